Source: an optimization exercise on an open RTL-to-GDS flow (aim: small area). Production flows keep margins and buffers that such runs may drop. At most, simulation tests tie the RTL to the original design; equivalence was not proved. Runs are listed by start time; runs that overlapped did not see each other's results, and the first one shown may already differ from the original design. Not every run is shown, and edits may drop behaviour that the tests do not exercise. Function not checked in runs 1 and 4 to 6: the RTL went through the layout flow alone. Power is estimated from default activity; no workload was simulated.

<file path="config.mk">
export PLATFORM = sky130hd
export DESIGN_NAME = emsg_rx
export DESIGN_NICKNAME = emsg_rx
export VERILOG_FILES = /design/flow/design.v
export SDC_FILE = /design/flow/constraint.sdc
export NUM_CORES = 4
export LEC_CHECK = 0
export CAP_MARGIN = 20
export CORE_MARGIN = 2
export CORE_UTILIZATION = 40
export SLEW_MARGIN = 20
</file>
<file path="constraint.sdc">
create_clock -name core_clock -period 10.0 [get_ports {clk}]
set_input_delay 2.0000 -clock core_clock [delete_from_list [all_inputs] [get_ports {clk}]]
set_output_delay 2.0000 -clock core_clock [all_outputs]
set_load 0.01 [all_outputs]
</file>
<file path="design.v">
module emsg_crc8 (
    input  wire [31:0] crc_in,
    input  wire [7:0]  d,
    output reg  [31:0] crc_out
);
    integer i;
    reg [31:0] c;
    always @* begin
        c = crc_in ^ {24'd0, d};
        for (i = 0; i < 8; i = i + 1)
            c = c[0] ? ((c >> 1) ^ 32'hEDB88320) : (c >> 1);
        crc_out = c;
    end
endmodule
module emsg_rx (
    input  wire        clk,
    input  wire        rst,         
    input  wire        rx_valid,    
    input  wire [7:0]  rx_data,
    input  wire        rx_error,    
    input  wire        csr_req,
    input  wire        csr_we,
    input  wire [11:0] csr_addr,
    input  wire [31:0] csr_wdata,
    output reg  [31:0] csr_rdata,
    output wire        msg_avail
);
    localparam integer M  = 32;
    localparam integer QD = 8;
    localparam [2:0] S_PRE     = 3'd0;
    localparam [2:0] S_ADDR    = 3'd1;
    localparam [2:0] S_SIZE    = 3'd2;
    localparam [2:0] S_PAYLOAD = 3'd3;
    localparam [2:0] S_CKSUM   = 3'd4;
    localparam [31:0] PARAMS = 32'h0044_0820;    
    reg  [2:0]     pstate;
    reg  [7:0]     pcount;
    reg  [7:0]     rx_dst;
    reg  [7:0]     rx_src;
    reg  [7:0]     rx_len;
    reg  [8*M-1:0] rx_buf;
    reg  [31:0]    rx_ck;
    reg  [31:0]    crc;           
    reg  [31:0]    preamble;
    reg  [31:0]    timeout;
    reg  [31:0]    idle_cnt;
    reg  [31:0]    cnt_ok;
    reg  [31:0]    cnt_crcerr;
    reg  [31:0]    cnt_qdrop;
    reg  [31:0]    cnt_lenclamp;
    reg  [31:0]    cnt_timeout;
    reg  [7:0]     q_src  [0:QD-1];
    reg  [7:0]     q_size [0:QD-1];
    reg  [8*M-1:0] q_data [0:QD-1];
    reg  [2:0]     q_head;
    reg  [3:0]     q_len;
    wire q_avail = (q_len != 4'd0);
    wire q_full  = (q_len == QD);
    assign msg_avail = q_avail;
    wire [9:0] csr_word = csr_addr[11:2];
    wire       csr_rd   = csr_req & ~csr_we;
    wire       csr_wr   = csr_req &  csr_we;
    wire wr_preamble = csr_wr && (csr_word == 10'h000);
    wire wr_ctrl     = csr_wr && (csr_word == 10'h001);
    wire wr_timeout  = csr_wr && (csr_word == 10'h009);
    wire cmd_pop    = wr_ctrl & csr_wdata[0];
    wire cmd_clear  = wr_ctrl & csr_wdata[1];
    wire cmd_resync = wr_ctrl & csr_wdata[2];
    wire cmd_cntclr = wr_ctrl & csr_wdata[3];
    wire [8*M-1:0] head_data = q_data[q_head];
    wire [7:0]     head_size = q_size[q_head];
    wire [7:0]     head_src  = q_src[q_head];
    reg [31:0] head_word;
    reg [7:0]  lane_idx;
    integer    j;
    always @* begin
        head_word = 32'd0;
        for (j = 0; j < 4; j = j + 1) begin
            lane_idx = {csr_addr[7:2], j[1:0]};
            if (q_avail && (lane_idx < head_size) && (lane_idx < M))
                head_word[8*j +: 8] = head_data[8*lane_idx[4:0] +: 8];
        end
    end
    wire [31:0] status_word = {8'd0, 4'd0, q_len, pcount, 3'd0, pstate, q_full, q_avail};
    wire [31:0] head_info   = q_avail ? {16'd0, head_size, head_src} : 32'd0;
    always @* begin
        csr_rdata = 32'd0;
        if (csr_rd && !rst) begin
            if (csr_addr[11:8] == 4'h1) begin
                csr_rdata = head_word;                   
            end else begin
                case (csr_word)
                    10'h000: csr_rdata = preamble;
                    10'h001: csr_rdata = 32'd0;          
                    10'h002: csr_rdata = status_word;
                    10'h003: csr_rdata = head_info;
                    10'h004: csr_rdata = cnt_ok;
                    10'h005: csr_rdata = cnt_crcerr;
                    10'h006: csr_rdata = cnt_qdrop;
                    10'h007: csr_rdata = cnt_lenclamp;
                    10'h008: csr_rdata = cnt_timeout;
                    10'h009: csr_rdata = timeout;
                    10'h00A: csr_rdata = PARAMS;
                    default: csr_rdata = 32'd0;          
                endcase
            end
        end
    end
    wire [31:0] pre_w     = wr_preamble ? csr_wdata : preamble;
    wire [31:0] timeout_w = wr_timeout  ? csr_wdata : timeout;
    wire [31:0] idle_w    = (wr_timeout || cmd_resync) ? 32'd0 : idle_cnt;
    wire        do_pop    = cmd_pop && q_avail;
    wire [2:0]  q_head_w  = do_pop ? q_head + 3'd1 : q_head;
    wire [3:0]  q_len_w   = cmd_clear ? 4'd0 : (do_pop ? q_len - 4'd1 : q_len);
    wire [2:0]  pstate_w  = cmd_resync ? S_PRE : pstate;
    wire [7:0]  pcount_w  = cmd_resync ? 8'd0  : pcount;
    wire [31:0] cnt_ok_w       = cmd_cntclr ? 32'd0 : cnt_ok;
    wire [31:0] cnt_crcerr_w   = cmd_cntclr ? 32'd0 : cnt_crcerr;
    wire [31:0] cnt_qdrop_w    = cmd_cntclr ? 32'd0 : cnt_qdrop;
    wire [31:0] cnt_lenclamp_w = cmd_cntclr ? 32'd0 : cnt_lenclamp;
    wire [31:0] cnt_timeout_w  = cmd_cntclr ? 32'd0 : cnt_timeout;
    wire [7:0]  len_clamped = (rx_data > M) ? M[7:0] : rx_data;
    wire [7:0]  crc_byte    = (pstate_w == S_SIZE) ? len_clamped : rx_data;
    wire [31:0] crc_next;
    emsg_crc8 u_crc (
        .crc_in  (crc),
        .d       (crc_byte),
        .crc_out (crc_next)
    );
    wire [1:0]  pre_idx     = (pstate_w == S_PRE) ? pcount_w[1:0] : 2'd0;
    wire [7:0]  pre_byte    = pre_w[8*pre_idx +: 8];
    wire [31:0] rx_ck_full  = {rx_data, rx_ck[23:0]};
    wire        ck_match    = (rx_ck_full == ~crc);
    wire [2:0]  q_tail      = q_head_w + q_len_w[2:0];
    wire        idle_parser = (pstate_w == S_PRE) && (pcount_w == 8'd0);
    always @(posedge clk) begin
        if (rst) begin
            pstate       <= S_PRE;
            pcount       <= 8'd0;
            rx_dst       <= 8'd0;
            rx_src       <= 8'd0;
            rx_len       <= 8'd0;
            rx_buf       <= {8*M{1'b0}};
            rx_ck        <= 32'd0;
            crc          <= 32'd0;
            preamble     <= 32'hDDCC_BBAA;
            timeout      <= 32'd0;
            idle_cnt     <= 32'd0;
            cnt_ok       <= 32'd0;
            cnt_crcerr   <= 32'd0;
            cnt_qdrop    <= 32'd0;
            cnt_lenclamp <= 32'd0;
            cnt_timeout  <= 32'd0;
            q_head       <= 3'd0;
            q_len        <= 4'd0;
        end else begin
            preamble     <= pre_w;
            timeout      <= timeout_w;
            idle_cnt     <= idle_w;
            q_head       <= q_head_w;
            q_len        <= q_len_w;
            pstate       <= pstate_w;
            pcount       <= pcount_w;
            cnt_ok       <= cnt_ok_w;
            cnt_crcerr   <= cnt_crcerr_w;
            cnt_qdrop    <= cnt_qdrop_w;
            cnt_lenclamp <= cnt_lenclamp_w;
            cnt_timeout  <= cnt_timeout_w;
            if (rx_valid) begin
                idle_cnt <= 32'd0;
                case (pstate_w)
                    S_ADDR: begin
                        crc <= crc_next;
                        if (pcount_w == 8'd0) begin
                            rx_dst <= rx_data;
                            pcount <= 8'd1;
                        end else begin
                            rx_src <= rx_data;
                            pstate <= S_SIZE;
                            pcount <= 8'd0;
                        end
                    end
                    S_SIZE: begin
                        crc    <= crc_next;
                        rx_len <= len_clamped;
                        pcount <= 8'd0;
                        if (rx_data > M)
                            cnt_lenclamp <= cnt_lenclamp_w + 32'd1;
                        pstate <= (len_clamped == 8'd0) ? S_CKSUM : S_PAYLOAD;
                    end
                    S_PAYLOAD: begin
                        crc <= crc_next;
                        rx_buf[8*pcount_w[4:0] +: 8] <= rx_data;
                        if (pcount_w + 8'd1 == rx_len) begin
                            pstate <= S_CKSUM;
                            pcount <= 8'd0;
                        end else begin
                            pcount <= pcount_w + 8'd1;
                        end
                    end
                    S_CKSUM: begin
                        rx_ck[8*pcount_w[1:0] +: 8] <= rx_data;
                        if (pcount_w != 8'd3) begin
                            pcount <= pcount_w + 8'd1;
                        end else begin
                            pstate <= S_PRE;
                            pcount <= 8'd0;
                            if (ck_match) begin
                                if (q_len_w != QD) begin
                                    q_src[q_tail]  <= rx_src;
                                    q_size[q_tail] <= rx_len;
                                    q_data[q_tail] <= rx_buf;
                                    q_len          <= q_len_w + 4'd1;
                                    cnt_ok         <= cnt_ok_w + 32'd1;
                                end else begin
                                    cnt_qdrop      <= cnt_qdrop_w + 32'd1;
                                end
                            end else begin
                                cnt_crcerr <= cnt_crcerr_w + 32'd1;
                            end
                        end
                    end
                    default: begin
                        pstate <= S_PRE;
                        if (rx_data == pre_byte) begin
                            if (pre_idx == 2'd3) begin
                                pstate <= S_ADDR;
                                pcount <= 8'd0;
                                crc    <= 32'hFFFF_FFFF;
                            end else begin
                                pcount <= {6'd0, pre_idx} + 8'd1;
                            end
                        end else begin
                            pcount <= 8'd0;
                        end
                    end
                endcase
            end else begin
                if (timeout_w == 32'd0 || idle_parser) begin
                    idle_cnt <= 32'd0;
                end else if ({1'b0, idle_w} + 33'd1 >= {1'b0, timeout_w}) begin
                    pstate      <= S_PRE;
                    pcount      <= 8'd0;
                    idle_cnt    <= 32'd0;
                    cnt_timeout <= cnt_timeout_w + 32'd1;
                end else begin
                    idle_cnt <= idle_w + 32'd1;
                end
            end
        end
    end
endmodule
</file>
<file path="run.sh">
#!/bin/bash
# synth_recipe.tcl (not shown) runs the flow's synth.tcl, then flattens the netlist and writes it again
# the make line also repeats each setting of config.mk as NAME=value (left out here)
make -C /OpenROAD-flow-scripts/flow DESIGN_CONFIG=/design/flow/config.mk WORK_HOME=/design/flow/orfs CLKGATE_MAP_FILE= SYNTH_SCRIPT=/design/flow/synth_recipe.tcl finish
</file>
==> impl_metrics.py, run 1 <==
metrics = {
    "sta": {
        "final.min_clock_period_ns": 8.80,
        "fmax_mhz": 114,
        "hold_viol": 0,
        "slew_headroom": 0.203,
        "setup_violations": 0,
        "worst_slew_pin_slew_ns": 1.19,
        "whs_ns": 0.486,
        "slew_violations": 0,
        "finalCritPeriodShare": 0.880,
        "clock_skew_ns": 0.0439,
        "rsz0062_at_grt": "no",
    },
    "die": {
        "fp-row-count": 194,
        "die-area_sq_mm": 0.284,
        "core_sq_mm": 0.279,
        "initial_utilization": 0.401,
        "io_pins": 91,
        "die_w_um": 532,
        "die_h_um": 532,
    },
    "route": {
        "postRouteAntennaNets": 0,
        "drc_errors": 0,
        "routed-via-count": 64261,
        "wl_per_cell_um": 28.1,
        "vias_per_cell": 5.91,
        "drt_iter0_markers": 7378,
        "finalWirelength_um": 306000,
        "first_pass_iters": 10,
    },
    "placed_design": {
        "gp_congestion": 0.945,
        "hpwlAfterDp_um": 170000,
        "numPortBuffers": 87,
    },
    "global_route": {
        "antenna_found_initial": 10,
        "grt_start_max_net_pins": 149,
        "grt_pass1_vias": 64107,
        "grt.overflow.total": 0,
        "grt_pass1_wl_um": 443000,
        "grtUsageTotal": 0.211,
    },
    "setup_path": {
        "crit_buf_inv": 4,
        "crit_path_top_delay_cell": "clkdlybuf4s50_1",
        "critPathTopFamily": "buffers and inverters",
        "critical_path.cell_chain": "clkdlybuf4s50_1, inv_1, nand2_2, buf_4, o22ai_1, a2111oi_0, a31oi_1, or2_2, a31oi_1, clkdlybuf4s50_1",
        "critPathMaxStageDelay_ns": 0.94,
        "critPathKind": "in -> out",
        "endpoint_kind": "primary output",
        "critPathMaxFanout": 12,
        "cp-start-kind": "input port",
        "arrival_ns": 6.80,
        "crit_required_ns": 8.00,
    },
    "clock_tree": {
        "insertion_delay_ns": 0.93,
        "clk_pin_slew_ns": 0.06,
        "cts_tree": "done",
        "cts_root_buffer": "clkbuf_16",
        "cts_resized": 0,
        "cts_buffers": 297,
        "clockBufferDepth": 4,
        "holdBufCountCts": 0,
        "htree_levels": 5,
        "cts_sinks": 2778,
        "cts_setup_buffers": 0,
    },
    "synth": {
        "yosys-top-cells-area": "edfxtp_1 (58%), mux4_2 (11%), dfxtp_1 (11%)",
        "syn-num-nets": 6930,
        "ys_ff_latch": 2778,
        "synth_cell_types": 79,
        "synthCells": 6810,
        "yosysTopAreaCell": "edfxtp_1",
        "synth-seq-area-share": 0.693,
        "postSynth.topFlopCell": "edfxtp_1",
        "syn_area_sq_mm": 0.112,
        "avgSynthCellArea_sq_um": 16.4,
        "synth_edf_count": 2176,
        "yosys_warnings": 2,
        "synth_top_area_frac": 0.585,
        "synthArstFlopShare": 0,
    },
    "power": {
        "p_per_area_mw_per_mm2": 184,
        "ir_drop_mv": 0.198,
        "p_leak_nw": 42.3,
    },
    "job": {
        "cap_violations": 0,
    },
    "finish": {
        "finalNetCount": 7051,
        "drive_above_1_share": 0.179,
        "area_growth_syn_to_layout_pct": 13.5,
        "fin_util": 0.455,
    },
    "outcome": {
        "status": "no timing/DRC/antenna violations",
    },
    "worst_hold_path": {
        "worstHoldPathType": "reg -> reg",
    },
}
sequential cells by signal (all words and copies together), names as in the netlist:
signal and count:
cnt_ok 32, rx_ck 24, q_data 2048, crc 32, rx_len 8, q_size 64
cnt_lenclamp 32, timeout 32, cnt_qdrop 32, rx_buf 256, cnt_crcerr 32, cnt_timeout 32
rx_src 8, preamble 32, q_head 3, pcount 8, q_len 4, pstate 3
q_src 64, idle_cnt 32
through the flow:
step | setup TNS (ns) | std cells | cell area [sq um] | power, W | worst slack (ns)
finish | 0 | 10879 | 127000 | 0.0233 | 1.20
global route | 0 | 10878 | 127000 | 0.0239 | 1.14
CTS | 0 | 10877 | 127000 | 0.0235 | 1.18
detailed placement | 0 | 10356 | 117000 | 0.0129 | 1.17
global placement | 0 | 10355 | 117000 | 0.0129 | 1.30
floorplan | -3671.55 | 6810 | 112000 | 0.0127 | -1.90
layout by cell type (no fill, tap or decap), drive strengths merged, types with 61 or more instances in the layout:
master	synthesis	routed
edfxtp	2176	2176
nor2	612	612
dfxtp	602	602
mux4	544	544
clkbuf	323	410
mux2i	332	332
nand2	255	255
a32oi	193	193
xnor2	176	176
buf	103	171
a22oi	145	145
nand3	118	118
xor2	87	87
a21oi	86	86
inv	83	86
o21ai	84	84
clkinv	0	82
nor3	79	79
clkdlybuf4s50	0	77
a31oi	63	63
ha	61	61
nand4	61	61
and3	61	61
cell usage after synthesis, types with 8 or more instances:
master,number
o31ai_1,22
nand2_1,255
nand2b_1,10
o21ai_0,80
or4_1,25
a211oi_1,30
buf_1,61
or3_1,39
xor2_1,87
o2111ai_1,8
mux2i_1,332
a21o_1,11
and4_1,14
buf_2,35
nor4_1,37
or2_2,14
mux2_2,57
mux4_2,544
xnor2_1,171
a221oi_1,32
inv_1,83
nand4_1,59
a222oi_1,21
a31oi_1,62
a21oi_1,86
edfxtp_1,2176
and3_1,61
and2_1,32
a311oi_1,9
o22ai_1,36
dfxtp_1,602
nor2_1,612
clkbuf_1,323
a22o_1,27
a2111oi_0,29
nor2b_1,45
nor3_1,75
nand3_1,118
a32oi_1,193
o21a_1,8
ha_1,61
a22oi_1,145
report_power, final:
part           switching [W]  leakage [nW]  internal [W]
Combinational       0.000308          9.75     0.0000959
Sequential       0.000000258          27.9        0.0123
Clock                0.00436          4.60       0.00630
cell type report:
| class | instances | area (sq um) |
|---|---|---|
| antenna | 2 | 5.00 |
| clock buffer | 410 | 8330 |
| clock inverter | 111 | 1040 |
| fill | 24017 | 152000 |
| inverter | 83 | 322 |
| multi-input combinational | 3523 | 32700 |
| sequential | 2778 | 77400 |
| tap | 3724 | 4660 |
| timing repair buffer | 248 | 2380 |
worst paths after layout:
kind                                       from         endpoint  slack (ns)  cells past startpoint
worst max-delay path                csr_addr[2]    csr_rdata[26]        1.20                     10
worst min-delay path            cnt_timeout[31]  cnt_timeout[31]        0.49                      2
worst max register to register         q_len[0]   q_data[2][145]        4.26                     16
worst min register to register  cnt_timeout[31]  cnt_timeout[31]        0.49                      2
cell families after synthesis:
kind of cell / Yosys count / share of synthesized area
DFF: 2778 / 0.693
buffers and inverters: 509 / 0.0179
xor gates and xnor gates: 265 / 0.0214
and+or+nand+nor: 1426 / 0.0602
adders and majority gates: 62 / 0.00701
AOI/OAI and AO/OA: 837 / 0.0557
muxes: 933 / 0.145
worst min-delay path, delay by kind of cell, from the launching register on:
| family | cells | cell delay (ns) |
|---|---|---|
| flops | 1 | 0.32 |
| compound gates | 2 | 0.12 |
per-layer routing:
layer	global-route usage	part of all wire	wire length, um	vias up
met3	0.0362	0.076	23300	568
met2	0.344	0.48	146000	2726
met1	0.285	0.41	126000	33626
met5	0	0.00010	32	-
met4	0.0709	0.035	10600	4
li1	-	-	-	27337
==> inputs of run 2 (changes only) <==
==> design.v (replaced) <==
module emsg_crc8 (
    input  wire [31:0] crc_in,
    input  wire [7:0]  d,
    output reg  [31:0] crc_out
);
    integer i;
    reg [31:0] c;
    always @* begin
        c = crc_in ^ {24'd0, d};
        for (i = 0; i < 8; i = i + 1)
            c = c[0] ? ((c >> 1) ^ 32'hEDB88320) : (c >> 1);
        crc_out = c;
    end
endmodule
module emsg_rx (
    input  wire        clk,
    input  wire        rst,         
    input  wire        rx_valid,    
    input  wire [7:0]  rx_data,
    input  wire        rx_error,    
    input  wire        csr_req,
    input  wire        csr_we,
    input  wire [11:0] csr_addr,
    input  wire [31:0] csr_wdata,
    output reg  [31:0] csr_rdata,
    output wire        msg_avail
);
    localparam integer M  = 32;
    localparam integer QD = 8;
    localparam [2:0] S_PRE     = 3'd0;
    localparam [2:0] S_ADDR    = 3'd1;
    localparam [2:0] S_SIZE    = 3'd2;
    localparam [2:0] S_PAYLOAD = 3'd3;
    localparam [2:0] S_CKSUM   = 3'd4;
    localparam [31:0] PARAMS = 32'h0044_0820;    
    localparam [31:0] CRC_RESIDUE = 32'hDEBB_20E3;
    reg  [2:0]     pstate;
    reg  [4:0]     pcount;        
    reg  [7:0]     rx_src;
    reg  [5:0]     rx_len;        
    reg  [8*M-1:0] rx_buf;
    reg  [31:0]    crc;           
    reg  [31:0]    preamble;
    reg  [31:0]    timeout;
    reg  [31:0]    idle_cnt;
    reg  [31:0]    cnt_ok;
    reg  [31:0]    cnt_crcerr;
    reg  [31:0]    cnt_qdrop;
    reg  [31:0]    cnt_lenclamp;
    reg  [31:0]    cnt_timeout;
    reg  [7:0]     q_src  [0:QD-1];
    reg  [5:0]     q_size [0:QD-1];
    reg  [8*M-1:0] q_data [0:QD-1];
    reg  [2:0]     q_head;
    reg  [3:0]     q_len;
    wire q_avail = (q_len != 4'd0);
    wire q_full  = q_len[3];
    assign msg_avail = q_avail;
    wire [9:0] csr_word = csr_addr[11:2];
    wire       csr_rd   = csr_req & ~csr_we;
    wire       csr_wr   = csr_req &  csr_we;
    wire wr_preamble = csr_wr && (csr_word == 10'h000);
    wire wr_ctrl     = csr_wr && (csr_word == 10'h001);
    wire wr_timeout  = csr_wr && (csr_word == 10'h009);
    wire cmd_pop    = wr_ctrl & csr_wdata[0];
    wire cmd_clear  = wr_ctrl & csr_wdata[1];
    wire cmd_resync = wr_ctrl & csr_wdata[2];
    wire cmd_cntclr = wr_ctrl & csr_wdata[3];
    wire [5:0] head_size = q_size[q_head];
    wire [7:0] head_src  = q_src[q_head];
    wire hd_en = csr_rd && !rst && q_avail && (csr_addr[11:8] == 4'h1) && (csr_addr[7:5] == 3'd0);
    reg  [31:0] hd_raw;
    reg  [31:0] head_word;
    integer s, w, j;
    always @* begin
        hd_raw = 32'd0;
        for (s = 0; s < QD; s = s + 1)
            for (w = 0; w < 8; w = w + 1)
                hd_raw = hd_raw | ({32{(q_head == s) && (csr_addr[4:2] == w)}} & q_data[s][32*w +: 32]);
        for (j = 0; j < 4; j = j + 1)
            head_word[8*j +: 8] = ({1'b0, csr_addr[4:2], j[1:0]} < head_size && hd_en) ? hd_raw[8*j +: 8] : 8'd0;
    end
    wire [31:0] status_word = {8'd0, 4'd0, q_len, 3'd0, pcount, 3'd0, pstate, q_full, q_avail};
    wire [31:0] head_info   = q_avail ? {16'd0, 2'd0, head_size, head_src} : 32'd0;
    reg [31:0] reg_rdata;
    always @* begin
        reg_rdata = 32'd0;
        if (csr_rd && !rst && csr_addr[11:6] == 6'd0) begin
            case (csr_word[3:0])
                4'h0: reg_rdata = preamble;
                4'h2: reg_rdata = status_word;
                4'h3: reg_rdata = head_info;
                4'h4: reg_rdata = cnt_ok;
                4'h5: reg_rdata = cnt_crcerr;
                4'h6: reg_rdata = cnt_qdrop;
                4'h7: reg_rdata = cnt_lenclamp;
                4'h8: reg_rdata = cnt_timeout;
                4'h9: reg_rdata = timeout;
                4'hA: reg_rdata = PARAMS;
                default: reg_rdata = 32'd0;
            endcase
        end
        csr_rdata = reg_rdata | head_word;
    end
    wire [31:0] pre_w     = wr_preamble ? csr_wdata : preamble;
    wire [31:0] timeout_w = wr_timeout  ? csr_wdata : timeout;
    wire        do_pop    = cmd_pop && q_avail;
    wire [2:0]  q_head_w  = do_pop ? q_head + 3'd1 : q_head;
    wire [3:0]  q_len_w   = cmd_clear ? 4'd0 : (do_pop ? q_len - 4'd1 : q_len);
    wire [2:0]  pstate_w  = cmd_resync ? S_PRE : pstate;
    wire [4:0]  pcount_w  = cmd_resync ? 5'd0  : pcount;
    wire [31:0] cnt_ok_w       = cmd_cntclr ? 32'd0 : cnt_ok;
    wire [31:0] cnt_crcerr_w   = cmd_cntclr ? 32'd0 : cnt_crcerr;
    wire [31:0] cnt_qdrop_w    = cmd_cntclr ? 32'd0 : cnt_qdrop;
    wire [31:0] cnt_lenclamp_w = cmd_cntclr ? 32'd0 : cnt_lenclamp;
    wire [31:0] cnt_timeout_w  = cmd_cntclr ? 32'd0 : cnt_timeout;
    wire        len_big     = (rx_data > M);
    wire [7:0]  len_clamped = len_big ? M[7:0] : rx_data;
    wire [7:0]  crc_byte    = (pstate_w == S_SIZE) ? len_clamped : rx_data;
    wire [31:0] crc_next;
    emsg_crc8 u_crc (
        .crc_in  (crc),
        .d       (crc_byte),
        .crc_out (crc_next)
    );
    wire [1:0]  pre_idx     = pcount_w[1:0];
    wire [7:0]  pre_byte    = pre_w[8*pre_idx +: 8];
    wire        ck_match    = (crc_next == CRC_RESIDUE);
    wire [2:0]  q_tail      = q_head_w + q_len_w[2:0];
    wire        idle_parser = (pstate_w == S_PRE) && (pcount_w == 5'd0);
    wire [31:0] idle_inc    = ((wr_timeout | cmd_resync) ? 32'd0 : idle_cnt) + 32'd1;
    wire        tmo_zero    = (timeout_w == 32'd0);
    wire        tmo_fire    = !rx_valid && !tmo_zero && !idle_parser && (idle_inc == timeout_w);
    wire        idle_clr    = rx_valid | idle_parser | tmo_fire;
    wire        push_ok     = rx_valid && (pstate_w == S_CKSUM) && (pcount_w[1:0] == 2'd3) &&
                              ck_match && !q_len_w[3];
    always @(posedge clk) begin
        if (rx_valid) begin
            crc <= (pstate_w == S_PRE) ? 32'hFFFF_FFFF : crc_next;
            if (pstate_w == S_ADDR && pcount_w[0])
                rx_src <= rx_data;
            if (pstate_w == S_SIZE)
                rx_len <= len_clamped[5:0];
            if (pstate_w == S_PAYLOAD)
                rx_buf[8*pcount_w +: 8] <= rx_data;
        end
        idle_cnt <= idle_clr ? 32'd0 : idle_inc;
        if (push_ok) begin
            q_src[q_tail]  <= rx_src;
            q_size[q_tail] <= rx_len;
            q_data[q_tail] <= rx_buf;
        end
        if (rst) begin
            pstate       <= S_PRE;
            pcount       <= 5'd0;
            preamble     <= 32'hDDCC_BBAA;
            timeout      <= 32'd0;
            cnt_ok       <= 32'd0;
            cnt_crcerr   <= 32'd0;
            cnt_qdrop    <= 32'd0;
            cnt_lenclamp <= 32'd0;
            cnt_timeout  <= 32'd0;
            q_head       <= 3'd0;
            q_len        <= 4'd0;
        end else begin
            preamble     <= pre_w;
            timeout      <= timeout_w;
            q_head       <= q_head_w;
            q_len        <= q_len_w;
            pstate       <= pstate_w;
            pcount       <= pcount_w;
            cnt_ok       <= cnt_ok_w;
            cnt_crcerr   <= cnt_crcerr_w;
            cnt_qdrop    <= cnt_qdrop_w;
            cnt_lenclamp <= cnt_lenclamp_w;
            cnt_timeout  <= cnt_timeout_w;
            if (rx_valid) begin
                case (pstate_w)
                    S_ADDR: begin
                        if (pcount_w[0] == 1'b0) begin
                            pcount <= 5'd1;
                        end else begin
                            pstate <= S_SIZE;
                            pcount <= 5'd0;
                        end
                    end
                    S_SIZE: begin
                        pcount <= 5'd0;
                        if (len_big)
                            cnt_lenclamp <= cnt_lenclamp_w + 32'd1;
                        pstate <= (rx_data == 8'd0) ? S_CKSUM : S_PAYLOAD;
                    end
                    S_PAYLOAD: begin
                        if ({1'b0, pcount_w} + 6'd1 == rx_len) begin
                            pstate <= S_CKSUM;
                            pcount <= 5'd0;
                        end else begin
                            pcount <= pcount_w + 5'd1;
                        end
                    end
                    S_CKSUM: begin
                        if (pcount_w[1:0] != 2'd3) begin
                            pcount <= pcount_w + 5'd1;
                        end else begin
                            pstate <= S_PRE;
                            pcount <= 5'd0;
                            if (ck_match) begin
                                if (!q_len_w[3]) begin
                                    q_len  <= q_len_w + 4'd1;
                                    cnt_ok <= cnt_ok_w + 32'd1;
                                end else begin
                                    cnt_qdrop <= cnt_qdrop_w + 32'd1;
                                end
                            end else begin
                                cnt_crcerr <= cnt_crcerr_w + 32'd1;
                            end
                        end
                    end
                    default: begin
                        pstate <= S_PRE;
                        if (rx_data == pre_byte) begin
                            if (pre_idx == 2'd3) begin
                                pstate <= S_ADDR;
                                pcount <= 5'd0;
                            end else begin
                                pcount <= {3'd0, pre_idx} + 5'd1;
                            end
                        end else begin
                            pcount <= 5'd0;
                        end
                    end
                endcase
            end else if (tmo_fire) begin
                pstate      <= S_PRE;
                pcount      <= 5'd0;
                cnt_timeout <= cnt_timeout_w + 32'd1;
            end
        end
    end
endmodule
--- a/config.mk
+++ b/config.mk
@@ -8,4 +8,5 @@
 export CAP_MARGIN = 20
 export CORE_MARGIN = 2
 export CORE_UTILIZATION = 40
+export CTS_BUF_LIST = sky130_fd_sc_hd__clkbuf_4 sky130_fd_sc_hd__clkbuf_8
 export SLEW_MARGIN = 20
==> run 2 against run 1 <==
Final area decreased by 2.9%. Routed wire length rose by 35%. Die area down 3.7%. Still clean on timing, DRC and antenna. Largest power group unchanged. Worst setup slack got worse by 0.61 ns. Largest cell class unchanged. Via count grew 14%.
==> impl_metrics.py, run 2 <==
metrics = {
    "outcome": {
        "status": "no timing/DRC/antenna violations",
    },
    "die": {
        "fp-row-count": 190,
        "die_h_um": 523,
        "die-area_sq_mm": 0.273,
        "io_pins": 91,
        "initial_utilization": 0.402,
        "die_w_um": 523,
        "core_sq_mm": 0.268,
    },
    "synth": {
        "synth_comb_area_leader": "compound AO/OA/AOI/OAI gates",
        "synthMuxAreaShare": 0.0248,
        "synthArstFlopShare": 0,
        "yosys_warnings": 2,
        "yosysMostFrequentCell": "edfxtp_1",
        "synth_top_area_frac": 0.687,
        "yosys-top-cells-area": "edfxtp_1 (69%), a22o_1 (5.1%), dfxtp_1 (5.0%)",
        "syn-num-nets": 6903,
        "postSynth.topFlopCell": "edfxtp_1",
        "ys_ff_latch": 2733,
        "synthSimpleGateAreaFrac": 0.0692,
        "synthCells": 6816,
        "yosysTopAreaCell": "edfxtp_1",
        "avgSynthCellArea_sq_um": 15.8,
        "syn_area_sq_mm": 0.108,
        "synth_cell_types": 98,
        "yosys-top-cells-count": "edfxtp_1 (2,462), a22o_1 (623), a221oi_1 (425), clkbuf_1 (340), nand2_1 (313)",
        "synthAdderAreaFrac": 0.00344,
        "synth-seq-area-share": 0.738,
        "synth_edf_count": 2462,
        "synth-compound-area-share": 0.129,
        "synth-xor-area-share": 0.0188,
    },
    "sta": {
        "slew_headroom": 0.113,
        "slew_violations": 0,
        "rsz0062_at_grt": "no",
        "final.min_clock_period_ns": 9.41,
        "worst_slew_pin_slew_ns": 1.33,
        "fmax_mhz": 106,
        "whs_ns": 0.488,
        "hold_viol": 0,
        "clock_skew_ns": 0.116,
        "finalCritPeriodShare": 0.941,
        "setup_violations": 0,
    },
    "setup_path": {
        "arrival_ns": 7.41,
        "critical_path.cell_chain": "clkdlybuf4s50_1, or3_1, nor2_4, buf_4, a22o_1, a221oi_1, nand4_1, o31ai_2, buf_4, o21ai_0, clkdlybuf4s50_1",
        "crit_required_ns": 8.00,
        "critPathMaxFanout": 21,
        "critPathMaxStageDelay_ns": 0.95,
        "crit_buf_inv": 4,
        "endpoint_kind": "primary output",
        "critPathKind": "in -> out",
        "critPathTopFamily": "buffers and inverters",
        "cp-start-kind": "input port",
        "crit_path_top_delay_cell": "or3_1",
    },
    "global_route": {
        "grt_start_max_net_pins": 114,
        "grt.overflow.total": 0,
        "grtUsageTotal": 0.295,
        "antenna_found_initial": 26,
        "grt_pass1_wl_um": 563000,
        "grt_pass1_vias": 69119,
    },
    "placed_design": {
        "place_area_sq_mm": 0.115,
        "gp_congestion": 0.960,
        "numPortBuffers": 87,
        "placed_cells": 10316,
        "hpwlAfterDp_um": 242000,
    },
    "finish": {
        "finalNetCount": 7294,
        "finish.instance_area_sq_mm": 0.123,
        "drive_above_1_share": 0.162,
        "largest_register_ffs": 2048,
        "final_common_cell": "edfxtp_1",
        "largest-register": "q_data",
        "final_cells": 11100,
        "reg.largest.list": "q_data x2048, rx_buf x256, q_src x64",
        "fillers": 23196,
        "area_growth_syn_to_layout_pct": 14.5,
        "layout_common_cells": "edfxtp_1 (2,462), a22o_1 (623), clkbuf_8 (466)",
    },
    "clock_tree": {
        "holdBufCountCts": 0,
        "clockBufferDepth": 4,
        "cts_buffers": 441,
        "cts_tree": "done",
        "cts_sinks": 2733,
        "clk_pin_slew_ns": 0.06,
        "cts_setup_buffers": 0,
        "cts_root_buffer": "clkbuf_8",
        "cts_resized": 0,
        "htree_levels": 5,
        "insertion_delay_ns": 1.16,
    },
    "route": {
        "drc_errors": 0,
        "finalWirelength_um": 414000,
        "drt_iter0_markers": 12270,
        "postRouteAntennaNets": 0,
        "routed-via-count": 73535,
        "first_pass_iters": 9,
        "vias_per_cell": 6.62,
        "wl_per_cell_um": 37.3,
    },
    "worst_hold_path": {
        "worstHoldPathType": "reg -> reg",
    },
    "power": {
        "p_leak_nw": 34.4,
        "p_per_area_mw_per_mm2": 179,
        "ir_drop_mv": 0.156,
    },
    "job": {
        "cap_violations": 0,
    },
}
## run 2: cell count changes after synthesis, sizes merged, moves of 129 or more
cell	before	now
a22o	27	623
mux4	544	28
nor2	612	307
nand4	61	190
mux2i	332	113
dfxtp	602	271
a32oi	193	2
a221oi	32	425
edfxtp	2176	2462
## run 2: worst register-to-register path, stage by stage (launching register included)
cell	delay, ns
dfxtp_1	0.56
or3b_1	0.36
nor2_1	0.09
a31o_2	0.26
a211oi_2	0.48
xnor3_2	0.61
nor3_4	0.20
o2111ai_4	0.14
nor4_4	0.45
nand3_2	0.54
nor3_4	0.89
buf_4	0.62
## run 2: per-layer routing
metal,up-vias,routed length (um),global-route usage
met5,-,226,0
met4,34,23500,0.147
li1,28810,-,-
met2,6103,182000,0.441
met1,37440,151000,0.391
met3,1148,57400,0.0887
## run 2: cell type report
| class | count | area [sq um] | area share |
|---|---|---|---|
| flip-flops and latches | 2733 | 79400 | 0.644 |
| multi-input cells | 3614 | 27200 | 0.221 |
| clock buffers | 600 | 7420 | 0.0602 |
| well taps | 3552 | 4440 | 0.0361 |
| repair buffers | 363 | 3640 | 0.0296 |
| clock inverters | 170 | 841 | 0.00683 |
| inverters | 54 | 203 | 0.00165 |
| diodes | 14 | 35.0 | 0.000284 |
## run 2: path summary, 6_finish.rpt
kind,startpoint,to,slack [ns],cells past startpoint
worst min-delay path,cnt_ok[31],cnt_ok[31],0.49,2
worst max register to register,pstate[2],q_data[4][70],4.34,11
worst max-delay path,csr_addr[4],csr_rdata[0],0.59,11
worst min register to register,cnt_ok[31],cnt_ok[31],0.49,2
## run 2: power by group
group	switching (W)	internal [W]	total [W]	leakage, nW
Sequential	0.0000000831	0.0123	0.0123	18.8
Combinational	0.000317	0.000139	0.000457	11.2
Clock	0.00447	0.00487	0.00933	4.38
Total	0.00478	0.0173	0.0220	34.4
## run 2: per-stage QoR
stage | util | total power (W) | setup slack, ns | TNS, ns
after global placement | 0.428 | 0.0129 | 0.889 | 0
after detailed placement | 0.429 | 0.0129 | 0.879 | 0
final | 0.460 | 0.0220 | 0.587 | 0
after CTS | 0.460 | 0.0220 | 0.864 | 0
after floorplan | - | 0.0127 | -3.85 | -7006.91
after global routing | 0.460 | 0.0225 | 0.707 | 0
## run 2: cell families (layout without fill, tap and decap cells)
| family | Yosys count | after routing |
|---|---|---|
| AO/OA/AOI/OAI | 1730 | 1730 |
| XOR/XNOR | 213 | 213 |
| adder cells (fa/ha/maj) | 29 | 29 |
| buffers and inverters | 469 | 1187 |
| flip-flops | 2733 | 2733 |
| multiplexers | 220 | 220 |
| other | 0 | 14 |
| AND/OR/NAND/NOR | 1422 | 1422 |
==> inputs of run 3 (changes only) <==
--- a/config.mk
+++ b/config.mk
@@ -8,5 +8,6 @@
 export CAP_MARGIN = 20
 export CORE_MARGIN = 2
 export CORE_UTILIZATION = 40
-export CTS_BUF_LIST = sky130_fd_sc_hd__clkbuf_4 sky130_fd_sc_hd__clkbuf_8
+export CTS_BUF_LIST = sky130_fd_sc_hd__clkbuf_4
+export CTS_CLUSTER_SIZE = 20
 export SLEW_MARGIN = 20
==> run 3 against run 2 <==
Final cell count rose by 3.9%. Utilization rose by 0.13 points. Hold slack improved by 0.018 ns. Clock power rose by 1%.
==> impl_metrics.py, run 3 <==
metrics = {
    "die": {
        "die_w_um": 523,
        "die-area_sq_mm": 0.273,
        "initial_utilization": 0.402,
        "fp-row-count": 190,
        "io_pins": 91,
        "core_sq_mm": 0.268,
        "die_h_um": 523,
    },
    "synth": {
        "postSynth.topFlopCell": "edfxtp_1",
        "yosysMostFrequentCell": "edfxtp_1",
        "ys_ff_latch": 2733,
        "synth-seq-area-share": 0.738,
        "yosys-top-cells-area": "edfxtp_1 (69%), a22o_1 (5.1%), dfxtp_1 (5.0%)",
        "synthCells": 6816,
        "synth_edf_count": 2462,
        "yosys_warnings": 2,
        "synth_top_area_frac": 0.687,
        "synth_cell_types": 98,
        "yosys-top-cells-count": "edfxtp_1 (2,462), a22o_1 (623), a221oi_1 (425), clkbuf_1 (340), nand2_1 (313)",
        "avgSynthCellArea_sq_um": 15.8,
        "syn_area_sq_mm": 0.108,
        "yosysTopAreaCell": "edfxtp_1",
        "synthArstFlopShare": 0,
        "syn-num-nets": 6903,
    },
    "finish": {
        "fillers": 23423,
        "reg.largest.list": "q_data x2048, rx_buf x256, q_src x64",
        "register_area_sq_mm": 0.0794,
        "layout_common_cells": "edfxtp_1 (2,462), clkbuf_4 (996), a22o_1 (623)",
        "finalNetCount": 7554,
        "largest-register": "q_data",
        "largest_register_ffs": 2048,
        "area_growth_syn_to_layout_pct": 14.8,
        "final_common_cell": "edfxtp_1",
        "fin_util": 0.461,
        "drive_above_1_share": 0.202,
        "finish.instance_area_sq_mm": 0.124,
        "multi_input_area_sq_mm": 0.0272,
    },
    "route": {
        "postRouteAntennaNets": 0,
        "first_pass_iters": 6,
        "wl_per_cell_um": 36.0,
        "routed-via-count": 74987,
        "drc_errors": 0,
        "drt_iter0_markers": 12255,
        "vias_per_cell": 6.50,
        "finalWirelength_um": 415000,
    },
    "global_route": {
        "antenna_found_initial": 25,
        "grtUsageTotal": 0.297,
        "grt_pass1_vias": 71199,
        "grt_start_max_net_pins": 114,
        "grt.overflow.total": 0,
        "grt_pass1_wl_um": 567000,
    },
    "sta": {
        "finalCritPeriodShare": 0.943,
        "setup_violations": 0,
        "slew_violations": 0,
        "hold_viol": 0,
        "fmax_mhz": 106,
        "rsz0062_at_grt": "no",
        "whs_ns": 0.506,
        "worst_slew_pin_slew_ns": 1.25,
        "final.min_clock_period_ns": 9.43,
        "clock_skew_ns": 0.140,
        "slew_headroom": 0.169,
        "tns_ns": 0,
    },
    "clock_tree": {
        "htree_levels": 6,
        "cts_sinks": 2733,
        "cts_buffers": 700,
        "cts_setup_buffers": 0,
        "holdBufCountCts": 0,
        "cts_tree": "done",
        "clk_pin_slew_ns": 0.06,
        "cts_root_buffer": "clkbuf_4",
        "insertion_delay_ns": 1.53,
        "cts_resized": 0,
        "clockBufferDepth": 4,
    },
    "setup_path": {
        "crit_required_ns": 8.00,
        "cp-start-kind": "input port",
        "arrival_ns": 7.43,
        "critPathMaxFanout": 21,
        "endpoint_kind": "primary output",
        "critPathKind": "in -> out",
    },
    "power": {
        "ir_drop_mv": 0.124,
        "p_per_area_mw_per_mm2": 179,
        "p_leak_nw": 35.1,
    },
    "outcome": {
        "status": "no timing/DRC/antenna violations",
    },
    "placed_design": {
        "place_area_sq_mm": 0.115,
        "gp_congestion": 0.960,
        "numPortBuffers": 87,
        "hpwlAfterDp_um": 242000,
    },
    "worst_hold_path": {
        "worstHoldPathType": "reg -> reg",
    },
    "job": {
        "cap_violations": 0,
    },
}
[run 3: kinds of logic (layout without fill, tap and decap cells)]
kind of cell / Yosys count / in the layout / share of synthesized area
and+or+nand+nor: 1422 / 1422 / 0.0692
buffers and inverters: 469 / 1615 / 0.0170
xor gates and xnor gates: 213 / 213 / 0.0188
adders and majority gates: 29 / 29 / 0.00344
DFF: 2733 / 2733 / 0.738
AOI/OAI and AO/OA: 1730 / 1730 / 0.129
muxes: 220 / 220 / 0.0248
other: 0 / 14 / 0
[run 3: worst paths after layout]
| path | from | slack [ns] | cells past startpoint | to |
|---|---|---|---|---|
| hold / removal | cnt_qdrop[7] | 0.51 | 2 | cnt_qdrop[7] |
| hold reg to reg | cnt_qdrop[7] | 0.51 | 2 | cnt_qdrop[7] |
| setup / recovery | csr_addr[4] | 0.57 | 10 | csr_rdata[6] |
| setup reg to reg | pstate[2] | 4.36 | 11 | q_data[4][70] |
[run 3: report_power, final]
group	total [W]	leakage [nW]	internal, W	switching, W
combinational	0.000458	11.2	0.000139	0.000319
sequential	0.0123	18.8	0.0123	0.0000000831
clock	0.00946	5.11	0.00485	0.00461
[run 3: layout make-up]
type                       instances  area share
sequential                      2733       0.643
multi-input combinational       3614       0.220
clock buffer                     996      0.0605
tap                             3552      0.0360
timing repair buffer             364      0.0297
clock inverter                   201     0.00895
inverter                          54     0.00164
antenna                           14    0.000284
[run 3: critical path: stages]
cell	delay [ns]
clkdlybuf4s50_1	0.93
or3_1	0.95
nor2_4	0.96
buf_4	0.64
a221oi_1	0.19
nand3_1	0.15
nor4_1	0.06
nand2_1	0.42
a22o_1	0.45
clkdlybuf4s50_1	0.61
[run 3: metrics by stage]
step,power (W),cells,setup WS [ns]
after CTS,0.0222,11513,0.862
final,0.0222,11528,0.571
after global routing,0.0228,11519,0.666
after global placement,0.0129,10309,0.889
after detailed placement,0.0129,10316,0.879
after floorplan,0.0127,6816,-3.85
[run 3: layer usage]
| metal | track usage | vias up | share of wire |
|---|---|---|---|
| met3 | 0.102 | 1171 | 0.14 |
| met4 | 0.148 | 24 | 0.055 |
| li1 | - | 29750 | - |
| met5 | 0 | - | 0.00044 |
| met2 | 0.442 | 6168 | 0.44 |
| met1 | 0.386 | 37874 | 0.36 |
==> inputs of run 4 (changes only) <==
--- a/design.v
+++ b/design.v
@@ -48,8 +48,7 @@
     reg  [31:0]    cnt_qdrop;
     reg  [31:0]    cnt_lenclamp;
     reg  [31:0]    cnt_timeout;
-    reg  [7:0]     q_src  [0:QD-1];
-    reg  [5:0]     q_size [0:QD-1];
+    reg  [13:0]    q_fld  [0:QD-1];     
     reg  [8*M-1:0] q_data [0:QD-1];
     reg  [2:0]     q_head;
     reg  [3:0]     q_len;
@@ -66,42 +65,85 @@
     wire cmd_clear  = wr_ctrl & csr_wdata[1];
     wire cmd_resync = wr_ctrl & csr_wdata[2];
     wire cmd_cntclr = wr_ctrl & csr_wdata[3];
-    wire [5:0] head_size = q_size[q_head];
-    wire [7:0] head_src  = q_src[q_head];
     wire hd_en = csr_rd && !rst && q_avail && (csr_addr[11:8] == 4'h1) && (csr_addr[7:5] == 3'd0);
-    reg  [31:0] hd_raw;
+    wire [7:0]  head_oh;
+    wire [7:0]  word_oh;
+    wire [63:0] hd_sel;
+    wire [2047:0] hd_bits;       
+    genvar gs, gw, gb, gk;
+    generate
+        for (gs = 0; gs < 8; gs = gs + 1) begin : g_oh
+            assign head_oh[gs] = (q_head == gs);
+            assign word_oh[gs] = (csr_addr[4:2] == gs) && hd_en;
+        end
+        for (gs = 0; gs < 8; gs = gs + 1) begin : g_sel
+            for (gw = 0; gw < 8; gw = gw + 1) begin : g_w
+                assign hd_sel[8*gs+gw] = head_oh[gs] & word_oh[gw];
+                assign hd_bits[32*(8*gs+gw) +: 32] = q_data[gs][32*gw +: 32];
+            end
+        end
+    endgenerate
+    wire [31:0] hd_raw;
+    generate
+        for (gb = 0; gb < 32; gb = gb + 1) begin : g_bit
+            wire [21:0] t_n;
+            for (gk = 0; gk < 21; gk = gk + 1) begin : g_grp
+                emsg_aoi3 u_aoi (
+                    .s ({hd_sel[3*gk+2], hd_sel[3*gk+1], hd_sel[3*gk]}),
+                    .d ({hd_bits[32*(3*gk+2)+gb], hd_bits[32*(3*gk+1)+gb], hd_bits[32*(3*gk)+gb]}),
+                    .y_n(t_n[gk])
+                );
+            end
+            assign t_n[21] = ~(hd_sel[63] & hd_bits[32*63+gb]);
+            assign hd_raw[gb] = ~&t_n;
+        end
+    endgenerate
     reg  [31:0] head_word;
-    integer s, w, j;
+    integer j;
     always @* begin
-        hd_raw = 32'd0;
-        for (s = 0; s < QD; s = s + 1)
-            for (w = 0; w < 8; w = w + 1)
-                hd_raw = hd_raw | ({32{(q_head == s) && (csr_addr[4:2] == w)}} & q_data[s][32*w +: 32]);
         for (j = 0; j < 4; j = j + 1)
-            head_word[8*j +: 8] = ({1'b0, csr_addr[4:2], j[1:0]} < head_size && hd_en) ? hd_raw[8*j +: 8] : 8'd0;
+            head_word[8*j +: 8] = ({1'b0, csr_addr[4:2], j[1:0]} < head_size) ? hd_raw[8*j +: 8] : 8'd0;
     end
+    wire [13:0] head_fields;
+    generate
+        for (gb = 0; gb < 14; gb = gb + 1) begin : g_hf
+            wire [2:0] f_n;
+            emsg_aoi3 u_a0 (
+                .s  (head_oh[2:0]),
+                .d  ({q_fld[2][gb], q_fld[1][gb], q_fld[0][gb]}),
+                .y_n(f_n[0])
+            );
+            emsg_aoi3 u_a1 (
+                .s  (head_oh[5:3]),
+                .d  ({q_fld[5][gb], q_fld[4][gb], q_fld[3][gb]}),
+                .y_n(f_n[1])
+            );
+            assign f_n[2] = ~((head_oh[6] & q_fld[6][gb]) | (head_oh[7] & q_fld[7][gb]));
+            assign head_fields[gb] = ~&f_n;
+        end
+    endgenerate
+    wire [5:0] head_size = head_fields[13:8];
+    wire [7:0] head_src  = head_fields[7:0];
     wire [31:0] status_word = {8'd0, 4'd0, q_len, 3'd0, pcount, 3'd0, pstate, q_full, q_avail};
-    wire [31:0] head_info   = q_avail ? {16'd0, 2'd0, head_size, head_src} : 32'd0;
-    reg [31:0] reg_rdata;
-    always @* begin
-        reg_rdata = 32'd0;
-        if (csr_rd && !rst && csr_addr[11:6] == 6'd0) begin
-            case (csr_word[3:0])
-                4'h0: reg_rdata = preamble;
-                4'h2: reg_rdata = status_word;
-                4'h3: reg_rdata = head_info;
-                4'h4: reg_rdata = cnt_ok;
-                4'h5: reg_rdata = cnt_crcerr;
-                4'h6: reg_rdata = cnt_qdrop;
-                4'h7: reg_rdata = cnt_lenclamp;
-                4'h8: reg_rdata = cnt_timeout;
-                4'h9: reg_rdata = timeout;
-                4'hA: reg_rdata = PARAMS;
-                default: reg_rdata = 32'd0;
-            endcase
-        end
-        csr_rdata = reg_rdata | head_word;
-    end
+    wire [31:0] head_info   = {18'd0, head_size, head_src};
+    wire        rg_en = csr_rd && !rst && (csr_addr[11:6] == 6'd0);
+    wire [15:0] rg_sel;
+    generate
+        for (gs = 0; gs < 16; gs = gs + 1) begin : g_rsel
+            assign rg_sel[gs] = rg_en && (csr_word[3:0] == gs);
+        end
+    endgenerate
+    wire [31:0] reg_rdata = ({32{rg_sel[4'h0]}} & preamble)
+                          | ({32{rg_sel[4'h2]}} & status_word)
+                          | ({32{rg_sel[4'h3] & q_avail}} & head_info)
+                          | ({32{rg_sel[4'h4]}} & cnt_ok)
+                          | ({32{rg_sel[4'h5]}} & cnt_crcerr)
+                          | ({32{rg_sel[4'h6]}} & cnt_qdrop)
+                          | ({32{rg_sel[4'h7]}} & cnt_lenclamp)
+                          | ({32{rg_sel[4'h8]}} & cnt_timeout)
+                          | ({32{rg_sel[4'h9]}} & timeout)
+                          | ({32{rg_sel[4'hA]}} & PARAMS);
+    always @* csr_rdata = reg_rdata | head_word;
     wire [31:0] pre_w     = wr_preamble ? csr_wdata : preamble;
     wire [31:0] timeout_w = wr_timeout  ? csr_wdata : timeout;
     wire        do_pop    = cmd_pop && q_avail;
@@ -134,6 +176,13 @@
     wire        idle_clr    = rx_valid | idle_parser | tmo_fire;
     wire        push_ok     = rx_valid && (pstate_w == S_CKSUM) && (pcount_w[1:0] == 2'd3) &&
                               ck_match && !q_len_w[3];
+    generate
+        for (gb = 0; gb < M; gb = gb + 1) begin : g_rxb
+            always @(posedge clk)
+                if (rx_valid && pstate_w == S_PAYLOAD && pcount_w == gb)
+                    rx_buf[8*gb +: 8] <= rx_data;
+        end
+    endgenerate
     always @(posedge clk) begin
         if (rx_valid) begin
             crc <= (pstate_w == S_PRE) ? 32'hFFFF_FFFF : crc_next;
@@ -141,13 +190,10 @@
                 rx_src <= rx_data;
             if (pstate_w == S_SIZE)
                 rx_len <= len_clamped[5:0];
-            if (pstate_w == S_PAYLOAD)
-                rx_buf[8*pcount_w +: 8] <= rx_data;
         end
         idle_cnt <= idle_clr ? 32'd0 : idle_inc;
         if (push_ok) begin
-            q_src[q_tail]  <= rx_src;
-            q_size[q_tail] <= rx_len;
+            q_fld[q_tail]  <= {rx_len, rx_src};
             q_data[q_tail] <= rx_buf;
         end
         if (rst) begin
@@ -238,3 +284,10 @@
         end
     end
 endmodule
+module emsg_aoi3 (
+    input  wire [2:0] s,
+    input  wire [2:0] d,
+    output wire       y_n
+);
+    assign y_n = ~|(s & d);
+endmodule
==> flow/run.sh (new file) <==
#!/bin/bash
# The standard layout, with clock-tree synthesis told not to add dummy loads
# (and to use mid-size clock buffers in clusters of up to 16 sinks).
set -euo pipefail
export CTS_ARGS="-sink_clustering_enable -repair_clock_nets -buf_list sky130_fd_sc_hd__clkbuf_8 -sink_clustering_size 16 -sink_clustering_max_diameter 50 -dont_use_dummy_load"
bash standard.sh finish > standard_flow.log 2>&1
==> standard.sh (new file) <==
#!/bin/bash
# synth_recipe.tcl (not shown) runs the flow's synth.tcl, then flattens the netlist and writes it again
# the make line also repeats each setting of config.mk as NAME=value (left out here)
make -C /OpenROAD-flow-scripts/flow DESIGN_CONFIG=/design/flow/config.mk WORK_HOME=/design/flow/orfs CLKGATE_MAP_FILE= SYNTH_SCRIPT=/design/flow/synth_recipe.tcl "${@:-finish}"
--- a/config.mk
+++ b/config.mk
@@ -7,7 +7,9 @@
 export LEC_CHECK = 0
 export CAP_MARGIN = 20
 export CORE_MARGIN = 2
-export CORE_UTILIZATION = 40
-export CTS_BUF_LIST = sky130_fd_sc_hd__clkbuf_4
-export CTS_CLUSTER_SIZE = 20
+export CORE_UTILIZATION = 50
+export CTS_BUF_LIST = sky130_fd_sc_hd__clkbuf_8
+export CTS_CLUSTER_DIAMETER = 50
+export CTS_CLUSTER_SIZE = 16
 export SLEW_MARGIN = 20
+export SYNTH_HIERARCHICAL = 1
removed: run.sh
==> run 4 against run 3 <==
Total power is 18% lower. Sequential share of layout area is 7.0 points higher. Final cell count is 23% lower. Worst setup slack worse by 0.046 ns. Utilization is 9.5 points higher. Maximum frequency is 0.49% lower. Flip-flop and latch count stayed put. Register-to-register slack worse by 0.60 ns. Combinational power is 22% lower. Count of clock-buffer cells in the layout is 766 lower. Critical path depth is 4 higher. Critical path type unchanged. Critical endpoint is now csr_rdata[29]. Largest cell class unchanged.
==> impl_metrics.py, run 4 <==
metrics = {
    "route": {
        "wl_per_cell_um": 38.8,
        "routed-via-count": 63325,
        "finalWirelength_um": 345000,
        "drc_errors": 0,
        "drt_iter0_markers": 12683,
        "first_pass_iters": 10,
        "postRouteAntennaNets": 0,
        "vias_per_cell": 7.12,
    },
    "synth": {
        "synthCells": 5772,
        "avgSynthCellArea_sq_um": 17.5,
        "synthArstFlopShare": 0,
        "yosys_warnings": 8,
        "yosys-top-cells-area": "edfxtp_1 (73%), a222oi_1 (7.2%), dfxtp_1 (5.4%)",
        "yosys-top-cells-count": "edfxtp_1 (2,462), a222oi_1 (724), nor2_1 (387), dfxtp_1 (271), nand2_1 (211)",
        "synth_edf_count": 2462,
        "synth-seq-area-share": 0.787,
        "syn_area_sq_mm": 0.101,
        "synth_cell_types": 88,
        "ys_ff_latch": 2733,
        "syn-num-nets": 5856,
        "yosysMostFrequentCell": "edfxtp_1",
        "yosysTopAreaCell": "edfxtp_1",
        "postSynth.topFlopCell": "edfxtp_1",
        "synth_top_area_frac": 0.733,
    },
    "finish": {
        "area_growth_syn_to_layout_pct": 10.5,
        "layout_common_cells": "edfxtp_1 (2,462), a222oi_1 (724), nor2_1 (310)",
        "reg.largest.list": "q_data x2048, rx_buf x256, q_fld x112",
        "final_cells": 8894,
        "final_common_cell": "edfxtp_1",
        "largest_register_ffs": 2048,
        "finalNetCount": 6301,
        "drive_above_1_share": 0.103,
        "largest-register": "q_data",
        "fillers": 15548,
    },
    "worst_hold_path": {
        "holdPathStages": 1,
        "worstHoldPathType": "reg -> reg",
        "hp-start": "preamble[15]",
    },
    "global_route": {
        "antenna_found_initial": 21,
        "grt_pass1_vias": 59094,
        "grt_pass1_wl_um": 470000,
        "grt.overflow.total": 0,
        "grt_start_max_net_pins": 134,
        "grtUsageTotal": 0.331,
    },
    "sta": {
        "finalCritPeriodShare": 0.948,
        "worst_slew_pin_slew_ns": 1.30,
        "final.min_clock_period_ns": 9.48,
        "rsz0062_at_grt": "no",
        "hold_viol": 0,
        "setup_violations": 0,
        "clock_skew_ns": 0.177,
        "tns_ns": 0,
        "fmax_mhz": 106,
        "slew_violations": 0,
        "whs_ns": 0.500,
        "slew_headroom": 0.136,
    },
    "die": {
        "io_pins": 91,
        "die-area_sq_mm": 0.205,
        "die_h_um": 453,
        "initial_utilization": 0.504,
        "core_sq_mm": 0.200,
        "die_w_um": 453,
        "fp-row-count": 164,
    },
    "setup_path": {
        "cp-startpoint": "csr_addr[4]",
        "endpoint_kind": "primary output",
        "crit_required_ns": 8.00,
        "critPathMaxFanout": 21,
        "critPathKind": "in -> out",
        "arrival_ns": 7.48,
        "reg2reg_from": "pstate[1]",
        "cp-start-kind": "input port",
        "worst_r2r_path_depth": 16,
    },
    "clock_tree": {
        "insertion_delay_ns": 1.07,
        "cts_tree": "done",
        "holdBufCountCts": 0,
        "cts_buffers": 230,
        "cts_resized": 0,
        "clk_pin_slew_ns": 0.07,
        "cts_sinks": 2733,
        "clockBufferDepth": 3,
        "cts_setup_buffers": 0,
        "cts_root_buffer": "clkbuf_8",
        "htree_levels": 4,
    },
    "placed_design": {
        "gp_congestion": 0.923,
        "numPortBuffers": 87,
        "hpwlAfterDp_um": 200000,
        "placed_cells": 8641,
    },
    "outcome": {
        "status": "no timing/DRC/antenna violations",
    },
    "power": {
        "p_leak_nw": 33.9,
        "p_per_area_mw_per_mm2": 163,
        "ir_drop_mv": 0.131,
    },
    "job": {
        "cap_violations": 0,
    },
}
-- run 4: cell count changes in the layout (fill, tap and decap cells not counted), moves of 42 or more --
cell	delta
a221oi_1	-397
nand2_1	-105
a22oi_1	-182
mux2i_1	-44
or4_1	-42
nor2_1	+57
buf_4	-44
a222oi_1	+695
a22o_1	-616
clkinv_1	-156
clkbuf_4	-996
clkbuf_8	+230
mux2_2	-74
-- run 4: final cells by class --
class	count	area, sq um	area share
multi-input cells	2846	21400	0.192
flip-flops and latches	2733	79400	0.713
repair buffers	347	3840	0.0345
inverters	59	221	0.00199
diodes	23	57.6	0.000517
well taps	2656	3320	0.0299
clock buffers	230	3170	0.0284
-- run 4: worst max-delay path, stage by stage --
cell and delay, ns:
clkdlybuf4s50_1 0.66, nor4b_1 0.29, buf_4 0.18, nand2_1 0.69, nor2_4 0.08, buf_12 0.24, buf_4 0.29, a222oi_1 0.40
nand4_1 0.15, nor4_1 0.48, nand4_1 0.17, a21oi_1 0.96, o21ai_0 0.26, clkdlybuf4s50_1 0.54
-- run 4: per-module statistics from Yosys, one instance, submodules excluded --
| module | cells inside | times used |
|---|---|---|
| emsg_rx | 5007 | 1 |
| emsg_crc8 | 65 | 1 |
| emsg_aoi3 | 1 | 700 |
-- run 4: path summary, 6_finish.rpt --
kind	end	slack, ns
min	preamble[15]	0.50
max reg2reg	cnt_ok[31]	3.76
max	csr_rdata[29]	0.52
min reg2reg	preamble[15]	0.50
-- run 4: logic make-up (layout without fill, tap and decap cells) --
logic type | Yosys count | count (layout) | synth area share
flip-flops | 2733 | 2733 | 0.787
AND/OR/NAND/NOR | 1377 | 1377 | 0.0713
AO/OA/AOI/OAI | 1142 | 1142 | 0.0985
XOR/XNOR | 226 | 226 | 0.0236
buffers and inverters | 193 | 636 | 0.00771
multiplexers | 75 | 75 | 0.00835
adder cells (fa/ha/maj) | 26 | 26 | 0.00330
other | 0 | 23 | 0
-- run 4: routing by layer --
layer  up-vias  track usage  share of wire
met4        16        0.153          0.050
met2      4681        0.500           0.45
met1     32554        0.458           0.37
li1      25323            -              -
met5         -      0.00466        0.00059
met3       751       0.0761           0.13
-- run 4: report_power, final --
part | switching (W) | internal (W) | leakage (nW)
Clock | 0.00345 | 0.00203 | 1.65
Sequential | 0.00000747 | 0.0123 | 24.3
Combinational | 0.000202 | 0.000155 | 7.96
-- run 4: per-stage QoR --
stage / instance area (sq um) / util / power (W) / worst slack, ns
after global routing: 111000 / 0.556 / 0.0186 / 0.433
final: 111000 / 0.556 / 0.0181 / 0.524
after detailed placement: 108000 / 0.540 / 0.0129 / 0.719
after CTS: 111000 / 0.556 / 0.0182 / 0.717
after global placement: 108000 / 0.540 / 0.0129 / 0.700
after floorplan: 101000 / - / 0.0128 / -4.19
==> inputs of run 5 (changes only) <==
==> run.sh (new file) <==
#!/bin/bash
# synth_recipe.tcl (not shown) runs the flow's synth.tcl, then flattens the netlist and writes it again
# the make line also repeats each setting of config.mk as NAME=value (left out here)
make -C /OpenROAD-flow-scripts/flow DESIGN_CONFIG=/design/flow/config.mk WORK_HOME=/design/flow/orfs CLKGATE_MAP_FILE= SYNTH_SCRIPT=/design/flow/synth_recipe.tcl finish
removed: flow/run.sh
removed: standard.sh
==> run 5 against run 4 <==
Flip-flop and latch count unchanged. Critical endpoint unchanged. Final area up 1.3%. Largest cell class unchanged. First-iteration DRC count up 2.6%. Total power up 5.5%. Register-to-register slack worse by 0.02 ns. Global-route usage up 0.068 points. Synthesized cell count unchanged. Clock skew down 0.10 ns. Sequential share of layout area down 0.88 points.
==> impl_metrics.py, run 5 <==
metrics = {
    "finish": {
        "drive_above_1_share": 0.119,
        "finish.instance_area_sq_mm": 0.113,
        "fillers": 15461,
        "area_growth_syn_to_layout_pct": 11.8,
        "reg.largest.list": "q_data x2048, rx_buf x256, q_fld x112",
        "largest-register": "q_data",
        "final_cells": 9046,
        "finalNetCount": 6302,
        "final_common_cell": "edfxtp_1",
        "largest_register_ffs": 2048,
        "layout_common_cells": "edfxtp_1 (2,462), a222oi_1 (724), nor2_1 (310)",
    },
    "clock_tree": {
        "cts_setup_buffers": 0,
        "cts_resized": 0,
        "cts_root_buffer": "clkbuf_8",
        "clk_pin_slew_ns": 0.09,
        "cts_sinks": 2733,
        "clockBufferDepth": 3,
        "htree_levels": 4,
        "holdBufCountCts": 0,
        "cts_buffers": 230,
        "cts_tree": "done",
        "insertion_delay_ns": 1.08,
    },
    "synth": {
        "synth_comb_area_leader": "compound AO/OA/AOI/OAI gates",
        "synthAdderAreaFrac": 0.00330,
        "syn_area_sq_mm": 0.101,
        "synthCells": 5772,
        "yosysMostFrequentCell": "edfxtp_1",
        "synthArstFlopShare": 0,
        "synth_top_area_frac": 0.733,
        "yosys_warnings": 8,
        "synth-compound-area-share": 0.0985,
        "ys_ff_latch": 2733,
        "synth-seq-area-share": 0.787,
        "synth_edf_count": 2462,
        "yosys-top-cells-area": "edfxtp_1 (73%), a222oi_1 (7.2%), dfxtp_1 (5.4%)",
        "yosys-top-cells-count": "edfxtp_1 (2,462), a222oi_1 (724), nor2_1 (387), dfxtp_1 (271), nand2_1 (211)",
        "avgSynthCellArea_sq_um": 17.5,
        "synthSimpleGateAreaFrac": 0.0713,
        "syn-num-nets": 5856,
        "synth_cell_types": 88,
        "synthMuxAreaShare": 0.00835,
        "yosysTopAreaCell": "edfxtp_1",
        "synth-xor-area-share": 0.0236,
        "postSynth.topFlopCell": "edfxtp_1",
    },
    "job": {
        "cap_violations": 0,
    },
    "sta": {
        "finalCritPeriodShare": 0.946,
        "setup_violations": 0,
        "hold_viol": 0,
        "slew_headroom": 0.0945,
        "worst_slew_pin_slew_ns": 1.36,
        "whs_ns": 0.504,
        "slew_violations": 0,
        "final.min_clock_period_ns": 9.46,
        "rsz0062_at_grt": "no",
        "clock_skew_ns": 0.0724,
        "fmax_mhz": 106,
    },
    "die": {
        "fp-row-count": 164,
        "die_w_um": 453,
        "core_sq_mm": 0.200,
        "initial_utilization": 0.504,
        "die_h_um": 453,
        "die-area_sq_mm": 0.205,
        "io_pins": 91,
    },
    "outcome": {
        "status": "no timing/DRC/antenna violations",
    },
    "placed_design": {
        "hpwlAfterDp_um": 200000,
        "placed_cells": 8641,
        "numPortBuffers": 87,
        "place_area_sq_mm": 0.108,
        "gp_congestion": 0.923,
    },
    "worst_hold_path": {
        "worstHoldPathType": "reg -> reg",
    },
    "route": {
        "routed-via-count": 63857,
        "vias_per_cell": 7.06,
        "highest_layer": "met5",
        "wl_met3_um": 45500,
        "drc_errors": 0,
        "drt_iter0_markers": 13012,
        "met1Wirelength_um": 126000,
        "wl_per_cell_um": 38.3,
        "postRouteAntennaNets": 0,
        "finalWirelength_um": 346000,
        "first_pass_iters": 9,
        "wl_met2_um": 157000,
    },
    "setup_path": {
        "cp-start-kind": "input port",
        "endpoint_kind": "primary output",
        "crit_required_ns": 8.00,
        "critPathMaxFanout": 21,
        "critPathKind": "in -> out",
        "arrival_ns": 7.46,
    },
    "power": {
        "ir_drop_mv": 0.150,
        "p_leak_nw": 34.6,
        "p_total_w": 0.0191,
        "p_per_area_mw_per_mm2": 170,
    },
    "global_route": {
        "antenna_found_initial": 20,
        "grt_start_max_net_pins": 134,
        "grt_pass1_vias": 59490,
        "grtUsageTotal": 0.332,
        "grt.overflow.total": 0,
        "grt_pass1_wl_um": 471000,
    },
}
==> run 5: modules after synthesis, one instance, submodules excluded <==
module	copies in the design	cells inside	area (sq um)	flops+latches
emsg_aoi3	700	1	10.0	0
emsg_crc8	1	65	960	0
emsg_rx	1	5007	92800	2733
==> run 5: per-layer routing <==
metal,GRT usage,vias to the layer above
li1,-,25512
met3,0.0772,776
met4,0.150,12
met1,0.457,32714
met2,0.505,4843
met5,0.00466,-
==> run 5: path summary, 6_finish.rpt <==
check,start,endpoint,slack [ns],depth (start not counted)
worst max-delay path,csr_addr[4],csr_rdata[29],0.54,14
worst min-delay path,preamble[15],preamble[15],0.50,1
worst max register to register,pstate[1],cnt_ok[21],3.74,16
worst min register to register,preamble[15],preamble[15],0.50,1
==> run 5: through the flow <==
stage	worst slack, ns	util	setup TNS, ns
final	0.541	0.563	0
after global routing	0.479	0.563	0
after CTS	0.717	0.563	0
after detailed placement	0.719	0.540	0
after global placement	0.700	0.540	0
after floorplan	-4.19	-	-4923.71
==> run 5: final cells by class <==
cell class / count / area (sq um) / share of cell area
Antenna cell: 21 / 52.6 / 0.000466
Clock buffer: 235 / 3230 / 0.0287
Clock inverter: 148 / 1330 / 0.0118
Inverter: 59 / 221 / 0.00196
Multi-Input combinational cell: 2846 / 21400 / 0.190
Sequential cell: 2733 / 79400 / 0.704
Tap cell: 2656 / 3320 / 0.0295
Timing Repair Buffer: 348 / 3850 / 0.0342
==> run 5: where the power goes <==
part           internal (W)  total, W  switching (W)
Sequential           0.0123    0.0123     0.00000755
Clock               0.00250   0.00648        0.00398
Combinational      0.000155  0.000356       0.000202
Total                0.0149    0.0191        0.00419
==> run 5: kinds of logic (layout without fill, tap and decap cells) <==
| group | after synthesis | count (layout) |
|---|---|---|
| AND/OR/NAND/NOR | 1377 | 1377 |
| XOR/XNOR | 226 | 226 |
| flip-flops | 2733 | 2733 |
| multiplexers | 75 | 75 |
| buffers and inverters | 193 | 790 |
| AO/OA/AOI/OAI | 1142 | 1142 |
| other | 0 | 21 |
| adder cells (fa/ha/maj) | 26 | 26 |
==> run 5: critical path: stages <==
cell and delay (ns):
clkdlybuf4s50_1 0.67, nor4b_1 0.29, buf_4 0.18, nand2_1 0.69, nor2_4 0.08, buf_12 0.24, buf_4 0.29, a222oi_1 0.40
nand4_1 0.15, nor4_1 0.47, nand4_1 0.17, a21oi_1 0.96, o21ai_0 0.26, clkdlybuf4s50_1 0.54
==> inputs of run 6 (changes only) <==
--- a/design.v
+++ b/design.v
@@ -133,16 +133,27 @@
             assign rg_sel[gs] = rg_en && (csr_word[3:0] == gs);
         end
     endgenerate
-    wire [31:0] reg_rdata = ({32{rg_sel[4'h0]}} & preamble)
-                          | ({32{rg_sel[4'h2]}} & status_word)
-                          | ({32{rg_sel[4'h3] & q_avail}} & head_info)
-                          | ({32{rg_sel[4'h4]}} & cnt_ok)
-                          | ({32{rg_sel[4'h5]}} & cnt_crcerr)
-                          | ({32{rg_sel[4'h6]}} & cnt_qdrop)
-                          | ({32{rg_sel[4'h7]}} & cnt_lenclamp)
-                          | ({32{rg_sel[4'h8]}} & cnt_timeout)
-                          | ({32{rg_sel[4'h9]}} & timeout)
-                          | ({32{rg_sel[4'hA]}} & PARAMS);
+    wire [31:0] reg_rdata;
+    wire        sel_info = rg_sel[4'h3] & q_avail;
+    generate
+        for (gb = 0; gb < 32; gb = gb + 1) begin : g_rg
+            wire [3:0] r_n;
+            emsg_aoi3 u_r0 (
+                .s  ({rg_sel[4'h5], rg_sel[4'h4], rg_sel[4'h0]}),
+                .d  ({cnt_crcerr[gb], cnt_ok[gb], preamble[gb]}),
+                .y_n(r_n[0])
+            );
+            emsg_aoi3 u_r1 (
+                .s  ({rg_sel[4'h8], rg_sel[4'h7], rg_sel[4'h6]}),
+                .d  ({cnt_timeout[gb], cnt_lenclamp[gb], cnt_qdrop[gb]}),
+                .y_n(r_n[1])
+            );
+            assign r_n[2] = ~((rg_sel[4'h9] & timeout[gb]) | (rg_sel[4'h2] & status_word[gb]) |
+                              (sel_info & head_info[gb]));
+            assign r_n[3] = ~(rg_sel[4'hA] & PARAMS[gb]);
+            assign reg_rdata[gb] = ~&r_n;
+        end
+    endgenerate
     always @* csr_rdata = reg_rdata | head_word;
     wire [31:0] pre_w     = wr_preamble ? csr_wdata : preamble;
     wire [31:0] timeout_w = wr_timeout  ? csr_wdata : timeout;
@@ -151,11 +162,6 @@
     wire [3:0]  q_len_w   = cmd_clear ? 4'd0 : (do_pop ? q_len - 4'd1 : q_len);
     wire [2:0]  pstate_w  = cmd_resync ? S_PRE : pstate;
     wire [4:0]  pcount_w  = cmd_resync ? 5'd0  : pcount;
-    wire [31:0] cnt_ok_w       = cmd_cntclr ? 32'd0 : cnt_ok;
-    wire [31:0] cnt_crcerr_w   = cmd_cntclr ? 32'd0 : cnt_crcerr;
-    wire [31:0] cnt_qdrop_w    = cmd_cntclr ? 32'd0 : cnt_qdrop;
-    wire [31:0] cnt_lenclamp_w = cmd_cntclr ? 32'd0 : cnt_lenclamp;
-    wire [31:0] cnt_timeout_w  = cmd_cntclr ? 32'd0 : cnt_timeout;
     wire        len_big     = (rx_data > M);
     wire [7:0]  len_clamped = len_big ? M[7:0] : rx_data;
     wire [7:0]  crc_byte    = (pstate_w == S_SIZE) ? len_clamped : rx_data;
@@ -170,12 +176,52 @@
     wire        ck_match    = (crc_next == CRC_RESIDUE);
     wire [2:0]  q_tail      = q_head_w + q_len_w[2:0];
     wire        idle_parser = (pstate_w == S_PRE) && (pcount_w == 5'd0);
-    wire [31:0] idle_inc    = ((wr_timeout | cmd_resync) ? 32'd0 : idle_cnt) + 32'd1;
+    wire [31:0] idle_inc;
+    wire [32:0] idle_c;
+    assign idle_c[0] = 1'b1;
+    generate
+        for (gb = 0; gb < 32; gb = gb + 1) begin : g_idle
+            emsg_inc_bit u_inc (
+                .q (idle_cnt[gb]),
+                .k (~(wr_timeout | cmd_resync)),
+                .ci(idle_c[gb]),
+                .d (idle_inc[gb]),
+                .co(idle_c[gb+1])
+            );
+        end
+    endgenerate
     wire        tmo_zero    = (timeout_w == 32'd0);
     wire        tmo_fire    = !rx_valid && !tmo_zero && !idle_parser && (idle_inc == timeout_w);
     wire        idle_clr    = rx_valid | idle_parser | tmo_fire;
     wire        push_ok     = rx_valid && (pstate_w == S_CKSUM) && (pcount_w[1:0] == 2'd3) &&
                               ck_match && !q_len_w[3];
+    wire ck_end       = rx_valid && (pstate_w == S_CKSUM) && (pcount_w[1:0] == 2'd3);
+    wire inc_ok       = ck_end && ck_match && !q_len_w[3];
+    wire inc_qdrop    = ck_end && ck_match && q_len_w[3];
+    wire inc_crcerr   = ck_end && !ck_match;
+    wire inc_lenclamp = rx_valid && (pstate_w == S_SIZE) && len_big;
+    wire inc_timeout  = tmo_fire;
+    wire cnt_keep     = ~(rst | cmd_cntclr);
+    wire [4:0]   cnt_inc = {inc_timeout, inc_lenclamp, inc_qdrop, inc_crcerr, inc_ok};
+    wire [159:0] cnt_q   = {cnt_timeout, cnt_lenclamp, cnt_qdrop, cnt_crcerr, cnt_ok};
+    wire [159:0] cnt_d;
+    generate
+        for (gs = 0; gs < 5; gs = gs + 1) begin : g_cnt
+            wire [32:0] c;
+            assign c[0] = cnt_inc[gs] & ~rst;
+            for (gb = 0; gb < 32; gb = gb + 1) begin : g_b
+                emsg_inc_bit u_inc (
+                    .q (cnt_q[32*gs+gb]),
+                    .k (cnt_keep),
+                    .ci(c[gb]),
+                    .d (cnt_d[32*gs+gb]),
+                    .co(c[gb+1])
+                );
+            end
+        end
+    endgenerate
+    always @(posedge clk)
+        {cnt_timeout, cnt_lenclamp, cnt_qdrop, cnt_crcerr, cnt_ok} <= cnt_d;
     generate
         for (gb = 0; gb < M; gb = gb + 1) begin : g_rxb
             always @(posedge clk)
@@ -201,11 +247,6 @@
             pcount       <= 5'd0;
             preamble     <= 32'hDDCC_BBAA;
             timeout      <= 32'd0;
-            cnt_ok       <= 32'd0;
-            cnt_crcerr   <= 32'd0;
-            cnt_qdrop    <= 32'd0;
-            cnt_lenclamp <= 32'd0;
-            cnt_timeout  <= 32'd0;
             q_head       <= 3'd0;
             q_len        <= 4'd0;
         end else begin
@@ -215,11 +256,6 @@
             q_len        <= q_len_w;
             pstate       <= pstate_w;
             pcount       <= pcount_w;
-            cnt_ok       <= cnt_ok_w;
-            cnt_crcerr   <= cnt_crcerr_w;
-            cnt_qdrop    <= cnt_qdrop_w;
-            cnt_lenclamp <= cnt_lenclamp_w;
-            cnt_timeout  <= cnt_timeout_w;
             if (rx_valid) begin
                 case (pstate_w)
                     S_ADDR: begin
@@ -232,8 +268,6 @@
                     end
                     S_SIZE: begin
                         pcount <= 5'd0;
-                        if (len_big)
-                            cnt_lenclamp <= cnt_lenclamp_w + 32'd1;
                         pstate <= (rx_data == 8'd0) ? S_CKSUM : S_PAYLOAD;
                     end
                     S_PAYLOAD: begin
@@ -250,16 +284,8 @@
                         end else begin
                             pstate <= S_PRE;
                             pcount <= 5'd0;
-                            if (ck_match) begin
-                                if (!q_len_w[3]) begin
-                                    q_len  <= q_len_w + 4'd1;
-                                    cnt_ok <= cnt_ok_w + 32'd1;
-                                end else begin
-                                    cnt_qdrop <= cnt_qdrop_w + 32'd1;
-                                end
-                            end else begin
-                                cnt_crcerr <= cnt_crcerr_w + 32'd1;
-                            end
+                            if (ck_match && !q_len_w[3])
+                                q_len <= q_len_w + 4'd1;
                         end
                     end
                     default: begin
@@ -279,7 +305,6 @@
             end else if (tmo_fire) begin
                 pstate      <= S_PRE;
                 pcount      <= 5'd0;
-                cnt_timeout <= cnt_timeout_w + 32'd1;
             end
         end
     end
@@ -291,3 +316,14 @@
 );
     assign y_n = ~|(s & d);
 endmodule
+module emsg_inc_bit (
+    input  wire q,
+    input  wire k,
+    input  wire ci,
+    output wire d,
+    output wire co
+);
+    wire qm = q & k;
+    assign d  = qm ^ ci;
+    assign co = qm & ci;
+endmodule
==> flow/run.sh (new file) <==
#!/bin/bash
# The standard layout with two changes in how it is made:
#  - clock-tree synthesis adds no dummy loads and uses mid-size clock buffers
#    in clusters of up to 16 sinks;
#  - each input and output port still gets its own buffer, but a buf_1
#    instead of the larger delay buffer buffer_ports picks by default.
set -euo pipefail
export CTS_ARGS="-sink_clustering_enable -repair_clock_nets -buf_list sky130_fd_sc_hd__clkbuf_8 -sink_clustering_size 16 -sink_clustering_max_diameter 50 -dont_use_dummy_load"
export BUFFER_PORTS_ARGS="-buffer_cell sky130_fd_sc_hd__buf_1"
bash standard.sh finish > standard_flow.log 2>&1
==> standard.sh (new file) <==
#!/bin/bash
# synth_recipe.tcl (not shown) runs the flow's synth.tcl, then flattens the netlist and writes it again
# the make line also repeats each setting of config.mk as NAME=value (left out here)
make -C /OpenROAD-flow-scripts/flow DESIGN_CONFIG=/design/flow/config.mk WORK_HOME=/design/flow/orfs CLKGATE_MAP_FILE= SYNTH_SCRIPT=/design/flow/synth_recipe.tcl "${@:-finish}"
removed: run.sh
==> run 6 against run 5 <==
Synthesized cell count fell by 9.8%. The layout now fails its checks (setup timing). Worst setup slack got worse by 4.0 ns. Hold slack improved by 0.0062 ns. Final cell count fell by 6.7%. First-iteration DRC count fell by 5.1%. Highest routed layer unchanged. Utilization barely moved. Routed wire length fell by 3.9%. Final area fell by 1.6%. Via count fell by 7.6%. Global-route usage fell by 0.66 points. Non-clock buffer count rose by 75.
==> impl_metrics.py, run 6 <==
metrics = {
    "outcome": {
        "status": "failed layout checks",
        "failed_checks": "setup timing",
    },
    "synth": {
        "yosysMostFrequentCell": "edfxtp_1",
        "synthCells": 5206,
        "yosys_warnings": 8,
        "synth_edf_count": 2462,
        "synth-seq-area-share": 0.803,
        "synth_top_area_frac": 0.748,
        "yosys-top-cells-area": "edfxtp_1 (75%), a222oi_1 (7.8%), dfxtp_1 (5.5%)",
        "synth_cell_types": 76,
        "yosys-top-cells-count": "edfxtp_1 (2,462), a222oi_1 (766), dfxtp_1 (271), and2_1 (234), ha_1 (208)",
        "syn_area_sq_mm": 0.0988,
        "syn-num-nets": 5473,
        "avgSynthCellArea_sq_um": 19.0,
        "yosysTopAreaCell": "edfxtp_1",
        "synthArstFlopShare": 0,
        "postSynth.topFlopCell": "edfxtp_1",
        "ys_ff_latch": 2733,
    },
    "setup_path": {
        "critPathMaxStageDelay_ns": 0.57,
        "arrival_ns": 14.34,
        "crit_path_top_delay_cell": "or4_4",
        "worst_r2r_path_depth": 74,
        "reg2reg_from": "idle_cnt[0]",
        "critPathKind": "in -> reg",
        "cp-start-kind": "input port",
        "reg2reg_slack_ns": -1.65,
        "endpoint_kind": "register",
        "r2r_end": "cnt_timeout[31]",
        "critPathMaxFanout": 2,
        "crit_path_frequent_cell": "ha_4",
        "crit_required_ns": 10.86,
    },
    "worst_hold_path": {
        "hp-start": "timeout[18]",
        "holdPathStages": 2,
        "worstHoldPathType": "reg -> reg",
        "whs_endpoint": "timeout[18]",
    },
    "die": {
        "core_sq_mm": 0.197,
        "die_h_um": 449,
        "die_w_um": 449,
        "initial_utilization": 0.502,
        "io_pins": 91,
        "fp-row-count": 163,
        "die-area_sq_mm": 0.201,
    },
    "global_route": {
        "grt.overflow.total": 0,
        "grt_start_max_net_pins": 150,
        "grt_pass1_wl_um": 455000,
        "grtUsageTotal": 0.325,
        "antenna_found_initial": 13,
        "grt_pass1_vias": 56748,
    },
    "sta": {
        "worst_slack_ns": -3.47,
        "setup_violations": 41,
        "worst_slew_pin_slew_ns": 1.28,
        "rsz0062_at_grt": "yes",
        "hold_viol": 0,
        "final.min_clock_period_ns": 13.47,
        "finalCritPeriodShare": 1.35,
        "slew_headroom": 0.148,
        "slew_violations": 0,
        "tns_ns": -52.54,
        "clock_skew_ns": 0.125,
        "fmax_mhz": 74.2,
    },
    "clock_tree": {
        "clockBufferDepth": 3,
        "clk_pin_slew_ns": 0.07,
        "cts_tree": "done",
        "htree_levels": 4,
        "cts_root_buffer": "clkbuf_8",
        "cts_buffers": 226,
        "holdBufCountCts": 0,
        "cts_sinks": 2733,
        "insertion_delay_ns": 1.06,
    },
    "placed_design": {
        "gp_congestion": 0.917,
        "numPortBuffers": 87,
        "hpwlAfterDp_um": 194000,
    },
    "job": {
        "cap_violations": 0,
    },
    "finish": {
        "largest-register": "q_data",
        "fillers": 14983,
        "multi_input_area_sq_mm": 0.0208,
        "area_growth_syn_to_layout_pct": 12.2,
        "reg.largest.list": "q_data x2048, rx_buf x256, q_fld x112",
        "final_common_cell": "edfxtp_1",
        "finalNetCount": 6068,
        "register_area_sq_mm": 0.0794,
        "drive_above_1_share": 0.139,
        "largest_register_ffs": 2048,
        "layout_common_cells": "edfxtp_1 (2,462), a222oi_1 (766), dfxtp_1 (271)",
    },
    "route": {
        "vias_per_cell": 6.99,
        "first_pass_iters": 9,
        "postRouteAntennaNets": 0,
        "drt_iter0_markers": 12346,
        "finalWirelength_um": 332000,
        "routed-via-count": 58992,
        "drc_errors": 0,
        "wl_per_cell_um": 39.4,
    },
}
[run 6: changes by cell type in the layout (fill, tap and decap cells not counted), sizes merged, moves of 47 or more]
cell	before	now
a21oi	129	69
a22oi	64	1
and2	31	235
and3	59	8
buf	271	410
clkdlybuf4s50	77	0
clkinv	55	0
ha	25	208
inv	131	47
nand3	139	63
nor2	387	185
nor4	80	33
o21ai	99	41
xor2	98	28
[run 6: layout make-up]
cell class / instances / share of cell area
antenna: 4 / 0.0000903
multi-input combinational: 2370 / 0.188
timing repair buffer: 423 / 0.0370
sequential: 2733 / 0.716
tap: 2640 / 0.0298
inverter: 47 / 0.00159
clock buffer: 226 / 0.0280
[run 6: timing repair]
action | in CTS | in global routing
pin swaps | 19 | 5
setup buffers | 6 | 3
gates resized for setup | 61 | 6
endpoints found under the setup margin | 42 | 87
gates cloned | 1 | 1
[run 6: worst max path at each step]
stage	from	endpoint	slack, ns	cells past startpoint
floorplan	csr_addr[5]	q_data[0][0]	-4.59	15
global placement	csr_addr[5]	cnt_timeout[31]	-5.03	78
detailed placement	csr_addr[5]	cnt_timeout[31]	-5.13	78
CTS	csr_addr[11]	cnt_timeout[31]	-3.43	79
global route	csr_addr[11]	cnt_timeout[31]	-3.72	79
finish	csr_addr[11]	cnt_timeout[31]	-3.47	79
[run 6: critical path: cells and delay by family]
kind / cells / cell delay (ns)
and+or+nand+nor: 10 / 1.71
buffers and inverters: 3 / 0.38
adders and majority gates: 64 / 10.02
AOI/OAI and AO/OA: 2 / 0.14
[run 6: metal layers]
metal	track usage	share of wire	wire length (um)
met3	0.0816	0.13	43900
met4	0.145	0.049	16400
met1	0.455	0.38	125000
met5	0	0.000063	21
met2	0.485	0.44	147000
[run 6: cells by family after synthesis]
group,share of synthesized area
muxes,0.00415
xor gates and xnor gates,0.0137
DFF,0.803
and+or+nand+nor,0.0555
buffers and inverters,0.00446
other,0.0000379
AOI/OAI and AO/OA,0.0928
adders and majority gates,0.0265
[run 6: metrics by stage]
step	hold WS [ns]	std cells	instance area, sq um	setup slack, ns	util
after detailed placement	0.498	8202	107000	-5.13	0.544
after CTS	0.508	8434	111000	-3.43	0.563
final	0.510	8443	111000	-3.47	0.563
after global placement	0.487	8201	107000	-5.03	0.544
after floorplan	0.458	5206	99500	-4.59	-
after global routing	0.537	8442	111000	-3.72	0.563
[run 6: per-module statistics from Yosys (local to each module, per instance)]
module | flops+latches | area [sq um] | cells inside
emsg_aoi3 | 0 | 10.0 | 1
emsg_inc_bit | 0 | 18.8 | 2
emsg_crc8 | 0 | 960 | 65
emsg_rx | 2733 | 86600 | 3993
Power of run 6 is not shown: the default activity estimate is doubtful for this run.
==> inputs of run 7 (changes only) <==
--- a/design.v
+++ b/design.v
@@ -74,7 +74,7 @@
     generate
         for (gs = 0; gs < 8; gs = gs + 1) begin : g_oh
             assign head_oh[gs] = (q_head == gs);
-            assign word_oh[gs] = (csr_addr[4:2] == gs) && hd_en;
+            assign word_oh[gs] = (csr_addr[4:2] == gs);
         end
         for (gs = 0; gs < 8; gs = gs + 1) begin : g_sel
             for (gw = 0; gw < 8; gw = gw + 1) begin : g_w
@@ -102,7 +102,7 @@
     integer j;
     always @* begin
         for (j = 0; j < 4; j = j + 1)
-            head_word[8*j +: 8] = ({1'b0, csr_addr[4:2], j[1:0]} < head_size) ? hd_raw[8*j +: 8] : 8'd0;
+            head_word[8*j +: 8] = (hd_en && {1'b0, csr_addr[4:2], j[1:0]} < head_size) ? hd_raw[8*j +: 8] : 8'd0;
     end
     wire [13:0] head_fields;
     generate
@@ -176,20 +176,7 @@
     wire        ck_match    = (crc_next == CRC_RESIDUE);
     wire [2:0]  q_tail      = q_head_w + q_len_w[2:0];
     wire        idle_parser = (pstate_w == S_PRE) && (pcount_w == 5'd0);
-    wire [31:0] idle_inc;
-    wire [32:0] idle_c;
-    assign idle_c[0] = 1'b1;
-    generate
-        for (gb = 0; gb < 32; gb = gb + 1) begin : g_idle
-            emsg_inc_bit u_inc (
-                .q (idle_cnt[gb]),
-                .k (~(wr_timeout | cmd_resync)),
-                .ci(idle_c[gb]),
-                .d (idle_inc[gb]),
-                .co(idle_c[gb+1])
-            );
-        end
-    endgenerate
+    wire [31:0] idle_inc    = ((wr_timeout | cmd_resync) ? 32'd0 : idle_cnt) + 32'd1;
     wire        tmo_zero    = (timeout_w == 32'd0);
     wire        tmo_fire    = !rx_valid && !tmo_zero && !idle_parser && (idle_inc == timeout_w);
     wire        idle_clr    = rx_valid | idle_parser | tmo_fire;
@@ -207,17 +194,8 @@
     wire [159:0] cnt_d;
     generate
         for (gs = 0; gs < 5; gs = gs + 1) begin : g_cnt
-            wire [32:0] c;
-            assign c[0] = cnt_inc[gs] & ~rst;
-            for (gb = 0; gb < 32; gb = gb + 1) begin : g_b
-                emsg_inc_bit u_inc (
-                    .q (cnt_q[32*gs+gb]),
-                    .k (cnt_keep),
-                    .ci(c[gb]),
-                    .d (cnt_d[32*gs+gb]),
-                    .co(c[gb+1])
-                );
-            end
+            assign cnt_d[32*gs +: 32] = rst ? 32'd0 :
+                                        ((cmd_cntclr ? 32'd0 : cnt_q[32*gs +: 32]) + {31'd0, cnt_inc[gs]});
         end
     endgenerate
     always @(posedge clk)
@@ -316,14 +294,3 @@
 );
     assign y_n = ~|(s & d);
 endmodule
-module emsg_inc_bit (
-    input  wire q,
-    input  wire k,
-    input  wire ci,
-    output wire d,
-    output wire co
-);
-    wire qm = q & k;
-    assign d  = qm ^ ci;
-    assign co = qm & ci;
-endmodule
==> run 7 against run 6 <==
The run now finishes clean. Critical path depth fell by 65. Worst setup slack improved by 4.5 ns. Hold slack lost 0.0088 ns. Final area decreased by 1.3%. Synthesized cell count grew 7.9%. Maximum frequency increased by 51%. Sequential share of layout area grew 0.91 points. Final cell count increased by 3.3%. Via count rose by 5.4%. Die area increased by 1.1%. Utilization decreased by 1.4 points. Global-route usage increased by 0.44 points. Critical endpoint is now csr_rdata[19].
==> impl_metrics.py, run 7 <==
metrics = {
    "outcome": {
        "status": "no timing/DRC/antenna violations",
    },
    "placed_design": {
        "place_ws_ns": 0.924,
        "hpwlAfterDp_um": 203000,
        "placed_cells": 8470,
        "numPortBuffers": 87,
        "place_area_sq_mm": 0.106,
        "gp_congestion": 0.919,
    },
    "setup_path": {
        "critPathMaxStageDelay_ns": 0.87,
        "crit_required_ns": 8.00,
        "reg2reg_slack_ns": 3.23,
        "arrival_ns": 6.95,
        "reg2reg_from": "pstate[2]",
        "endpoint_kind": "primary output",
        "critPathMaxFanout": 14,
        "r2r_end": "cnt_ok[26]",
        "cp-start-kind": "register",
        "critPathKind": "reg -> out",
        "critical_path.cell_chain": "inv_1, ha_1, nand2_1, inv_1, a222oi_1, nand2_1, a221oi_1, ha_1, nand2_1, o21ai_0, a21oi_1, nand2b_1, o21ai_0, buf_1",
        "worst_r2r_path_depth": 23,
        "cp-startpoint": "q_head[0]",
        "crit_path_frequent_cell": "nand2_1",
        "critPathTopFamily": "compound AO/OA/AOI/OAI gates",
        "crit_path_top_delay_cell": "a21oi_1",
        "crit_buf_inv": 3,
    },
    "global_route": {
        "grt_pass1_wl_um": 464000,
        "antenna_found_initial": 19,
        "grt_start_max_net_pins": 145,
        "grt.overflow.total": 0,
        "grtUsageTotal": 0.330,
        "grt_pass1_vias": 58145,
    },
    "clock_tree": {
        "insertion_delay_ns": 1.10,
        "cts_tree": "done",
        "htree_levels": 4,
        "cts_root_buffer": "clkbuf_8",
        "cts_sinks": 2733,
        "holdBufCountCts": 0,
        "cts_resized": 0,
        "cts_setup_buffers": 0,
        "cts_buffers": 225,
        "clockBufferDepth": 3,
        "clk_pin_slew_ns": 0.07,
    },
    "die": {
        "io_pins": 91,
        "fp-row-count": 164,
        "die-area_sq_mm": 0.203,
        "initial_utilization": 0.501,
        "die_w_um": 451,
        "die_h_um": 451,
        "core_sq_mm": 0.199,
    },
    "power": {
        "ir_drop_mv": 0.159,
        "p_leak_nw": 33.9,
        "p_per_area_mw_per_mm2": 165,
    },
    "finish": {
        "final_common_cell": "edfxtp_1",
        "area_growth_syn_to_layout_pct": 9.62,
        "final_cells": 8720,
        "finalNetCount": 6134,
        "register_area_sq_mm": 0.0794,
        "largest-register": "q_data",
        "reg.largest.list": "q_data x2048, rx_buf x256, q_fld x112",
        "finish.instance_area_sq_mm": 0.110,
        "fin_util": 0.550,
        "layout_common_cells": "edfxtp_1 (2,462), a222oi_1 (764), nor2_1 (277)",
        "drive_above_1_share": 0.101,
        "multi_input_area_sq_mm": 0.0209,
        "fillers": 15485,
        "largest_register_ffs": 2048,
    },
    "synth": {
        "yosys_warnings": 8,
        "synth-seq-area-share": 0.794,
        "yosys-top-cells-count": "edfxtp_1 (2,462), a222oi_1 (764), nor2_1 (368), nand2_1 (274), dfxtp_1 (271)",
        "synthArstFlopShare": 0,
        "synth_comb_area_leader": "compound AO/OA/AOI/OAI gates",
        "synthAdderAreaFrac": 0.00396,
        "synth_cell_types": 75,
        "synthSimpleGateAreaFrac": 0.0686,
        "synth-compound-area-share": 0.0944,
        "synth-xor-area-share": 0.0257,
        "synthMuxAreaShare": 0.00723,
        "ys_ff_latch": 2733,
        "yosysMostFrequentCell": "edfxtp_1",
        "synth_edf_count": 2462,
        "avgSynthCellArea_sq_um": 17.8,
        "synthCells": 5615,
        "synth_top_area_frac": 0.740,
        "yosysTopAreaCell": "edfxtp_1",
        "syn_area_sq_mm": 0.0999,
        "yosys-top-cells-area": "edfxtp_1 (74%), a222oi_1 (7.7%), dfxtp_1 (5.4%)",
        "postSynth.topFlopCell": "edfxtp_1",
        "syn-num-nets": 5704,
    },
    "worst_hold_path": {
        "hp-start": "cnt_qdrop[7]",
        "worstHoldPathType": "reg -> reg",
        "holdPathStages": 2,
        "whs_endpoint": "cnt_qdrop[7]",
    },
    "route": {
        "wl_per_cell_um": 39.2,
        "finalWirelength_um": 342000,
        "postRouteAntennaNets": 0,
        "first_pass_iters": 10,
        "vias_per_cell": 7.13,
        "routed-via-count": 62188,
        "drc_errors": 0,
        "drt_iter0_markers": 13037,
    },
    "sta": {
        "worst_slew_pin_slew_ns": 1.25,
        "fmax_mhz": 112,
        "slew_violations": 0,
        "setup_violations": 0,
        "worst_slack_ns": 1.05,
        "hold_viol": 0,
        "clock_skew_ns": 0.108,
        "final.min_clock_period_ns": 8.95,
        "rsz0062_at_grt": "no",
        "finalCritPeriodShare": 0.895,
        "slew_headroom": 0.167,
    },
    "job": {
        "cap_violations": 0,
    },
}
[run 7: cell types whose count changed after synthesis, moves of 80 or more]
| cell | before | now |
|---|---|---|
| and2_1 | 234 | 24 |
| nor2_1 | 184 | 368 |
| ha_1 | 208 | 30 |
| xor2_1 | 28 | 136 |
| nand2_1 | 179 | 274 |
| nand3_1 | 63 | 143 |
[run 7: tightest hold or removal path, delay by kind of cell, from the launching register on]
kind / cells / cell delay [ns]
flip-flops: 1 / 0.33
AO/OA/AOI/OAI: 2 / 0.13
[run 7: final cells by class]
| type | count | share of cell area |
|---|---|---|
| Timing Repair Buffer | 305 | 0.0242 |
| Sequential cell | 2733 | 0.725 |
| Inverter | 43 | 0.00147 |
| Tap cell | 2656 | 0.0303 |
| Antenna cell | 21 | 0.000480 |
| Clock buffer | 225 | 0.0283 |
| Multi-Input combinational cell | 2737 | 0.190 |
[run 7: power breakdown]
part	internal [W]	switching, W	total, W
registers	0.0123	0.0000000880	0.0123
clock network	0.00199	0.00347	0.00546
logic	0.000103	0.000253	0.000356
[run 7: per-module statistics from Yosys, one instance, submodules excluded]
module     flops+latches  cell area, sq um  cells inside  times used
emsg_crc8              0               960            65           1
emsg_rx             2733             91300          4786           1
emsg_aoi3              0              10.0             1         764
[run 7: per-layer routing]
layer	up-vias	part of all wire	global-route usage
li1	24685	-	-
met1	31982	0.36	0.438
met2	4724	0.45	0.498
met3	787	0.14	0.104
met4	10	0.047	0.149
met5	-	0.00021	0
[run 7: worst max-delay path by stage]
stage / slack, ns / to / cells after the start
5_1_grt: 0.84 / csr_rdata[19] / 14
4_1_cts: 1.08 / csr_rdata[18] / 15
3_3_place_gp: 0.97 / cnt_ok[28] / 28
2_1_floorplan: -2.39 / q_data[2][0] / 19
6_report: 1.05 / csr_rdata[19] / 14
3_5_place_dp: 0.92 / cnt_ok[26] / 28
[run 7: cell families (layout without fill, tap and decap cells)]
group | count (synthesis) | in the layout
AO/OA/AOI/OAI | 1020 | 1020
adder cells (fa/ha/maj) | 31 | 31
buffers and inverters | 145 | 573
multiplexers | 71 | 71
XOR/XNOR | 248 | 248
other | 0 | 21
flip-flops | 2733 | 2733
AND/OR/NAND/NOR | 1367 | 1367
[run 7: stage by stage]
step / TNS (ns) / total power (W) / hold slack [ns]
floorplan: -2567.76 / 0.0127 / 0.458
global placement: 0 / 0.0129 / 0.478
detailed placement: 0 / 0.0129 / 0.497
CTS: 0 / 0.0181 / 0.506
global route: 0 / 0.0185 / 0.526
finish: 0 / 0.0181 / 0.501
==> inputs of run 8 (changes only) <==
--- a/design.v
+++ b/design.v
@@ -68,7 +68,7 @@
     wire hd_en = csr_rd && !rst && q_avail && (csr_addr[11:8] == 4'h1) && (csr_addr[7:5] == 3'd0);
     wire [7:0]  head_oh;
     wire [7:0]  word_oh;
-    wire [63:0] hd_sel;
+    wire [255:0] hd_sel;      
     wire [2047:0] hd_bits;       
     genvar gs, gw, gb, gk;
     generate
@@ -78,7 +78,9 @@
         end
         for (gs = 0; gs < 8; gs = gs + 1) begin : g_sel
             for (gw = 0; gw < 8; gw = gw + 1) begin : g_w
-                assign hd_sel[8*gs+gw] = head_oh[gs] & word_oh[gw];
+                for (gk = 0; gk < 4; gk = gk + 1) begin : g_lane
+                    emsg_nor2 u_sel (.a(~head_oh[gs]), .b(~word_oh[gw]), .y(hd_sel[4*(8*gs+gw)+gk]));
+                end
                 assign hd_bits[32*(8*gs+gw) +: 32] = q_data[gs][32*gw +: 32];
             end
         end
@@ -89,12 +91,12 @@
             wire [21:0] t_n;
             for (gk = 0; gk < 21; gk = gk + 1) begin : g_grp
                 emsg_aoi3 u_aoi (
-                    .s ({hd_sel[3*gk+2], hd_sel[3*gk+1], hd_sel[3*gk]}),
+                    .s ({hd_sel[4*(3*gk+2)+gb/8], hd_sel[4*(3*gk+1)+gb/8], hd_sel[4*(3*gk)+gb/8]}),
                     .d ({hd_bits[32*(3*gk+2)+gb], hd_bits[32*(3*gk+1)+gb], hd_bits[32*(3*gk)+gb]}),
                     .y_n(t_n[gk])
                 );
             end
-            assign t_n[21] = ~(hd_sel[63] & hd_bits[32*63+gb]);
+            assign t_n[21] = ~(hd_sel[4*63+gb/8] & hd_bits[32*63+gb]);
             assign hd_raw[gb] = ~&t_n;
         end
     endgenerate
@@ -294,3 +296,10 @@
 );
     assign y_n = ~|(s & d);
 endmodule
+module emsg_nor2 (
+    input  wire a,
+    input  wire b,
+    output wire y
+);
+    assign y = ~(a | b);
+endmodule
==> run 8 against run 7 <==
Still clean on timing, DRC and antenna. Maximum frequency decreased by 0.20%. Sequential share of layout area decreased by 0.081 points. Non-clock buffer count increased by 4. Synthesized cell count increased by 3.5%. Hold slack improved by 0.012 ns. Count of clock-buffer cells in the layout increased by 9. Area after synthesis increased by 0.81%. Clock power increased by 0.7%. Final area increased by 0.11%. Utilization decreased by 0.11 points.
==> impl_metrics.py, run 8 <==
metrics = {
    "clock_tree": {
        "cts_root_buffer": "clkbuf_8",
        "clk_pin_slew_ns": 0.06,
        "cts_sinks": 2733,
        "cts_tree": "done",
        "holdBufCountCts": 0,
        "cts_setup_buffers": 0,
        "clockBufferDepth": 3,
        "insertion_delay_ns": 1.05,
        "htree_levels": 4,
        "cts_resized": 0,
        "cts_buffers": 234,
    },
    "die": {
        "die_w_um": 453,
        "die-area_sq_mm": 0.205,
        "core_sq_mm": 0.200,
        "io_pins": 91,
        "die_h_um": 453,
        "initial_utilization": 0.504,
        "fp-row-count": 164,
    },
    "finish": {
        "reg.largest.list": "q_data x2048, rx_buf x256, q_fld x112",
        "register_area_sq_mm": 0.0794,
        "finalNetCount": 6346,
        "final_common_cell": "edfxtp_1",
        "fillers": 15855,
        "largest-register": "q_data",
        "largest_register_ffs": 2048,
        "fin_util": 0.549,
        "area_growth_syn_to_layout_pct": 8.86,
        "layout_common_cells": "edfxtp_1 (2,462), a222oi_1 (764), nor2_1 (554)",
        "final_cells": 8921,
        "multi_input_area_sq_mm": 0.0212,
        "drive_above_1_share": 0.0907,
    },
    "placed_design": {
        "place_ws_ns": 0.999,
        "gp_congestion": 0.929,
        "placed_cells": 8674,
        "numPortBuffers": 87,
        "hpwlAfterDp_um": 212000,
    },
    "setup_path": {
        "endpoint_kind": "primary output",
        "cp-start-kind": "input port",
        "reg2reg_from": "idle_cnt[0]",
        "critPathMaxStageDelay_ns": 0.71,
        "arrival_ns": 6.97,
        "crit_required_ns": 8.00,
        "reg2reg_slack_ns": 3.58,
        "worst_r2r_path_depth": 20,
        "crit_path_top_delay_cell": "nand2_2",
        "critPathKind": "in -> out",
        "r2r_end": "cnt_timeout[31]",
        "crit_buf_inv": 3,
        "critical_path.cell_chain": "buf_1, nor2_1, nand2_2, nor2_1, a222oi_1, nand4_1, or4_1, a2111oi_0, buf_4, o221ai_1, a211o_1, buf_1",
        "worstSetupPathDepth": 12,
        "critPathMaxFanout": 18,
        "critPathTopFamily": "simple AND/OR/NAND/NOR gates",
    },
    "sta": {
        "fmax_mhz": 112,
        "worst_slack_ns": 1.03,
        "setup_violations": 0,
        "slew_headroom": 0.204,
        "clock_skew_ns": 0.107,
        "worst_slew_pin_slew_ns": 1.19,
        "final.min_clock_period_ns": 8.97,
        "slew_violations": 0,
        "hold_viol": 0,
        "rsz0062_at_grt": "no",
        "finalCritPeriodShare": 0.897,
        "tns_ns": 0,
    },
    "worst_hold_path": {
        "holdPathStages": 2,
        "hp-start": "cnt_ok[12]",
        "whs_endpoint": "cnt_ok[12]",
        "worstHoldPathType": "reg -> reg",
    },
    "synth": {
        "synth_top_area_frac": 0.734,
        "avgSynthCellArea_sq_um": 17.3,
        "yosys_warnings": 8,
        "yosys-top-cells-area": "edfxtp_1 (73%), a222oi_1 (7.6%), dfxtp_1 (5.4%)",
        "yosysMostFrequentCell": "edfxtp_1",
        "synth_cell_types": 79,
        "synthCells": 5809,
        "synth-seq-area-share": 0.788,
        "yosys-top-cells-count": "edfxtp_1 (2,462), a222oi_1 (764), nor2_1 (570), dfxtp_1 (271), nand2_1 (264)",
        "ys_ff_latch": 2733,
        "yosysTopAreaCell": "edfxtp_1",
        "syn_area_sq_mm": 0.101,
        "synthArstFlopShare": 0,
        "syn-num-nets": 5899,
        "postSynth.topFlopCell": "edfxtp_1",
        "synth_edf_count": 2462,
    },
    "power": {
        "p_total_w": 0.0181,
        "ir_drop_mv": 0.151,
        "p_leak_nw": 33.8,
        "p_per_area_mw_per_mm2": 165,
    },
    "global_route": {
        "grt_pass1_vias": 58188,
        "grt_start_max_net_pins": 126,
        "grt_pass1_wl_um": 438000,
        "grt.overflow.total": 0,
        "antenna_found_initial": 21,
        "grtUsageTotal": 0.304,
    },
    "outcome": {
        "status": "no timing/DRC/antenna violations",
    },
    "route": {
        "first_pass_iters": 10,
        "finalWirelength_um": 316000,
        "drt_iter0_markers": 12373,
        "postRouteAntennaNets": 0,
        "vias_per_cell": 6.91,
        "wl_per_cell_um": 35.4,
        "drc_errors": 0,
        "routed-via-count": 61668,
    },
    "job": {
        "cap_violations": 0,
    },
}
## run 8: cell count changes in the layout (fill, tap and decap cells not counted), sizes merged, moves of 11 or more
cell,change
nor2,+202
nand4,+49
xnor2,+31
xor2,-27
and2,+12
o31ai,+11
## run 8: per-layer routing
metal | wire length, um | GRT usage | vias up
met3 | 39500 | 0.0698 | 613
met5 | 13 | 0 | -
met1 | 118000 | 0.422 | 31548
met4 | 14300 | 0.120 | 2
met2 | 144000 | 0.467 | 4144
li1 | - | - | 25361
## run 8: kinds of logic after synthesis
| kind of cell | count (synthesis) | synth area share |
|---|---|---|
| DFF | 2733 | 0.788 |
| and+or+nand+nor | 1582 | 0.0768 |
| AOI/OAI and AO/OA | 999 | 0.0922 |
| xor gates and xnor gates | 252 | 0.0258 |
| buffers and inverters | 134 | 0.00534 |
| muxes | 77 | 0.00777 |
| adders and majority gates | 32 | 0.00405 |
## run 8: cell type report
cell class | instances | area share
clock buffer | 234 | 0.0294
sequential | 2733 | 0.724
timing repair buffer | 309 | 0.0218
multi-input combinational | 2942 | 0.193
inverter | 36 | 0.00123
antenna | 11 | 0.000251
tap | 2656 | 0.0303
## run 8: modules after synthesis (local to each module, per instance)
module     cell area, sq um  times used  flops+latches
emsg_aoi3              10.0         764              0
emsg_crc8               960           1              0
emsg_nor2              3.75         256              0
emsg_rx               91100           1           2733
## run 8: worst min-delay path, cell delays in order, from the launching register on
cell     delay [ns]
dfxtp_1        0.32
o21ai_0        0.08
a21oi_1        0.06
## run 8: metrics by stage
step / cell area, sq um / hold WS [ns]
after detailed placement: 106000 / 0.497
after floorplan: 101000 / 0.458
after CTS: 110000 / 0.509
final: 110000 / 0.513
after global routing: 110000 / 0.535
after global placement: 106000 / 0.482
## run 8: how the worst max path moves through the flow
| stage | slack (ns) | from | endpoint |
|---|---|---|---|
| finish | 1.03 | csr_addr[2] | csr_rdata[11] |
| global route | 1.04 | csr_addr[2] | csr_rdata[11] |
| CTS | 1.10 | csr_addr[2] | csr_rdata[11] |
| detailed placement | 1.0 | csr_addr[2] | cnt_timeout[31] |
| global placement | 1.05 | csr_addr[2] | cnt_timeout[31] |
| floorplan | -4.17 | csr_addr[10] | q_data[2][0] |
## run 8: where the power goes
part           switching [W]  internal [W]  total [W]  leakage, nW
combinational       0.000220      0.000100   0.000320         7.87
sequential      0.0000000691        0.0123     0.0123         24.2
clock                0.00343       0.00207    0.00550         1.68
total                0.00365        0.0144     0.0181         33.8
==> inputs of run 9 (changes only) <==
--- a/config.mk
+++ b/config.mk
@@ -11,5 +11,6 @@
 export CTS_BUF_LIST = sky130_fd_sc_hd__clkbuf_8
 export CTS_CLUSTER_DIAMETER = 50
 export CTS_CLUSTER_SIZE = 16
+export PLACE_DENSITY = 0.8
 export SLEW_MARGIN = 20
 export SYNTH_HIERARCHICAL = 1
==> run 9 against run 8 <==
Final cell count is 0.59% lower. Critical path depth is 1 lower. Total power is 2.6% lower. Hold slack worse by 0.0038 ns. Sequential share of layout area is 0.47 points higher. Largest power group unchanged. Still clean.
==> impl_metrics.py, run 9 <==
metrics = {
    "outcome": {
        "status": "no timing/DRC/antenna violations",
    },
    "die": {
        "die_h_um": 453,
        "die_w_um": 453,
        "core_sq_mm": 0.200,
        "die-area_sq_mm": 0.205,
        "initial_utilization": 0.504,
        "fp-row-count": 164,
        "io_pins": 91,
    },
    "synth": {
        "synthAdderAreaFrac": 0.00405,
        "syn-num-nets": 5899,
        "yosysTopAreaCell": "edfxtp_1",
        "synth_cell_types": 79,
        "yosysMostFrequentCell": "edfxtp_1",
        "avgSynthCellArea_sq_um": 17.3,
        "yosys-top-cells-area": "edfxtp_1 (73%), a222oi_1 (7.6%), dfxtp_1 (5.4%)",
        "synth_top_area_frac": 0.734,
        "synth_edf_count": 2462,
        "synthCells": 5809,
        "synth-xor-area-share": 0.0258,
        "yosys-top-cells-count": "edfxtp_1 (2,462), a222oi_1 (764), nor2_1 (570), dfxtp_1 (271), nand2_1 (264)",
        "synthMuxAreaShare": 0.00777,
        "syn_area_sq_mm": 0.101,
        "synthArstFlopShare": 0,
        "synthSimpleGateAreaFrac": 0.0768,
        "postSynth.topFlopCell": "edfxtp_1",
        "ys_ff_latch": 2733,
        "synth-compound-area-share": 0.0922,
        "synth_comb_area_leader": "compound AO/OA/AOI/OAI gates",
        "synth-seq-area-share": 0.788,
        "yosys_warnings": 8,
    },
    "route": {
        "drt_iter0_markers": 13235,
        "first_pass_iters": 13,
        "vias_per_cell": 6.96,
        "wl_per_cell_um": 31.8,
        "drc_errors": 0,
        "routed-via-count": 61713,
        "postRouteAntennaNets": 0,
        "finalWirelength_um": 282000,
    },
    "clock_tree": {
        "clk_pin_slew_ns": 0.10,
        "cts_setup_buffers": 0,
        "insertion_delay_ns": 1.03,
        "cts_sinks": 2733,
        "cts_resized": 0,
        "clockBufferDepth": 3,
        "htree_levels": 4,
        "holdBufCountCts": 0,
        "cts_buffers": 201,
        "cts_root_buffer": "clkbuf_8",
        "cts_tree": "done",
    },
    "sta": {
        "clock_skew_ns": 0.124,
        "fmax_mhz": 111,
        "finalCritPeriodShare": 0.903,
        "worst_slack_ns": 0.971,
        "slew_headroom": 0.208,
        "rsz0062_at_grt": "no",
        "whs_ns": 0.509,
        "hold_viol": 0,
        "setup_violations": 0,
        "slew_violations": 0,
        "final.min_clock_period_ns": 9.03,
        "worst_slew_pin_slew_ns": 1.18,
        "tns_ns": 0,
    },
    "setup_path": {
        "arrival_ns": 7.03,
        "critPathKind": "in -> out",
        "reg2reg_from": "pstate[2]",
        "cp-start-kind": "input port",
        "crit_required_ns": 8.00,
        "endpoint_kind": "primary output",
        "cp-startpoint": "csr_addr[2]",
        "critPathMaxFanout": 21,
        "reg2reg_slack_ns": 3.64,
    },
    "power": {
        "p_total_w": 0.0176,
        "clkPwrFrac": 0.286,
        "ir_drop_mv": 0.136,
        "p_leak_nw": 33.5,
        "cell_internal_pwr_w": 0.0141,
        "p_per_area_mw_per_mm2": 162,
        "switchingPower_w": 0.00346,
        "sw_frac_of_total": 0.196,
        "p_comb_frac": 0.018,
        "seqPwrFrac": 0.696,
    },
    "finish": {
        "final_common_cell": "edfxtp_1",
        "layout_common_cells": "edfxtp_1 (2,462), a222oi_1 (764), nor2_1 (559)",
        "register_area_sq_mm": 0.0794,
        "largest_register_ffs": 2048,
        "reg.largest.list": "q_data x2048, rx_buf x256, q_fld x112",
        "area_growth_syn_to_layout_pct": 8.16,
        "drive_above_1_share": 0.0823,
        "finalNetCount": 6301,
        "finish.instance_area_sq_mm": 0.109,
        "largest-register": "q_data",
        "fillers": 14992,
        "multi_input_area_sq_mm": 0.0212,
    },
    "worst_hold_path": {
        "hp-start": "cnt_lenclamp[31]",
        "worstHoldPathType": "reg -> reg",
    },
    "placed_design": {
        "place_area_sq_mm": 0.106,
        "numPortBuffers": 87,
        "place_ws_ns": 1.01,
        "hpwlAfterDp_um": 195000,
        "gp_congestion": 0.977,
    },
    "global_route": {
        "antenna_found_initial": 5,
        "grtUsageTotal": 0.268,
        "grt_pass1_wl_um": 401000,
        "grt_start_max_net_pins": 129,
        "grt_pass1_vias": 58460,
        "grt.overflow.total": 0,
    },
    "job": {
        "cap_violations": 0,
    },
}
## run 9: changes by cell type in the layout (fill, tap and decap cells not counted), moves of 3 or more
cell	delta
a2111oi_2	+6
nor2_2	-5
inv_2	-3
clkbuf_2	+7
clkbuf_8	-33
o31ai_1	+6
o31ai_2	-6
a2111oi_1	-6
diode_2	-8
buf_2	-7
nor2_1	+5
buf_12	-9
## run 9: worst max-delay path: stages
cell,delay [ns]
buf_1,0.59
nor2b_1,0.26
nand2b_2,0.76
nor2_1,0.29
buf_4,0.26
a222oi_1,0.42
nand4_1,0.17
or4_1,0.63
o31ai_1,0.98
nand2_1,0.37
buf_1,0.25
## run 9: area by class of cell
class,count,share of cell area
flip-flops and latches,2733,0.729
multi-input cells,2942,0.194
well taps,2656,0.0305
clock buffers,201,0.0254
repair buffers,297,0.0201
inverters,36,0.00124
diodes,3,0.0000689
## run 9: logic make-up after synthesis
logic type | count (synthesis)
compound gates | 999
xor+xnor | 252
fa+ha+maj | 32
buf+inv | 134
flops | 2733
mux | 77
simple gates | 1582
## run 9: through the flow
stage	cells	util
2_1_floorplan	5809	-
3_3_place_gp	8664	0.531
3_5_place_dp	8664	0.531
4_1_cts	8865	0.545
5_1_grt	8866	0.545
6_report	8868	0.545
## run 9: path summary, 6_finish.rpt
| kind | end | cells after the start |
|---|---|---|
| setup reg to reg | cnt_ok[29] | 22 |
| hold / removal | cnt_lenclamp[31] | 2 |
| setup / recovery | csr_rdata[18] | 11 |
| hold reg to reg | cnt_lenclamp[31] | 2 |
## run 9: metal layers
layer	track usage	share of wire	vias up
met2	0.413	0.45	5281
met3	0.0594	0.14	760
met1	0.358	0.34	30401
met5	0	0.000099	-
li1	-	-	25267
met4	0.143	0.060	4
## run 9: modules after synthesis (local to each module, per instance)
module     cells inside  area [sq um]  flip-flops and latches  times used
emsg_aoi3             1          10.0                       0         764
emsg_crc8            65           960                       0           1
emsg_rx            4724         91100                    2733           1
emsg_nor2             1          3.75                       0         256
## run 9: power by group through the flow
stage	sequential [W]	clock (W)	combinational [W]
after floorplan	0.0125	0	0.000143
after global placement	0.0125	0	0.000300
after detailed placement	0.0125	0	0.000306
after CTS	0.0123	0.00506	0.000308
after global routing	0.0123	0.00541	0.000323
final	0.0123	0.00503	0.000315

-- port drivers added, routing unchanged --
In the flow no input, the clock included, has a driving cell. The finished layouts below were timed again as built, in two steps. Step 1 assumes that a clkbuf_16 drives the clock port and a buf_2 every other input. Step 2 times the ports against the registers' clock, not the clock port: input delays grow and output delays shrink by t, the midpoint of the rising clock arrivals with the driver on. a / b / c = ideal ports / drivers / drivers and shift; a / b = the first two.
run | t, ns | setup slack, ns | latest minus earliest clock arrival (ns) | slew at the worst register clock pin (ns)
run 1 | 1.016 | 1.197 / 1.170 / 1.170 | 0.045 / 0.045 | 0.07 / 0.07
run 2 | 1.186 | 0.587 / 0.558 / 0.558 | 0.134 / 0.134 | 0.07 / 0.07
run 3 | 1.546 | 0.571 / 0.542 / 0.542 | 0.172 / 0.171 | 0.08 / 0.08
run 4 | 1.079 | 0.524 / 0.427 / 0.427 | 0.186 / 0.187 | 0.11 / 0.11
run 5 | 1.144 | 0.541 / 0.466 / 0.466 | 0.090 / 0.090 | 0.11 / 0.11
run 6 | 1.058 | -3.475 / -3.413 / -4.471 | 0.158 / 0.157 | 0.10 / 0.10
run 7 | 1.106 | 1.050 / 0.971 / 0.719 | 0.141 / 0.140 | 0.11 / 0.11
run 8 | 1.079 | 1.032 / 1.007 / 0.822 | 0.122 / 0.122 | 0.10 / 0.10
run 9 | 1.041 | 0.971 / 0.942 / 0.858 | 0.124 / 0.124 | 0.11 / 0.11
The setup slack of run 6, which loses most, moves by +0.062 ns with the drivers and by -0.996 ns with both steps.
